From an optimization exercise on the open Yosys and OpenROAD flow, aimed at a short achievable clock period and few clock cycles; shortcuts taken in it are not production practice. Function was checked by simulation only, so behaviour that the tests miss may differ from the original. Runs are listed by start time; runs that overlapped did not see each other's results, and the first one shown may already differ from the original design. The series may have gaps, and a smaller design here may also do less where the tests do not look. In runs 4 to 6 the design's own scripts or RTL, not TritonCTS, make the clock network. The clock port is modelled as an ideal driver, which makes a skipped or thinned clock tree look cheaper than it is; a real chip needs a root buffer or a tree. Power and IR drop assume default switching activity.

## flow/design.v

```verilog
module wfb_act (
    input  wire        bd4,      
    input  wire [3:0]  k,        
    input  wire [15:0] chunk,    
    output wire [7:0]  lanes
);
    wire [3:0] v0 = bd4 ? chunk[3:0]   : {2'b00, chunk[1:0]};
    wire [3:0] v1 = bd4 ? chunk[7:4]   : {2'b00, chunk[3:2]};
    wire [3:0] v2 = bd4 ? chunk[11:8]  : {2'b00, chunk[5:4]};
    wire [3:0] v3 = bd4 ? chunk[15:12] : {2'b00, chunk[7:6]};
    assign lanes = {1'b0, v3 > k, 1'b0, v2 > k, 1'b0, v1 > k, 1'b0, v0 > k};
endmodule
module wfb_mask (
    input  wire [4:0]  c,        
    input  wire [15:0] x,        
    input  wire [16:0] x_end,    
    output wire [7:0]  mask
);
    wire [16:0] p0 = {10'd0, c, 2'd0};
    wire [16:0] p1 = {10'd0, c, 2'd1};
    wire [16:0] p2 = {10'd0, c, 2'd2};
    wire [16:0] p3 = {10'd0, c, 2'd3};
    wire [16:0] xs = {1'b0, x};
    wire in0 = (p0 >= xs) && (p0 < x_end);
    wire in1 = (p1 >= xs) && (p1 < x_end);
    wire in2 = (p2 >= xs) && (p2 < x_end);
    wire in3 = (p3 >= xs) && (p3 < x_end);
    assign mask = {{2{in3}}, {2{in2}}, {2{in1}}, {2{in0}}};
endmodule
module wfb_core (
    input  wire         clk,
    input  wire         rst,
    input  wire         cmd_valid,
    input  wire [127:0] cmd_data,
    output wire         cmd_ready,
    output reg  [2:0]   err,
    output wire         mem_req,
    output wire [31:0]  mem_addr,
    input  wire         mem_gnt,
    input  wire         mem_rvalid,
    input  wire [15:0]  mem_rdata,
    output wire         ev_valid,
    input  wire         ev_ready,
    output reg  [2:0]   ev_op,
    output reg  [31:0]  ev_data
);
    localparam PANEL_W     = 128;
    localparam PANEL_H     = 32;
    localparam BEATS       = PANEL_W / 16;      
    localparam MIN_PULSE   = 16'd10;
    localparam DISSIPATION = 32'd12000;
    localparam DARK_TIME   = 16'd40;
    localparam CLEAR_TIME  = 16'd80;
    localparam EV_FSTART = 3'd0;
    localparam EV_FEND   = 3'd1;
    localparam EV_BUFWR  = 3'd2;
    localparam EV_SWITCH = 3'd3;
    localparam EV_COMMIT = 3'd4;
    localparam EV_FAST   = 3'd5;
    localparam EV_DWELL  = 3'd6;
    localparam ERR_NONE     = 3'd0;
    localparam ERR_BITDEPTH = 3'd1;
    localparam ERR_RECT     = 3'd3;
    localparam ERR_OPCODE   = 3'd4;
    localparam ERR_FRAME    = 3'd5;
    localparam OP_LUT   = 8'h01;
    localparam OP_IMAGE = 8'h02;
    localparam OP_SOLID = 8'h03;
    localparam OP_CLEAR = 8'h04;
    localparam S_IDLE   = 4'd0;
    localparam S_CHECK  = 4'd1;
    localparam S_FSTART = 4'd2;
    localparam S_ROW    = 4'd3;
    localparam S_GROUP  = 4'd4;
    localparam S_REQ    = 4'd5;
    localparam S_WAIT   = 4'd6;
    localparam S_BEAT   = 4'd7;
    localparam S_SWITCH = 4'd8;
    localparam S_COMMIT = 4'd9;
    localparam S_DWELL  = 4'd10;
    localparam S_FAST   = 4'd11;
    localparam S_FEND   = 4'd12;
    localparam RM_NULL  = 2'd0;
    localparam RM_IMAGE = 2'd1;
    localparam RM_FILL  = 2'd2;
    reg [3:0]   state;
    reg [127:0] desc;
    wire [7:0]  d_op   = desc[7:0];
    wire [7:0]  d_a    = desc[15:8];
    wire [15:0] d_b    = desc[31:16];
    wire [15:0] d_x    = desc[47:32];
    wire [15:0] d_y    = desc[63:48];
    wire [15:0] d_w    = desc[79:64];
    wire [15:0] d_h    = desc[95:80];
    wire [31:0] d_addr = desc[127:96];
    wire [16:0] x_end = {1'b0, d_x} + {1'b0, d_w};
    wire [16:0] y_end = {1'b0, d_y} + {1'b0, d_h};
    reg [3:0]   k;
    reg [4:0]   pass;
    reg [5:0]   row;
    reg [15:0]  skipping;
    reg [2:0]   beat;
    reg [1:0]   grp;
    reg [1:0]   rowmode;
    reg         primed;        
    reg         slow;          
    reg [7:0]   pbyte [0:3];   
    wire is_lut   = (d_op == OP_LUT);
    wire is_image = (d_op == OP_IMAGE);
    wire is_solid = (d_op == OP_SOLID);
    wire is_clear = (d_op == OP_CLEAR);
    wire bd_ok   = (d_a == 8'd2) || (d_a == 8'd4);
    wire rect_ok = (x_end <= PANEL_W) && (y_end <= PANEL_H);
    wire frame_ok = (d_a == 8'd4) ? (d_b < 16'd15) : (d_b < 16'd3);
    reg       legal;
    always @(*) begin
        case (d_op)
            OP_LUT:   legal = (desc[127:32] == 96'd0);
            OP_IMAGE: legal = (d_b == 16'd0);
            OP_SOLID: legal = (d_addr == 32'd0);
            OP_CLEAR: legal = (desc[31:8] == 24'd0) && (d_addr == 32'd0);
            default:  legal = 1'b0;
        endcase
    end
    reg [2:0] check_err;
    always @(*) begin
        if (!legal)
            check_err = ERR_OPCODE;
        else if ((is_lut || is_image) && !bd_ok)
            check_err = ERR_BITDEPTH;
        else if (is_lut && !frame_ok)
            check_err = ERR_FRAME;
        else if (!is_lut && !rect_ok)
            check_err = ERR_RECT;
        else
            check_err = ERR_NONE;
    end
    wire bd4 = (d_a == 8'd4);
    wire [3:0] last_k = bd4 ? 4'd14 : 4'd2;
    reg [15:0] contrast;
    always @(*) begin
        if (bd4) begin
            case (k)
                4'd0:  contrast = 16'd3;
                4'd1:  contrast = 16'd3;
                4'd2:  contrast = 16'd2;
                4'd3:  contrast = 16'd2;
                4'd4:  contrast = 16'd3;
                4'd5:  contrast = 16'd3;
                4'd6:  contrast = 16'd3;
                4'd7:  contrast = 16'd4;
                4'd8:  contrast = 16'd4;
                4'd9:  contrast = 16'd5;
                4'd10: contrast = 16'd5;
                4'd11: contrast = 16'd5;
                4'd12: contrast = 16'd10;
                4'd13: contrast = 16'd20;
                default: contrast = 16'd30;
            endcase
        end else begin
            case (k)
                4'd0:    contrast = 16'd8;
                4'd1:    contrast = 16'd10;
                default: contrast = 16'd100;
            endcase
        end
    end
    wire pass_dark = (pass < 5'd3) || (pass >= 5'd6 && pass < 5'd9) ||
                     (pass >= 5'd12 && pass < 5'd15);
    reg [15:0] frame_dur;
    reg [7:0]  fill_byte;
    always @(*) begin
        if (is_image) begin
            frame_dur = contrast;
            fill_byte = 8'h00;
        end else if (is_solid) begin
            frame_dur = d_b;
            fill_byte = d_a;
        end else begin
            frame_dur = (pass < 5'd3) ? DARK_TIME : CLEAR_TIME;
            fill_byte = pass_dark ? 8'h55 : 8'hAA;
        end
    end
    wire row_inside = ({11'd0, row} >= {1'b0, d_y}) && ({11'd0, row} < y_end);
    wire [4:0] cur_c = {beat, grp};
    wire [7:0] cur_mask;
    wfb_mask u_mask_cur (.c(cur_c), .x(d_x), .x_end(x_end), .mask(cur_mask));
    wire [31:0] row_base = bd4 ? (d_addr + {20'd0, row, 6'd0})
                               : (d_addr + {21'd0, row, 5'd0});
    assign mem_addr = bd4 ? (row_base + {26'd0, cur_c, 1'b0})
                          : (row_base + {27'd0, cur_c});
    assign mem_req  = (state == S_REQ);
    wire [7:0] act_lanes;
    wfb_act u_act (.bd4(bd4), .k(k), .chunk(mem_rdata), .lanes(act_lanes));
    wire [7:0] fmask0, fmask1, fmask2, fmask3;
    wfb_mask u_mask_f0 (.c({beat, 2'd0}), .x(d_x), .x_end(x_end), .mask(fmask0));
    wfb_mask u_mask_f1 (.c({beat, 2'd1}), .x(d_x), .x_end(x_end), .mask(fmask1));
    wfb_mask u_mask_f2 (.c({beat, 2'd2}), .x(d_x), .x_end(x_end), .mask(fmask2));
    wfb_mask u_mask_f3 (.c({beat, 2'd3}), .x(d_x), .x_end(x_end), .mask(fmask3));
    reg [31:0] beat_data;
    always @(*) begin
        case (rowmode)
            RM_IMAGE: beat_data = {pbyte[1], pbyte[0], pbyte[3], pbyte[2]};
            RM_FILL:  beat_data = {fill_byte & fmask1, fill_byte & fmask0,
                                   fill_byte & fmask3, fill_byte & fmask2};
            default:  beat_data = 32'd0;
        endcase
    end
    assign ev_valid = (state == S_FSTART) || (state == S_FEND) ||
                      (state == S_BEAT)   || (state == S_SWITCH) ||
                      (state == S_COMMIT) || (state == S_FAST) ||
                      (state == S_DWELL);
    always @(*) begin
        ev_op   = EV_FSTART;
        ev_data = 32'd0;
        case (state)
            S_FEND:   ev_op = EV_FEND;
            S_BEAT:   begin ev_op = EV_BUFWR; ev_data = beat_data; end
            S_SWITCH: ev_op = EV_SWITCH;
            S_COMMIT: begin
                ev_op   = EV_COMMIT;
                ev_data = {16'd0, slow ? MIN_PULSE : frame_dur};
            end
            S_FAST:   ev_op = EV_FAST;
            S_DWELL:  begin ev_op = EV_DWELL; ev_data = DISSIPATION; end
            default:  ;
        endcase
    end
    wire ev_fire  = ev_valid && ev_ready;
    assign cmd_ready = (state == S_IDLE);
    task next_row;
        begin
            row   <= row + 6'd1;
            state <= S_ROW;
        end
    endtask
    always @(posedge clk) begin
        if (rst) begin
            state    <= S_IDLE;
            err      <= ERR_NONE;
            desc     <= 128'd0;
            k        <= 4'd0;
            pass     <= 5'd0;
            row      <= 6'd0;
            skipping <= 16'd0;
            beat     <= 3'd0;
            grp      <= 2'd0;
            rowmode  <= RM_NULL;
            primed   <= 1'b0;
            slow     <= 1'b0;
        end else begin
            case (state)
                S_IDLE: begin
                    if (cmd_valid) begin
                        desc  <= cmd_data;
                        state <= S_CHECK;
                    end
                end
                S_CHECK: begin
                    k    <= 4'd0;
                    pass <= 5'd0;
                    if (check_err != ERR_NONE || is_lut) begin
                        err   <= check_err;
                        state <= S_IDLE;
                    end else begin
                        state <= S_FSTART;
                    end
                end
                S_FSTART: begin
                    if (ev_fire) begin
                        row      <= 6'd0;
                        skipping <= 16'd0;
                        state    <= S_ROW;
                    end
                end
                S_ROW: begin
                    beat <= 3'd0;
                    grp  <= 2'd0;
                    slow <= 1'b0;
                    if (row == PANEL_H) begin
                        state <= S_COMMIT;
                    end else if (!row_inside) begin
                        if (skipping < 16'd2) begin
                            rowmode <= RM_NULL;
                            slow    <= 1'b1;
                            state   <= S_BEAT;
                        end else begin
                            state <= S_FAST;
                        end
                    end else if (is_image) begin
                        rowmode <= RM_IMAGE;
                        state   <= S_GROUP;
                    end else if ({10'd0, row} == d_y) begin
                        rowmode <= RM_FILL;
                        primed  <= 1'b0;
                        state   <= S_SWITCH;
                    end else begin
                        state <= S_COMMIT;
                    end
                end
                S_GROUP: begin
                    if (cur_mask == 8'd0) begin
                        pbyte[grp] <= 8'd0;
                        grp <= grp + 2'd1;
                        if (grp == 2'd3)
                            state <= S_BEAT;
                    end else begin
                        state <= S_REQ;
                    end
                end
                S_REQ: begin
                    if (mem_gnt)
                        state <= S_WAIT;
                end
                S_WAIT: begin
                    if (mem_rvalid) begin
                        pbyte[grp] <= act_lanes & cur_mask;
                        grp <= grp + 2'd1;
                        state <= (grp == 2'd3) ? S_BEAT : S_GROUP;
                    end
                end
                S_BEAT: begin
                    if (ev_fire) begin
                        beat <= beat + 3'd1;
                        if (beat != BEATS - 1) begin
                            state <= (rowmode == RM_IMAGE) ? S_GROUP : S_BEAT;
                        end else if (rowmode == RM_FILL && !primed) begin
                            primed <= 1'b1;
                            state  <= S_SWITCH;
                        end else begin
                            state <= S_COMMIT;
                        end
                    end
                end
                S_SWITCH: begin
                    if (ev_fire) begin
                        beat  <= 3'd0;
                        state <= S_BEAT;
                    end
                end
                S_COMMIT: begin
                    if (ev_fire) begin
                        if (slow) begin
                            state <= S_DWELL;
                        end else begin
                            skipping <= 16'd0;
                            if (row == PANEL_H)
                                state <= S_FEND;
                            else
                                next_row;
                        end
                    end
                end
                S_DWELL: begin
                    if (ev_fire) begin
                        if (skipping != 16'hFFFF)
                            skipping <= skipping + 16'd1;
                        next_row;
                    end
                end
                S_FAST: begin
                    if (ev_fire) begin
                        if (skipping != 16'hFFFF)
                            skipping <= skipping + 16'd1;
                        next_row;
                    end
                end
                S_FEND: begin
                    if (ev_fire) begin
                        if (is_image && k != last_k) begin
                            k     <= k + 4'd1;
                            state <= S_FSTART;
                        end else if (is_clear && pass != 5'd17) begin
                            pass  <= pass + 5'd1;
                            state <= S_FSTART;
                        end else begin
                            err   <= ERR_NONE;
                            k     <= 4'd0;
                            pass  <= 5'd0;
                            state <= S_IDLE;
                        end
                    end
                end
                default: state <= S_IDLE;
            endcase
        end
    end
endmodule
```

## flow/run.sh

```bash
#!/bin/bash
# synth_recipe.tcl (not shown) runs the flow's synth.tcl, then flattens the netlist and writes it again
# the make line also repeats each setting of config.mk as NAME=value (left out here)
make -C /OpenROAD-flow-scripts/flow DESIGN_CONFIG=/design/flow/config.mk WORK_HOME=/design/flow/orfs CLKGATE_MAP_FILE= SYNTH_SCRIPT=/design/flow/synth_recipe.tcl finish
```

## flow/config.mk

```make
export PLATFORM = sky130hd
export DESIGN_NAME = wfb_core
export DESIGN_NICKNAME = wfb_core
export VERILOG_FILES = /design/flow/design.v
export SDC_FILE = /design/flow/constraint.sdc
export NUM_CORES = 4
export LEC_CHECK = 0
export CAP_MARGIN = 20
export CORE_MARGIN = 2
export CORE_UTILIZATION = 40
export SLEW_MARGIN = 20
```

## flow/constraint.sdc

```tcl
create_clock -name core_clock -period 6.0 [get_ports {clk}]
set_input_delay 1.2000 -clock core_clock [delete_from_list [all_inputs] [get_ports {clk}]]
set_output_delay 1.2000 -clock core_clock [all_outputs]
set_load 0.01 [all_outputs]
```

==> results.txt, run 1 <==
pre-CTS setup slack 0.502 ns; Nets 2404; CP Capture Type output pin; cell count after synthesis 1970; WP buf/inv 1; die area 37900 µm²; CTS buffer count 17; Yosys cell types 96; metal3 WL 2310 µm; DRT iter0 DRCs 1183; mux cell area share after synthesis 0.766%; Leak 0.00673 µW; I/O pins 223; GR Util All Layers 25.3%; CORE AREA 35700 µm²; Max VDD drop 0.000222 V; DIE WIDTH 195 µm; Initial Util 40.8%; via count 14.9k; FP Rows 69; I/O Buffers 222; Avg Cell Area, Syn 7.38 µm²; WL met2 22600 µm; highest metal used met4; TNS Setup 0 ns; worst-path cell chain nor4b_4, nand2_2, nand2_1, nand2_1, ha_1, o21a_1, o31a_1, o211ai_4, a21o_1, nor3b_4, and4_4, nor3b_4, nand3b_4, nor4b_2, xnor2_1, clkdlybuf4s50_1; Avg WL per Cell 18.7 µm; simple-gate portion of the synthesized area 26.9%; CTS H-Tree Depth 4; crit path DAT 4.55 ns; critical path's largest stage delay 0.55 ns; PwrDens 202 nW/µm²; max-cap check violation count 0; final WL 48900 µm; largest family of logic cells by synthesized area simple AND/OR/NAND/NOR gates; Register-to-Register Setup Slack 1.26 ns; Final min period 5.75 ns; first-pass GRT wire length 76900 µm; measured slew at the worst slew-check pin 1.01 ns; unrepaired setup endpoints after global routing no; RePlAce Congestion 0.904; end-of-flow core utilization 49.7%; Clock Skew 0.0131 ns; Die Y 195 µm; Clk Tree Root Cell clkbuf_16; CTS Buffer Depth 2; Post-synth EDFFs 16; Max Clock Freq 0.174 GHz; Total Power 3580 µW; synth warn 1; CP Launch Type flip-flop; Hold Vio Cnt, Final 0; worst hold path type reg -> reg; antenna violation net count after detailed routing 0; DR pass1 iterations 5; Setup CP Type reg -> out; critical path's top delay family simple AND/OR/NAND/NOR gates; Clock transition at path regs 0.08 ns; clock sinks 196; Adder-Cell Fraction of Synth Area 10.5%; largest register by flop count desc; vias in the first global route 14.0k; Post-Route M1 WL 23100 µm; fin crit share 95.9%; critical path's slowest cell clkdlybuf4s50_1; P&R area growth vs syn 21.8%; Seq/Total Area, Yosys 28.1%; top_reg_cell synth dfxtp_1; Async S/R FF share, synth 0%; status timing/DRC/antenna clean; Compound-Gate Fraction of Synth Area 23.8%; max reg flops 128; via/cell ratio 5.71; pin count of the biggest net entering global routing 91; synthesized flop and latch total 196; Final Max Tran Viols 0; DRC 0; Mapped Nets 2239; number of diodes 0; WP data required 4.80 ns; post-synthesis xor/xnor area fraction 5.36%; fillers 3532; DP HPWL 38000 µm; Mapped Area 14500 µm²; Crit Path Max Fanout 5; max_slew headroom 31.9%; Finish-stage setup viols 0; GRT Residual Overflow 0; CTS tree done; largest registers desc x128, pbyte x16, skipping x16; share of cells above drive strength 1 4.66%; initial antenna violation count 0; crit path setup slack, layout 0.246 ns; cts hold-fix bufs 0; Skew-Pair Late Insertion Delay 0.46 ns
cell usage after synthesis (all sizes together), types with 8 or more instances:
| cell | instances | area, µm² |
|---|---|---|
| nand3b | 8 | 72.6 |
| xor2 | 38 | 333 |
| nor2 | 142 | 541 |
| clkbuf | 81 | 304 |
| a21oi | 242 | 1220 |
| mux2i | 10 | 100 |
| ha | 113 | 1410 |
| or3 | 13 | 81.3 |
| dfxtp | 180 | 3600 |
| o211ai | 12 | 104 |
| buf | 11 | 67.6 |
| edfxtp | 16 | 480 |
| o21ai | 121 | 606 |
| nand2b | 19 | 119 |
| nor2b | 24 | 150 |
| nand4 | 26 | 163 |
| a211oi | 21 | 185 |
| inv | 74 | 278 |
| and2 | 16 | 100 |
| xnor2 | 51 | 447 |
| a31oi | 20 | 125 |
| nor3b | 9 | 90.1 |
| nand3 | 54 | 270 |
| nand2 | 394 | 1480 |
| and3 | 22 | 138 |
| o21bai | 10 | 75.1 |
| o21a | 12 | 90.1 |
| o22ai | 13 | 81.3 |
| nor4 | 38 | 287 |
| nor3 | 36 | 190 |
| a21o | 18 | 135 |
per-stage QoR:
step	instance area (µm²)	hold WS [ns]	std cells
after global routing	17700	0.486	2609
after CTS	17700	0.462	2607
after floorplan	14500	0.436	1970
after global placement	17100	0.444	2575
after detailed placement	17100	0.451	2575
final	17700	0.466	2609
layer usage:
metal | GRT usage (%) | vias to the layer above
met1 | 34.6 | 7052
met4 | 5.95 | 0
met5 | 0 | -
li1 | - | 7359
met3 | 3.87 | 47
met2 | 41.9 | 449
tightest hold or removal path, stage by stage (launching register included):
cell,delay [ns]
dfxtp_1,0.32
nand2_1,0.05
a21oi_1,0.05
kinds of logic after synthesis:
family | count (synthesis)
adders and majority gates | 119
buffers and inverters | 167
and+or+nand+nor | 827
DFF | 196
AOI/OAI and AO/OA | 561
xor gates and xnor gates | 89
muxes | 11
cell usage in the layout, fill, tap and decap left out, types with 21 or more instances in the layout:
master,instances
dfxtp_1,177
nor4_1,33
o21ai_0,108
nand4_1,26
a21oi_1,238
nor2b_1,24
ha_1,113
nor2_1,139
xor2_1,38
nor3_1,34
xnor2_1,51
inv_1,74
clkdlybuf4s50_1,221
nand3_1,54
nand2_1,392
and3_1,21
final timing paths:
| path | endpoint | start | depth (start not counted) |
|---|---|---|---|
| setup / recovery | mem_addr[31] | desc[9]$_SDFFE_PP0P_ | 16 |
| hold / removal | desc[6]$_SDFFE_PP0P_ | desc[6]$_SDFFE_PP0P_ | 2 |
| setup reg to reg | pbyte[3][0]$_DFFE_PP_ | desc[32]$_SDFFE_PP0P_ | 17 |
| hold reg to reg | desc[6]$_SDFFE_PP0P_ | desc[6]$_SDFFE_PP0P_ | 2 |
area by class of cell:
type	count	area [µm²]	share of cell area (%)
timing repair buffer	238	2340	13.2
tap	461	577	3.26
clock inverter	12	116	0.657
inverter	75	282	1.59
sequential	196	4090	23.1
clock buffer	20	467	2.64
multi-input combinational	1607	9840	55.6
power by group:
group	internal (µW)	switching, µW	total, µW
sequential	1380	86.9	1470
combinational	389	549	938
clock	613	560	1170
total	2380	1200	3580
what timing repair did:
item | in CTS | in global routing
pin swaps | 0 | 2
resized for setup | 1 | 5
setup buffers | 0 | 2
endpoints found under the setup margin | 2 | 32
Testbench counts, summed over its fixed seeds: cycles 361,854.
==> run 2: changes to the inputs <==
==> flow/design.v (replaced) <==
module wfb_pixmask (
    input  wire [2:0] b,
    input  wire [7:0] xlo,
    input  wire [7:0] xend,
    output wire [15:0] m
);
    genvar p;
    generate
        for (p = 0; p < 16; p = p + 1) begin : g_p
            wire [7:0] pix = {1'b0, b, p[3:0]};
            assign m[p] = (pix >= xlo) && (pix < xend);
        end
    endgenerate
endmodule
module wfb_thresh (
    input  wire [63:0] v,        
    input  wire [3:0]  k,
    output wire [31:0] beat
);
    wire [15:0] on;
    genvar p;
    generate
        for (p = 0; p < 16; p = p + 1) begin : g_p
            assign on[p] = v[4*p+3:4*p] > k;
        end
    endgenerate
    wire [7:0] g0 = {1'b0, on[3],  1'b0, on[2],  1'b0, on[1],  1'b0, on[0]};
    wire [7:0] g1 = {1'b0, on[7],  1'b0, on[6],  1'b0, on[5],  1'b0, on[4]};
    wire [7:0] g2 = {1'b0, on[11], 1'b0, on[10], 1'b0, on[9],  1'b0, on[8]};
    wire [7:0] g3 = {1'b0, on[15], 1'b0, on[14], 1'b0, on[13], 1'b0, on[12]};
    assign beat = {g1, g0, g3, g2};
endmodule
module wfb_fill (
    input  wire [15:0] m,
    input  wire [7:0]  fb,
    output wire [31:0] beat
);
    wire [31:0] lm;
    genvar p;
    generate
        for (p = 0; p < 16; p = p + 1) begin : g_p
            assign lm[2*p+1:2*p] = {2{m[p]}};
        end
    endgenerate
    wire [31:0] f = {4{fb}} & lm;
    assign beat = {f[15:8], f[7:0], f[31:24], f[23:16]};
endmodule
module wfb_core (
    input  wire         clk,
    input  wire         rst,
    input  wire         cmd_valid,
    input  wire [127:0] cmd_data,
    output wire         cmd_ready,
    output reg  [2:0]   err,
    output reg          mem_req,
    output reg  [31:0]  mem_addr,
    input  wire         mem_gnt,
    input  wire         mem_rvalid,
    input  wire [15:0]  mem_rdata,
    output reg          ev_valid,
    input  wire         ev_ready,
    output reg  [2:0]   ev_op,
    output reg  [31:0]  ev_data
);
    localparam MIN_PULSE   = 16'd10;
    localparam DISSIPATION = 32'd12000;
    localparam DARK_TIME   = 16'd40;
    localparam CLEAR_TIME  = 16'd80;
    localparam EV_FSTART = 3'd0;
    localparam EV_FEND   = 3'd1;
    localparam EV_BUFWR  = 3'd2;
    localparam EV_SWITCH = 3'd3;
    localparam EV_COMMIT = 3'd4;
    localparam EV_FAST   = 3'd5;
    localparam EV_DWELL  = 3'd6;
    localparam ERR_NONE     = 3'd0;
    localparam ERR_BITDEPTH = 3'd1;
    localparam ERR_RECT     = 3'd3;
    localparam ERR_OPCODE   = 3'd4;
    localparam ERR_FRAME    = 3'd5;
    localparam OP_LUT   = 8'h01;
    localparam OP_IMAGE = 8'h02;
    localparam OP_SOLID = 8'h03;
    localparam OP_CLEAR = 8'h04;
    localparam C_IDLE = 2'd0;
    localparam C_CHK  = 2'd1;
    localparam C_GO   = 2'd2;
    localparam C_RUN  = 2'd3;
    localparam P_OFF   = 4'd0;
    localparam P_FS    = 4'd1;
    localparam P_IMG   = 4'd2;
    localparam P_NUL   = 4'd3;
    localparam P_SW1   = 4'd4;
    localparam P_FIL1  = 4'd5;
    localparam P_SW2   = 4'd6;
    localparam P_FIL2  = 4'd7;
    localparam P_COM   = 4'd8;
    localparam P_SCOM  = 4'd9;
    localparam P_DWL   = 4'd10;
    localparam P_FST   = 4'd11;
    localparam P_FLU   = 4'd12;
    localparam P_FE    = 4'd13;
    localparam P_DRAIN = 4'd14;
    reg [1:0]   cst;
    reg         rdy;
    reg [127:0] desc;
    assign cmd_ready = rdy;
    always @(posedge clk)
        if (rdy) desc <= cmd_data;
    wire [7:0]  d_op   = desc[7:0];
    wire [7:0]  d_a    = desc[15:8];
    wire [15:0] d_b    = desc[31:16];
    wire [15:0] d_x    = desc[47:32];
    wire [15:0] d_y    = desc[63:48];
    wire [15:0] d_w    = desc[79:64];
    wire [15:0] d_h    = desc[95:80];
    wire [31:0] d_addr = desc[127:96];
    wire [16:0] x_end = {1'b0, d_x} + {1'b0, d_w};
    wire [16:0] y_end = {1'b0, d_y} + {1'b0, d_h};
    wire is_lut   = (d_op == OP_LUT);
    wire is_image = (d_op == OP_IMAGE);
    wire is_solid = (d_op == OP_SOLID);
    wire is_clear = (d_op == OP_CLEAR);
    wire bd_ok    = (d_a == 8'd2) || (d_a == 8'd4);
    wire rect_ok  = (x_end <= 17'd128) && (y_end <= 17'd32);
    wire frame_ok = (d_a == 8'd4) ? (d_b < 16'd15) : (d_b < 16'd3);
    reg legal;
    always @(*) begin
        case (d_op)
            OP_LUT:   legal = (desc[127:32] == 96'd0);
            OP_IMAGE: legal = (d_b == 16'd0);
            OP_SOLID: legal = (d_addr == 32'd0);
            OP_CLEAR: legal = (desc[31:8] == 24'd0) && (d_addr == 32'd0);
            default:  legal = 1'b0;
        endcase
    end
    reg [2:0] check_err;
    always @(*) begin
        if (!legal)
            check_err = ERR_OPCODE;
        else if ((is_lut || is_image) && !bd_ok)
            check_err = ERR_BITDEPTH;
        else if (is_lut && !frame_ok)
            check_err = ERR_FRAME;
        else if (!is_lut && !rect_ok)
            check_err = ERR_RECT;
        else
            check_err = ERR_NONE;
    end
    reg [2:0]  q_err;
    reg        q_stop;            
    reg        p_img, p_clr, p_bd4;
    reg [5:0]  p_ylo, p_yend, p_h;
    reg [7:0]  p_xlo, p_xend;
    reg        p_wnz, p_hnz;
    reg [4:0]  p_wlo, p_whi;
    reg [11:0] p_off;
    reg [4:0]  p_lastf;
    reg [7:0]  p_a;
    reg [15:0] p_b;
    reg        p_in0, p_first0;
    reg [11:0] p_rot;
    reg [31:0] p_base;
    reg [31:0] tsel;              
    wire [6:0] xm1 = x_end[6:0] - 7'd1;
    wire [4:0] wlo_c = (d_a == 8'd4) ? d_x[6:2] : {1'b0, d_x[6:3]};
    wire [4:0] whi_c = (d_a == 8'd4) ? xm1[6:2] : {1'b0, xm1[6:3]};
    integer ti;
    always @(posedge clk) begin
        if (cst == C_CHK) begin
            q_err   <= check_err;
            q_stop  <= (check_err != ERR_NONE) || is_lut;
            p_img   <= is_image;
            p_clr   <= is_clear;
            p_bd4   <= (d_a == 8'd4);
            p_ylo   <= d_y[5:0];
            p_yend  <= y_end[5:0];
            p_h     <= d_h[5:0];
            p_xlo   <= d_x[7:0];
            p_xend  <= x_end[7:0];
            p_wnz   <= (d_w != 16'd0);
            p_hnz   <= (d_h != 16'd0);
            p_wlo   <= wlo_c;
            p_whi   <= whi_c;
            p_off   <= ((d_a == 8'd4) ? {d_y[5:0], 6'd0} : {1'b0, d_y[5:0], 5'd0})
                       + {6'd0, wlo_c, 1'b0};
            p_lastf <= is_image ? ((d_a == 8'd4) ? 5'd14 : 5'd2) :
                       is_clear ? 5'd17 : 5'd0;
            p_a     <= d_a;
            p_b     <= d_b;
            p_in0   <= (d_y == 16'd0) && (d_h != 16'd0);
            p_first0 <= (d_y == 16'd0);
            p_rot   <= (d_a == 8'd4) ? ({d_h[5:0], 7'd0} - {2'd0, d_h[5:0], 4'd0})
                                     : {2'd0, d_h[5:0], 4'd0};
            p_base  <= d_addr;
            for (ti = 0; ti < 32; ti = ti + 1)
                tsel[ti] <= (d_h[5:0] == ti + 1);
        end
    end
    function [15:0] contrast;
        input       bd4;
        input [4:0] k;
        begin
            if (bd4) begin
                case (k[3:0])
                    4'd0:  contrast = 16'd3;
                    4'd1:  contrast = 16'd3;
                    4'd2:  contrast = 16'd2;
                    4'd3:  contrast = 16'd2;
                    4'd4:  contrast = 16'd3;
                    4'd5:  contrast = 16'd3;
                    4'd6:  contrast = 16'd3;
                    4'd7:  contrast = 16'd4;
                    4'd8:  contrast = 16'd4;
                    4'd9:  contrast = 16'd5;
                    4'd10: contrast = 16'd5;
                    4'd11: contrast = 16'd5;
                    4'd12: contrast = 16'd10;
                    4'd13: contrast = 16'd20;
                    default: contrast = 16'd30;
                endcase
            end else begin
                case (k[1:0])
                    2'd0:    contrast = 16'd8;
                    2'd1:    contrast = 16'd10;
                    default: contrast = 16'd100;
                endcase
            end
        end
    endfunction
    function [23:0] frame_cfg;
        input [4:0] f;
        begin
            if (p_img)
                frame_cfg = {8'h00, contrast(p_bd4, f)};
            else if (p_clr)
                frame_cfg = {((f < 5'd3) || (f >= 5'd6 && f < 5'd9) ||
                              (f >= 5'd12 && f < 5'd15)) ? 8'h55 : 8'hAA,
                             (f < 5'd3) ? DARK_TIME : CLEAR_TIME};
            else
                frame_cfg = {p_a, p_b};
        end
    endfunction
    reg [3:0]  pst;
    reg [4:0]  frame;
    reg [5:0]  nr;                
    reg        f_in, f_first, f_flush;    
    reg [1:0]  sk;                
    reg [2:0]  pb;                
    reg [15:0] dur;
    reg [7:0]  fillb;
    reg [63:0] bf0, bf1, bf2, bf3;
    reg [1:0]  bwp, brp;
    reg [2:0]  bcnt;
    reg        sh, sh_rot;
    reg [63:0] asm_reg;
    reg [16383:0] chain;
    wire [63:0] bhead = (brp == 2'd0) ? bf0 : (brp == 2'd1) ? bf1 :
                        (brp == 2'd2) ? bf2 : bf3;
    wire [63:0] bin   = sh_rot ? chain[63:0] : asm_reg;
    wire adv = !ev_valid || ev_ready;
    wire can = (pst != P_OFF) && (pst != P_DRAIN) &&
               ((pst != P_IMG) || (bcnt != 3'd0));
    wire go  = adv && can;
    wire pop = go && (pst == P_IMG);
    wire [31:0] img_beat;
    wfb_thresh u_thr (.v(bhead), .k(frame[3:0]), .beat(img_beat));
    wire [15:0] pmask;
    wfb_pixmask u_pm (.b(pb), .xlo(p_xlo), .xend(p_xend), .m(pmask));
    wire [31:0] fill_beat;
    wfb_fill u_fill (.m(pmask), .fb(fillb), .beat(fill_beat));
    reg [2:0]  n_op;
    reg [31:0] n_data;
    always @(*) begin
        n_op   = EV_FSTART;
        n_data = 32'd0;
        case (pst)
            P_FE:   n_op = EV_FEND;
            P_IMG:  begin n_op = EV_BUFWR; n_data = img_beat; end
            P_NUL:  n_op = EV_BUFWR;
            P_FIL1, P_FIL2: begin n_op = EV_BUFWR; n_data = fill_beat; end
            P_SW1, P_SW2: n_op = EV_SWITCH;
            P_COM, P_FLU: begin n_op = EV_COMMIT; n_data = {16'd0, dur}; end
            P_SCOM: begin n_op = EV_COMMIT; n_data = {16'd0, MIN_PULSE}; end
            P_FST:  n_op = EV_FAST;
            P_DWL:  begin n_op = EV_DWELL; n_data = DISSIPATION; end
            default: ;
        endcase
    end
    function [3:0] row_state;
        input [1:0] s;
        begin
            if (f_flush)      row_state = P_FLU;
            else if (!f_in)   row_state = (s < 2'd2) ? P_NUL : P_FST;
            else if (p_img)   row_state = P_IMG;
            else if (f_first) row_state = P_SW1;
            else              row_state = P_COM;
        end
    endfunction
    wire [5:0] nr1 = nr + 6'd1;
    wire [1:0] sk_inc = (sk == 2'd2) ? 2'd2 : sk + 2'd1;
    wire [23:0] cfg_next = frame_cfg(frame + 5'd1);
    wire [23:0] cfg_0    = frame_cfg(5'd0);
    reg start;                    
    always @(posedge clk) begin
        start <= 1'b0;
        if (rst) begin
            cst      <= C_IDLE;
            rdy      <= 1'b1;
            err      <= ERR_NONE;
            pst      <= P_OFF;
            ev_valid <= 1'b0;
        end else begin
            case (cst)
                C_IDLE: if (cmd_valid) begin
                    rdy <= 1'b0;
                    cst <= C_CHK;
                end
                C_CHK: cst <= C_GO;
                C_GO: begin
                    if (q_stop) begin
                        err <= q_err;
                        rdy <= 1'b1;
                        cst <= C_IDLE;
                    end else begin
                        err     <= ERR_NONE;
                        cst     <= C_RUN;
                        pst     <= P_FS;
                        frame   <= 5'd0;
                        nr      <= 6'd0;
                        f_in    <= p_in0;
                        f_first <= p_first0;
                        f_flush <= 1'b0;
                        {fillb, dur} <= cfg_0;
                        start   <= 1'b1;
                    end
                end
                default: ;
            endcase
            if (adv) begin
                ev_valid <= can;
                if (can) begin
                    ev_op   <= n_op;
                    ev_data <= n_data;
                end
            end
            if (pst == P_DRAIN && adv) begin
                pst <= P_OFF;
                cst <= C_IDLE;
                rdy <= 1'b1;
            end
            if (go) begin
                case (pst)
                    P_FS: begin
                        sk  <= 2'd0;
                        pb  <= 3'd0;
                        pst <= row_state(2'd0);
                        nr  <= nr1;
                        f_in    <= (nr1 >= p_ylo) && (nr1 < p_yend);
                        f_first <= (nr1 == p_ylo);
                        f_flush <= (nr1 == 6'd32);
                    end
                    P_IMG, P_NUL, P_FIL1, P_FIL2: begin
                        pb <= pb + 3'd1;
                        if (pb == 3'd7)
                            pst <= (pst == P_IMG)  ? P_COM :
                                   (pst == P_NUL)  ? P_SCOM :
                                   (pst == P_FIL1) ? P_SW2 : P_COM;
                    end
                    P_SW1: pst <= P_FIL1;
                    P_SW2: pst <= P_FIL2;
                    P_SCOM: pst <= P_DWL;
                    P_COM, P_DWL, P_FST: begin
                        sk  <= (pst == P_COM) ? 2'd0 : sk_inc;
                        pb  <= 3'd0;
                        pst <= row_state((pst == P_COM) ? 2'd0 : sk_inc);
                        nr  <= nr1;
                        f_in    <= (nr1 >= p_ylo) && (nr1 < p_yend);
                        f_first <= (nr1 == p_ylo);
                        f_flush <= (nr1 == 6'd32);
                    end
                    P_FLU: pst <= P_FE;
                    P_FE: begin
                        if (frame != p_lastf) begin
                            pst     <= P_FS;
                            frame   <= frame + 5'd1;
                            nr      <= 6'd0;
                            f_in    <= p_in0;
                            f_first <= p_first0;
                            f_flush <= 1'b0;
                            {fillb, dur} <= cfg_next;
                        end else begin
                            pst <= P_DRAIN;
                        end
                    end
                    default: ;
                endcase
            end
        end
    end
    reg [31:0] row_first;
    reg [4:0]  f_w;
    reg [5:0]  f_rows;
    reg [3:0]  pending;
    wire       wpop;              
    wire [31:0] pitch    = p_bd4 ? 32'd64 : 32'd32;
    wire        f_eol    = (f_w == p_whi);
    wire        f_last   = f_eol && (f_rows == 6'd1);
    wire        fire     = mem_req && mem_gnt;
    wire        credit   = (pending < 4'd8);
    wire        raise    = credit && ((!mem_req && f_rows != 6'd0) ||
                                      (fire && !f_last));
    always @(posedge clk) begin
        if (rst) begin
            mem_req <= 1'b0;
            f_rows  <= 6'd0;
            pending <= 4'd0;
        end else begin
            pending <= pending + {3'd0, raise} - {3'd0, wpop};
            if (start) begin
                mem_addr  <= p_base + {20'd0, p_off};
                row_first <= p_base + {20'd0, p_off};
                f_w       <= p_wlo;
                f_rows    <= (p_img && p_wnz) ? p_h : 6'd0;
            end else if (fire) begin
                if (f_eol) begin
                    mem_addr  <= row_first + pitch;
                    row_first <= row_first + pitch;
                    f_w       <= p_wlo;
                    f_rows    <= f_rows - 6'd1;
                end else begin
                    mem_addr <= mem_addr + 32'd2;
                    f_w      <= f_w + 5'd1;
                end
            end
            if (!mem_req || fire)
                mem_req <= raise;
        end
    end
    reg [15:0] wf [0:7];
    reg [2:0]  wwp, wrp;
    reg [3:0]  wcnt;
    always @(posedge clk) begin
        if (mem_rvalid)
            wf[wwp] <= mem_rdata;
    end
    always @(posedge clk) begin
        if (rst) begin
            wwp  <= 3'd0;
            wrp  <= 3'd0;
            wcnt <= 4'd0;
        end else begin
            if (mem_rvalid) wwp <= wwp + 3'd1;
            if (wpop)       wrp <= wrp + 3'd1;
            wcnt <= wcnt + {3'd0, mem_rvalid} - {3'd0, wpop};
        end
    end
    wire [15:0] whead = wf[wrp];
    reg        src_fill, src_rot;
    reg [5:0]  a_rows;
    reg [2:0]  a_b;
    reg [5:0]  aw;
    reg [63:0] stg;
    reg [11:0] rot_cnt;
    wire [5:0] a_lastidx = p_bd4 ? {1'b0, a_b, 2'b11} : {2'b00, a_b, 1'b1};
    wire       need  = p_wnz && (aw <= {1'b0, p_whi}) && (aw <= a_lastidx);
    wire       lastw = (aw == {1'b0, p_whi}) || (aw == a_lastidx);
    wire       room  = ({1'b0, bcnt} + {3'd0, sh}) < 4'd4;
    wire       take  = src_fill && need && (wcnt != 4'd0);
    wire       done_b = src_fill && room && (!need || (take && lastw));
    wire       rot_go = src_rot && room && (rot_cnt != 12'd0);
    assign wpop = take;
    wire [1:0] slot = p_bd4 ? aw[1:0] : {1'b0, aw[0]};
    reg [63:0] mstg;
    always @(*) begin
        mstg = stg;
        if (take) begin
            case (slot)
                2'd0: mstg[15:0]  = whead;
                2'd1: mstg[31:16] = whead;
                2'd2: mstg[47:32] = whead;
                default: mstg[63:48] = whead;
            endcase
        end
    end
    wire [15:0] amask;
    wfb_pixmask u_am (.b(a_b), .xlo(p_xlo), .xend(p_xend), .m(amask));
    reg [63:0] abeat;
    integer pi;
    always @(*) begin
        for (pi = 0; pi < 16; pi = pi + 1) begin
            if (p_bd4)
                abeat[4*pi +: 4] = amask[pi] ? mstg[4*pi +: 4] : 4'd0;
            else
                abeat[4*pi +: 4] = amask[pi] ? {2'b00, mstg[2*pi +: 2]} : 4'd0;
        end
    end
    always @(posedge clk) begin
        if (take) stg <= mstg;
        if (done_b) asm_reg <= abeat;
    end
    always @(posedge clk) begin
        if (rst) begin
            src_fill <= 1'b0;
            src_rot  <= 1'b0;
            sh       <= 1'b0;
            sh_rot   <= 1'b0;
        end else begin
            sh     <= done_b || rot_go;
            sh_rot <= rot_go;
            if (start) begin
                src_fill <= p_img && p_hnz;
                src_rot  <= 1'b0;
                a_rows   <= p_h;
                a_b      <= 3'd0;
                aw       <= {1'b0, p_wlo};
                rot_cnt  <= p_rot;
            end else begin
                if (take)
                    aw <= aw + 6'd1;
                if (done_b) begin
                    a_b <= a_b + 3'd1;
                    if (a_b == 3'd7) begin
                        aw     <= {1'b0, p_wlo};
                        a_rows <= a_rows - 6'd1;
                        if (a_rows == 6'd1) begin
                            src_fill <= 1'b0;
                            src_rot  <= 1'b1;
                        end
                    end
                end
                if (rot_go) begin
                    rot_cnt <= rot_cnt - 12'd1;
                    if (rot_cnt == 12'd1)
                        src_rot <= 1'b0;
                end
            end
        end
    end
    wire [16383:0] chain_nxt;
    genvar ci;
    generate
        for (ci = 0; ci < 256; ci = ci + 1) begin : g_ch
            if (ci == 255) begin : g_last
                assign chain_nxt[64*ci +: 64] = bin;
            end else if (ci % 8 == 7) begin : g_row
                assign chain_nxt[64*ci +: 64] = tsel[ci / 8] ? bin : chain[64*(ci+1) +: 64];
            end else begin : g_mid
                assign chain_nxt[64*ci +: 64] = chain[64*(ci+1) +: 64];
            end
        end
    endgenerate
    always @(posedge clk)
        if (sh) chain <= chain_nxt;
    always @(posedge clk) begin
        if (sh) begin
            case (bwp)
                2'd0: bf0 <= bin;
                2'd1: bf1 <= bin;
                2'd2: bf2 <= bin;
                default: bf3 <= bin;
            endcase
        end
    end
    always @(posedge clk) begin
        if (rst) begin
            bwp  <= 2'd0;
            brp  <= 2'd0;
            bcnt <= 3'd0;
        end else begin
            if (sh)  bwp <= bwp + 2'd1;
            if (pop) brp <= brp + 2'd1;
            bcnt <= bcnt + {2'd0, sh} - {2'd0, pop};
        end
    end
endmodule
==> run 2 against run 1 <==
Against the previous run:
- sequential share of layout area grew 58 points
- flip-flop and latch count grew 17207
- via count grew to 15 times the previous value
- combinational power grew to 12 times the previous value
- largest cell class is now flip-flops and latches
- register-to-register slack gained 0.04 ns
- setup slack gained 1.1 ns
- synthesized area grew to 39 times the previous value
- critical path depth shrank 5
- worst hold slack lost 0.12 ns
==> results.txt, run 2 <==
Post-synth EDFFs 17.4k (+17.3k); via/cell ratio 4.91 (-14%); CTS H-Tree Depth 7 (+3); Final Max Tran Viols 0 (unchanged); clock sinks 17.4k (+8800%); Clock Skew 0.133 ns (+0.120 ns); Adder-Cell Fraction of Synth Area 0.476% (-10 points); share of cells above drive strength 1 10.9% (+6.2 points); largest register by flop count chain; DP HPWL 560000 µm (+1400%); Async S/R FF share, synth 0% (unchanged); largest family of logic cells by synthesized area compound AO/OA/AOI/OAI gates; DRC 0 (unchanged); status timing/DRC/antenna clean; final WL 1060000 µm (+2100%); Finish-stage setup viols 0 (unchanged); max_slew headroom 22.8% (-9.1 points); CTS tree done; most common cell after layout, fill and taps aside edfxtp_1; Commonest cells post-synth 17.4k x edfxtp_1, 2315 x nor2_1, 2219 x a21oi_1; Mapped Area 560000 µm² (+3800%); Die Y 1190 µm (+510%); CTS Buffer Depth 6 (+4); largest cells by area after synthesis edfxtp_1 93%, a21oi_1 2.0%, nor2_1 1.6%; RePlAce Congestion 0.825 (-8.7%); worst reg-to-reg path cell count 11 (-6); hold endpoint chain[8109]$_DFFE_PP_; simple-gate portion of the synthesized area 2.29% (-25 points); hold_sp chain[8173]$_DFFE_PP_; Register-to-Register Setup Slack 1.30 ns (+0.04 ns); Max VDD drop 0.000276 V (+25%); RR Endpoint asm_reg[41]$_DFFE_PP_; post_cts resized 0 (-1); Clock transition at path regs 0.06 ns (-0.02 ns); Final min period 4.70 ns (-1.05 ns); largest registers chain x16384, desc x128, wf x128; Initial Util 40.1% (-0.67 points); antenna violation net count after detailed routing 0 (unchanged); Compound-Gate Fraction of Synth Area 2.51% (-21 points); TNS Setup 0 ns (unchanged); worst hold path type reg -> reg; Mapped Nets 25.2k (+1000%); Worst Hold Depth 0 (-2); Setup CP Type reg -> reg; FP Rows 434 (+530%); most numerous cell in the Yosys netlist edfxtp_1; Nets 26.8k (+1000%); cell count after synthesis 24.8k (+1200%); CORE AREA 1400000 µm² (+3800%); vias in the first global route 222k (+1500%); Max Clock Freq 0.213 GHz (+22%); mux cell area share after synthesis 0.635% (-0.13 points); Post-CTS Setup Repair Bufs 0 (unchanged); CP Launch Type flip-flop; first-pass GRT wire length 1540000 µm (+1900%); CTS buffer count 1729 (+1712); DR pass1 iterations 6 (+1); PwrDens 387 nW/µm² (+92%); end-of-flow core utilization 46.0% (-3.6 points); GR Util All Layers 14.5% (-11 points); pin count of the biggest net entering global routing 225 (+150%); DRT iter0 DRCs 27.8k (+2300%); WP data required 6.96 ns (+2.16 ns); Seq/Total Area, Yosys 93.2% (+65 points); CP Capture Type flip-flop; area post-placement 589000 µm² (+3300%); via count 228k (+1400%); P&R area growth vs syn 14.7%; synth warn 1 (unchanged); max reg flops 16.4k (+13000%); Hold Vio Cnt, Final 0 (unchanged); DIE WIDTH 1190 µm (+510%); Clk Tree Root Cell clkbuf_16; Leak 0.201 µW (+2900%); Avg WL per Cell 22.8 µm (+22%); I/O pins 223 (unchanged); unrepaired setup endpoints after global routing no; Reg-to-Reg Start p_bd4$_DFFE_PP_; initial antenna violation count 94 (+94); Skew-Pair Late Insertion Delay 1.33 ns (+0.87 ns); Avg Cell Area, Syn 22.6 µm² (+210%); Crit Path Max Fanout 68 (+63); Yosys cell types 88 (-8.3%); post-synthesis xor/xnor area fraction 0.227% (-5.1 points); fin crit share 78.4% (-18 points); hold slack final 0.343 ns (-0.124 ns); I/O Buffers 222 (unchanged); die area 1410000 µm² (+3600%); post-route cell area 643000 µm² (+3500%); largest area contributor in the netlist edfxtp_1; share of the synthesized area in the top cell type 93.0% (+68 points); most frequent cells in the layout 17.4k x edfxtp_1, 2311 x nor2_1, 2218 x a21oi_1, 1746 x clkbuf_16, 405 x clkinv_1; synthesized flop and latch total 17.4k (+8800%); GRT Residual Overflow 0 (unchanged); crit path DAT 5.67 ns (+1.12 ns); cts hold-fix bufs 0 (unchanged); measured slew at the worst slew-check pin 1.16 ns (+0.150 ns); top_reg_cell synth edfxtp_1; max-cap check violation count 0 (unchanged)
-- run 2: where the power goes --
group / leakage, µW / internal, µW / switching (µW) / total [µW]
Clock: 0.0263 / 59600 / 44200 / 104000
Combinational: 0.0182 / 2660 / 8650 / 11300
Sequential: 0.156 / 133000 / 666 / 134000
Total: 0.201 / 195000 / 53500 / 249000
-- run 2: cells by family (layout without fill, tap and decap cells) --
logic type                 Yosys count  in the layout
and+or+nand+nor                   3109           3109
other                                1             28
DFF                              17400          17400
AOI/OAI and AO/OA                 2650           2650
xor gates and xnor gates           145            145
muxes                              306            306
adders and majority gates          209            209
buffers and inverters              984           3975
-- run 2: worst max-delay path by stage --
stage / from / to / slack (ns) / cells past startpoint
CTS: p_bd4$_DFFE_PP_ / asm_reg[41]$_DFFE_PP_ / 1.26 / 11
global placement: p_bd4$_DFFE_PP_ / asm_reg[33]$_DFFE_PP_ / 1.08 / 11
detailed placement: p_bd4$_DFFE_PP_ / asm_reg[41]$_DFFE_PP_ / 1.32 / 11
finish: p_bd4$_DFFE_PP_ / asm_reg[41]$_DFFE_PP_ / 1.30 / 11
global route: p_bd4$_DFFE_PP_ / asm_reg[60]$_DFFE_PP_ / 1.03 / 11
floorplan: sh$_SDFF_PP0_ / chain[0]$_DFFE_PP_ / -107.77 / 0
-- run 2: worst max-delay path, cell delays in order (launching register included) --
cell	delay (ns)
edfxtp_1	0.79
nand2_1	0.17
ha_1	0.39
nand3_1	0.11
nor3_1	0.35
a31o_2	0.22
and4_4	0.35
buf_4	0.78
nand3_4	0.50
mux2i_1	0.42
mux2i_1	0.12
and2_1	0.19
-- run 2: routing by layer --
| layer | share of wire (%) | track usage, % |
|---|---|---|
| met5 | 0.0051 | 0 |
| met4 | 2.2 | 3.53 |
| met3 | 5.8 | 2.39 |
| met2 | 44 | 21.0 |
| met1 | 48 | 23.0 |
-- run 2: cell type report --
class | count | area, µm²
inverter | 205 | 771
fill | 115000 | 754000
tap | 18500 | 23200
clock buffer | 2100 | 45100
multi-input combinational | 6420 | 35400
antenna | 27 | 67.6
sequential | 17400 | 522000
timing repair buffer | 681 | 7460
clock inverter | 989 | 8750
-- run 2: metrics by stage --
stage,std cells,power (µW),setup WS [ns]
6_report,46400,249000,1.30
5_1_grt,46300,257000,1.03
4_1_cts,46300,252000,1.26
3_5_place_dp,43200,148000,1.32
3_3_place_gp,43200,148000,1.08
2_1_floorplan,24800,141000,-107.77
Testbench counts for the RTL of run 2, summed over its fixed seeds: cycles 54,558.
==> run 3: changes to the inputs <==
--- a/flow/design.v
+++ b/flow/design.v
@@ -16,4 +16,5 @@
     input  wire [63:0] v,        
     input  wire [3:0]  k,
+    input  wire [15:0] m,        
     output wire [31:0] beat
 );
@@ -22,5 +23,5 @@
     generate
         for (p = 0; p < 16; p = p + 1) begin : g_p
-            assign on[p] = v[4*p+3:4*p] > k;
+            assign on[p] = m[p] && (v[4*p+3:4*p] > k);
         end
     endgenerate
@@ -107,5 +108,5 @@
     assign cmd_ready = rdy;
     always @(posedge clk)
-        if (rdy) desc <= cmd_data;
+        if (cst == C_IDLE) desc <= cmd_data;
     wire [7:0]  d_op   = desc[7:0];
     wire [7:0]  d_a    = desc[15:8];
@@ -135,19 +136,29 @@
         endcase
     end
-    reg [2:0] check_err;
+    reg c_legal, c_bd_ok, c_rect_ok, c_frame_ok, c_lut, c_img;
+    always @(posedge clk) begin
+        if (cst == C_CHK) begin
+            c_legal    <= legal;
+            c_bd_ok    <= bd_ok;
+            c_rect_ok  <= rect_ok;
+            c_frame_ok <= frame_ok;
+            c_lut      <= is_lut;
+            c_img      <= is_image;
+        end
+    end
+    reg [2:0] q_err;
     always @(*) begin
-        if (!legal)
-            check_err = ERR_OPCODE;
-        else if ((is_lut || is_image) && !bd_ok)
-            check_err = ERR_BITDEPTH;
-        else if (is_lut && !frame_ok)
-            check_err = ERR_FRAME;
-        else if (!is_lut && !rect_ok)
-            check_err = ERR_RECT;
+        if (!c_legal)
+            q_err = ERR_OPCODE;
+        else if ((c_lut || c_img) && !c_bd_ok)
+            q_err = ERR_BITDEPTH;
+        else if (c_lut && !c_frame_ok)
+            q_err = ERR_FRAME;
+        else if (!c_lut && !c_rect_ok)
+            q_err = ERR_RECT;
         else
-            check_err = ERR_NONE;
+            q_err = ERR_NONE;
     end
-    reg [2:0]  q_err;
-    reg        q_stop;            
+    wire q_stop = (q_err != ERR_NONE) || c_lut;    
     reg        p_img, p_clr, p_bd4;
     reg [5:0]  p_ylo, p_yend, p_h;
@@ -169,6 +180,4 @@
     always @(posedge clk) begin
         if (cst == C_CHK) begin
-            q_err   <= check_err;
-            q_stop  <= (check_err != ERR_NONE) || is_lut;
             p_img   <= is_image;
             p_clr   <= is_clear;
@@ -264,8 +273,8 @@
     wire go  = adv && can;
     wire pop = go && (pst == P_IMG);
-    wire [31:0] img_beat;
-    wfb_thresh u_thr (.v(bhead), .k(frame[3:0]), .beat(img_beat));
     wire [15:0] pmask;
     wfb_pixmask u_pm (.b(pb), .xlo(p_xlo), .xend(p_xend), .m(pmask));
+    wire [31:0] img_beat;
+    wfb_thresh u_thr (.v(bhead), .k(frame[3:0]), .m(pmask), .beat(img_beat));
     wire [31:0] fill_beat;
     wfb_fill u_fill (.m(pmask), .fb(fillb), .beat(fill_beat));
@@ -303,4 +312,14 @@
     wire [23:0] cfg_0    = frame_cfg(5'd0);
     reg start;                    
+    reg [2:0]  hold_op;
+    reg [31:0] hold_data;
+    always @(posedge clk) begin
+        if (go) begin
+            hold_op   <= n_op;
+            hold_data <= n_data;
+        end
+        ev_op   <= adv ? n_op   : hold_op;
+        ev_data <= adv ? n_data : hold_data;
+    end
     always @(posedge clk) begin
         start <= 1'b0;
@@ -338,11 +357,6 @@
                 default: ;
             endcase
-            if (adv) begin
+            if (adv)
                 ev_valid <= can;
-                if (can) begin
-                    ev_op   <= n_op;
-                    ev_data <= n_data;
-                end
-            end
             if (pst == P_DRAIN && adv) begin
                 pst <= P_OFF;
@@ -399,4 +413,5 @@
         end
     end
+    reg [31:0] it_addr;           
     reg [31:0] row_first;
     reg [4:0]  f_w;
@@ -419,5 +434,5 @@
             pending <= pending + {3'd0, raise} - {3'd0, wpop};
             if (start) begin
-                mem_addr  <= p_base + {20'd0, p_off};
+                it_addr   <= p_base + {20'd0, p_off};
                 row_first <= p_base + {20'd0, p_off};
                 f_w       <= p_wlo;
@@ -425,10 +440,10 @@
             end else if (fire) begin
                 if (f_eol) begin
-                    mem_addr  <= row_first + pitch;
+                    it_addr   <= row_first + pitch;
                     row_first <= row_first + pitch;
                     f_w       <= p_wlo;
                     f_rows    <= f_rows - 6'd1;
                 end else begin
-                    mem_addr <= mem_addr + 32'd2;
+                    it_addr  <= it_addr + 32'd2;
                     f_w      <= f_w + 5'd1;
                 end
@@ -438,4 +453,6 @@
         end
     end
+    always @(posedge clk)
+        mem_addr <= fire ? (f_eol ? row_first + pitch : it_addr + 32'd2) : it_addr;
     reg [15:0] wf [0:7];
     reg [2:0]  wwp, wrp;
@@ -460,16 +477,39 @@
     reg [5:0]  a_rows;
     reg [2:0]  a_b;
-    reg [5:0]  aw;
     reg [63:0] stg;
     reg [11:0] rot_cnt;
-    wire [5:0] a_lastidx = p_bd4 ? {1'b0, a_b, 2'b11} : {2'b00, a_b, 1'b1};
-    wire       need  = p_wnz && (aw <= {1'b0, p_whi}) && (aw <= a_lastidx);
-    wire       lastw = (aw == {1'b0, p_whi}) || (aw == a_lastidx);
+    reg [2:0]  bn [0:7];
+    reg [1:0]  bs [0:7];
+    reg [2:0]  rem;               
+    reg [1:0]  slot;              
+    reg [31:0] wmask;
+    reg        start2;
+    function [4:0] beat_words;       
+        input [3:0] m;
+        begin
+            beat_words[4:2] = {2'b00, m[0]} + {2'b00, m[1]} + {2'b00, m[2]} + {2'b00, m[3]};
+            beat_words[1:0] = m[0] ? 2'd0 : m[1] ? 2'd1 : m[2] ? 2'd2 : 2'd3;
+        end
+    endfunction
     wire       room  = ({1'b0, bcnt} + {3'd0, sh}) < 4'd4;
-    wire       take  = src_fill && need && (wcnt != 4'd0);
-    wire       done_b = src_fill && room && (!need || (take && lastw));
+    wire       take  = src_fill && (rem != 3'd0) && (wcnt != 4'd0);
+    wire       done_b = src_fill && room && ((rem == 3'd0) || (take && rem == 3'd1));
     wire       rot_go = src_rot && room && (rot_cnt != 12'd0);
     assign wpop = take;
-    wire [1:0] slot = p_bd4 ? aw[1:0] : {1'b0, aw[0]};
+    integer bi;
+    always @(posedge clk) begin
+        for (bi = 0; bi < 32; bi = bi + 1)
+            if (cst == C_GO)
+                wmask[bi] <= p_wnz && (bi[5:0] >= {1'b0, p_wlo}) && (bi[5:0] <= {1'b0, p_whi});
+        if (start) begin
+            for (bi = 0; bi < 8; bi = bi + 1)
+                {bn[bi], bs[bi]} <= beat_words(p_bd4 ? wmask[4*bi +: 4] : {2'b00, wmask[2*bi +: 2]});
+        end else if (done_b) begin
+            for (bi = 0; bi < 8; bi = bi + 1) begin
+                bn[bi] <= bn[(bi + 1) % 8];
+                bs[bi] <= bs[(bi + 1) % 8];
+            end
+        end
+    end
     reg [63:0] mstg;
     always @(*) begin
@@ -484,6 +524,4 @@
         end
     end
-    wire [15:0] amask;
-    wfb_pixmask u_am (.b(a_b), .xlo(p_xlo), .xend(p_xend), .m(amask));
     reg [63:0] abeat;
     integer pi;
@@ -491,7 +529,7 @@
         for (pi = 0; pi < 16; pi = pi + 1) begin
             if (p_bd4)
-                abeat[4*pi +: 4] = amask[pi] ? mstg[4*pi +: 4] : 4'd0;
+                abeat[4*pi +: 4] = mstg[4*pi +: 4];
             else
-                abeat[4*pi +: 4] = amask[pi] ? {2'b00, mstg[2*pi +: 2]} : 4'd0;
+                abeat[4*pi +: 4] = {2'b00, mstg[2*pi +: 2]};
         end
     end
@@ -504,4 +542,5 @@
             src_fill <= 1'b0;
             src_rot  <= 1'b0;
+            start2   <= 1'b0;
             sh       <= 1'b0;
             sh_rot   <= 1'b0;
@@ -509,18 +548,23 @@
             sh     <= done_b || rot_go;
             sh_rot <= rot_go;
-            if (start) begin
+            start2 <= start;
+            if (start2) begin
                 src_fill <= p_img && p_hnz;
                 src_rot  <= 1'b0;
                 a_rows   <= p_h;
                 a_b      <= 3'd0;
-                aw       <= {1'b0, p_wlo};
+                rem      <= bn[0];
+                slot     <= bs[0];
                 rot_cnt  <= p_rot;
             end else begin
-                if (take)
-                    aw <= aw + 6'd1;
+                if (take) begin
+                    rem  <= rem - 3'd1;
+                    slot <= slot + 2'd1;
+                end
                 if (done_b) begin
-                    a_b <= a_b + 3'd1;
+                    rem  <= bn[1];
+                    slot <= bs[1];
+                    a_b  <= a_b + 3'd1;
                     if (a_b == 3'd7) begin
-                        aw     <= {1'b0, p_wlo};
                         a_rows <= a_rows - 6'd1;
                         if (a_rows == 6'd1) begin
--- a/flow/config.mk
+++ b/flow/config.mk
@@ -8,4 +8,5 @@
 export CAP_MARGIN = 20
 export CORE_MARGIN = 2
-export CORE_UTILIZATION = 40
+export CORE_UTILIZATION = 60
+export SETUP_SLACK_MARGIN = 3.5
 export SLEW_MARGIN = 20
==> run 3 against run 2 <==
Against the previous run:
- maximum frequency rose by 55%
- setup slack improved by 1.7 ns
- combinational power fell by 45%
- highest routed layer unchanged
==> results.txt, run 3 <==
I/O pins 223 (unchanged); CP Capture Type flip-flop; CTS H-Tree Depth 7 (unchanged); Mapped Area 565000 µm² (+0.84%); Max VDD drop 0.000292 V (+5.7%); critical path's top delay family compound AO/OA/AOI/OAI gates; RR Endpoint ev_data[14]$_DFF_P_; largest registers chain x16384, desc x128, wf x128; WP data required 7.04 ns (+0.08 ns); CTS Buffer Depth 5 (-1); Skew-Pair Late Insertion Delay 1.23 ns (-0.10 ns); status timing/DRC/antenna clean; Initial Util 60.2% (+20 points); CTS buffer count 1666 (-3.6%); max-cap check violation count 0 (unchanged); pin count of the biggest net entering global routing 212 (-5.8%); DIE WIDTH 974 µm (-18%); Setup CP Type reg -> reg; Post-synth EDFFs 17.4k (+0.41%); TNS Setup 0 ns (unchanged); measured slew at the worst slew-check pin 1.11 ns (-0.0489 ns); Leak 0.206 µW (+2.6%); hold_sp chain[14003]$_DFFE_PP_; GRT Residual Overflow 0 (unchanged); most numerous cell in the Yosys netlist edfxtp_1; cts hold-fix bufs 0 (unchanged); Max Clock Freq 0.329 GHz (+55%); Commonest cells post-synth 17.4k x edfxtp_1, 2399 x nor2_1, 2267 x a21oi_1; Yosys cell types 87 (-1.1%); crit path DAT 4.08 ns (-1.59 ns); synthesized flop and latch total 17.5k (+0.80%); max reg flops 16.4k (unchanged); non-filler instance count after layout 41.1k (-11%); most frequent cells in the layout 17.4k x edfxtp_1, 2371 x nor2_1, 2210 x a21oi_1, 1704 x clkbuf_16, 433 x buf_4; antenna violation net count after detailed routing 0 (unchanged); die area 949000 µm² (-33%); Placed Cells 37.7k (-13%); DR pass1 iterations 8 (+2); DRT iter0 DRCs 28.4k (+2.0%); clock network power share 42.3% (+0.6 points); Hold Vio Cnt, Final 0 (unchanged); hold endpoint chain[13939]$_DFFE_PP_; Clock Skew 0.104 ns (-0.0283 ns); Async S/R FF share, synth 0% (unchanged); Finish-stage setup viols 0 (unchanged); Clock transition at path regs 0.06 ns (about the same); I/O Buffers 222 (unchanged); clock sinks 17.5k (+0.80%); most common cell after layout, fill and taps aside edfxtp_1; Reg-to-Reg Start brp[0]$_SDFFE_PP0P_; CORE AREA 939000 µm² (-33%); critical path's slowest cell dfxtp_2; via/cell ratio 5.66 (+15%); Worst Hold Depth 0 (unchanged); Final min period 3.04 ns (-1.66 ns); Avg Cell Area, Syn 22.4 µm² (-0.87%); Seq/Total Area, Yosys 93.0% (-0.15 points); Final Max Tran Viols 0 (unchanged); top_reg_cell synth edfxtp_1; Avg WL per Cell 25.9 µm (+14%); max_slew headroom 26.1% (+3.3 points); largest cells by area after synthesis edfxtp_1 93%, a21oi_1 2.0%, nor2_1 1.6%; share of cells above drive strength 1 13.4% (+2.6 points); initial antenna violation count 67 (-29%); Nets 27.5k (+2.7%); Comb power frac 2.6% (-1.9 points); synth warn 3 (+2); P&R area growth vs syn 14.7% (about the same); largest area contributor in the netlist edfxtp_1; DRC 0 (unchanged); worst hold path type reg -> reg; unrepaired setup endpoints after global routing yes; worst-path cell chain inv_4, ha_4, buf_16, mux2i_1, nor2_1, a21oi_1, o21ai_1, ha_1, nor2b_4, o21a_1, o21a_1, o211ai_1, a21oi_1, a21o_1, mux2_2; RePlAce Congestion 0.822 (-0.44%); final WL 1060000 µm (+0.55%); Crit Path Max Fanout 7 (-90%); PwrDens 375 nW/µm² (-3.2%); Internal 194000 µW (-0.87%); via count 232k (+2.0%); CP Launch Type flip-flop; FP Rows 356 (-18%); cell count after synthesis 25.2k (+1.7%); Switching Fraction 20.2% (-1.2 points); DP HPWL 549000 µm (-1.9%); WP buf/inv 2 (+1); crit path setup slack, layout 2.96 ns (+1.66 ns); Psw 49200 µW (-8.0%); largest register by flop count chain; critical path's largest stage delay 0.34 ns (-0.45 ns); first-pass GRT wire length 1540000 µm (about the same); pre-CTS setup slack 1.77 ns (+0.452 ns); Register-to-Register Setup Slack 2.96 ns (+1.66 ns); vias in the first global route 224k (+1.0%); worst reg-to-reg path cell count 15 (+4); Seq pwr share 55.1% (+1.3 points); fin crit share 50.7% (-28 points); share of the synthesized area in the top cell type 92.6% (-0.39 points); Mapped Nets 25.6k (+1.8%); CTS tree done; Die Y 974 µm (-18%); GR Util All Layers 22.1% (+7.6 points); Clk Tree Root Cell clkbuf_16
-- run 3: changes by cell type after synthesis, moves of 18 or more --
cell,delta
nand2b_1,-27
edfxtp_1,+72
inv_1,+43
clkbuf_1,+25
nor2b_1,-18
xor2_1,-19
o21ai_0,+85
a21oi_1,+48
mux2_1,-20
nand2_1,+70
dfxtp_1,+68
nor2_1,+84
-- run 3: final cells by class --
| cell class | instances | area (µm²) |
|---|---|---|
| Clock buffer | 2039 | 43600 |
| Timing Repair Buffer | 1044 | 13300 |
| Clock inverter | 997 | 9980 |
| Inverter | 246 | 990 |
| Sequential cell | 17500 | 526000 |
| Tap cell | 12500 | 15700 |
| Antenna cell | 15 | 37.5 |
| Fill cell | 58200 | 291000 |
| Multi-Input combinational cell | 6642 | 38600 |
-- run 3: routing by layer --
| metal | vias to the layer above | global-route usage, % | share of wire (%) |
|---|---|---|---|
| met5 | - | 0 | 0.0012 |
| met4 | 2 | 5.97 | 2.6 |
| met3 | 1685 | 2.87 | 5.7 |
| met2 | 6609 | 32.2 | 45 |
| met1 | 122000 | 36.2 | 46 |
| li1 | 102000 | - | - |
-- run 3: timing repair --
| item | in CTS | in global routing |
|---|---|---|
| hold endpoints to repair | 0 | 0 |
| gates resized for setup | 1085 | 286 |
| setup endpoints to repair | 16300 | 3227 |
| pin swaps | 154 | 121 |
| cloned | 54 | 17 |
| setup buffers | 190 | 85 |
-- run 3: through the flow --
stage          utilization (%)  hold slack, ns  cell area (µm²)  power [µW]
3_5_place_dp              62.4           0.405           586000      142000
5_1_grt                   69.0           0.336           648000      250000
3_3_place_gp              62.4           0.400           586000      142000
6_report                  69.0           0.358           648000      243000
2_1_floorplan                -           0.400           565000      139000
4_1_cts                   68.8           0.312           646000      245000
-- run 3: how the worst max path moves through the flow --
stage	from	end	depth (start not counted)
6_report	brp[0]$_SDFFE_PP0P_	ev_data[14]$_DFF_P_	15
5_1_grt	brp[0]$_SDFFE_PP0P_	ev_data[0]$_DFF_P_	16
4_1_cts	brp[0]$_SDFFE_PP0P_	hold_data[10]$_DFFE_PP_	14
3_5_place_dp	ev_ready	bcnt[2]$_SDFF_PP0_	13
3_3_place_gp	ev_ready	bcnt[2]$_SDFF_PP0_	13
2_1_floorplan	sh$_SDFF_PP0_	chain[0]$_DFFE_PP_	0
-- run 3: cells by family (layout without fill, tap and decap cells) --
group	after synthesis	in the layout	synth area share (%)
xor gates and xnor gates	131	131	0.203
AOI/OAI and AO/OA	2786	2786	2.62
muxes	291	291	0.598
and+or+nand+nor	3201	3203	2.31
other	1	16	0.000664
DFF	17500	17500	93.0
buffers and inverters	1052	4326	0.703
adders and majority gates	230	230	0.529
-- run 3: power by group through the flow --
stage / registers (µW) / clock network, µW / logic, µW
final: 134000 / 103000 / 6250
after global routing: 134000 / 110000 / 6710
after CTS: 134000 / 105000 / 6140
after detailed placement: 137000 / 0 / 5600
after global placement: 137000 / 0 / 5550
after floorplan: 136000 / 0 / 2800
Testbench counts for the RTL of run 3, summed over its fixed seeds: cycles 54,559.
==> run 4: changes to the inputs <==
--- a/flow/design.v
+++ b/flow/design.v
@@ -1,16 +1,2 @@
-module wfb_pixmask (
-    input  wire [2:0] b,
-    input  wire [7:0] xlo,
-    input  wire [7:0] xend,
-    output wire [15:0] m
-);
-    genvar p;
-    generate
-        for (p = 0; p < 16; p = p + 1) begin : g_p
-            wire [7:0] pix = {1'b0, b, p[3:0]};
-            assign m[p] = (pix >= xlo) && (pix < xend);
-        end
-    endgenerate
-endmodule
 module wfb_thresh (
     input  wire [63:0] v,        
@@ -107,6 +93,16 @@
     reg [127:0] desc;
     assign cmd_ready = rdy;
+    reg [16:0] pr_xe, pr_ye;
+    reg        pr_z_lut, pr_z_b, pr_z_addr, pr_z_clr;
     always @(posedge clk)
-        if (cst == C_IDLE) desc <= cmd_data;
+        if (cst == C_IDLE) begin
+            desc      <= cmd_data;
+            pr_xe     <= {1'b0, cmd_data[47:32]} + {1'b0, cmd_data[79:64]};
+            pr_ye     <= {1'b0, cmd_data[63:48]} + {1'b0, cmd_data[95:80]};
+            pr_z_lut  <= (cmd_data[127:32] == 96'd0);
+            pr_z_b    <= (cmd_data[31:16] == 16'd0);
+            pr_z_addr <= (cmd_data[127:96] == 32'd0);
+            pr_z_clr  <= (cmd_data[31:8] == 24'd0);
+        end
     wire [7:0]  d_op   = desc[7:0];
     wire [7:0]  d_a    = desc[15:8];
@@ -117,6 +113,6 @@
     wire [15:0] d_h    = desc[95:80];
     wire [31:0] d_addr = desc[127:96];
-    wire [16:0] x_end = {1'b0, d_x} + {1'b0, d_w};
-    wire [16:0] y_end = {1'b0, d_y} + {1'b0, d_h};
+    wire [16:0] x_end = pr_xe;
+    wire [16:0] y_end = pr_ye;
     wire is_lut   = (d_op == OP_LUT);
     wire is_image = (d_op == OP_IMAGE);
@@ -129,8 +125,8 @@
     always @(*) begin
         case (d_op)
-            OP_LUT:   legal = (desc[127:32] == 96'd0);
-            OP_IMAGE: legal = (d_b == 16'd0);
-            OP_SOLID: legal = (d_addr == 32'd0);
-            OP_CLEAR: legal = (desc[31:8] == 24'd0) && (d_addr == 32'd0);
+            OP_LUT:   legal = pr_z_lut;
+            OP_IMAGE: legal = pr_z_b;
+            OP_SOLID: legal = pr_z_addr;
+            OP_CLEAR: legal = pr_z_clr && pr_z_addr;
             default:  legal = 1'b0;
         endcase
@@ -265,6 +261,7 @@
     reg [63:0] asm_reg;
     reg [16383:0] chain;
-    wire [63:0] bhead = (brp == 2'd0) ? bf0 : (brp == 2'd1) ? bf1 :
-                        (brp == 2'd2) ? bf2 : bf3;
+    reg  [63:0] bhead;            
+    wire [63:0] bstore = (brp == 2'd0) ? bf0 : (brp == 2'd1) ? bf1 :
+                         (brp == 2'd2) ? bf2 : bf3;
     wire [63:0] bin   = sh_rot ? chain[63:0] : asm_reg;
     wire adv = !ev_valid || ev_ready;
@@ -273,6 +270,17 @@
     wire go  = adv && can;
     wire pop = go && (pst == P_IMG);
-    wire [15:0] pmask;
-    wfb_pixmask u_pm (.b(pb), .xlo(p_xlo), .xend(p_xend), .m(pmask));
+    reg [127:0] smask;
+    wire [15:0] pmask = smask[15:0];
+    wire        beat_go = go && ((pst == P_IMG) || (pst == P_NUL) ||
+                                 (pst == P_FIL1) || (pst == P_FIL2));
+    integer si;
+    always @(posedge clk) begin
+        if (cst == C_GO) begin
+            for (si = 0; si < 128; si = si + 1)
+                smask[si] <= ({1'b0, si[6:0]} >= p_xlo) && ({1'b0, si[6:0]} < p_xend);
+        end else if (beat_go) begin
+            smask <= {smask[15:0], smask[127:16]};
+        end
+    end
     wire [31:0] img_beat;
     wfb_thresh u_thr (.v(bhead), .k(frame[3:0]), .m(pmask), .beat(img_beat));
@@ -597,6 +605,13 @@
     always @(posedge clk)
         if (sh) chain <= chain_nxt;
-    always @(posedge clk) begin
-        if (sh) begin
+    wire bh_valid = (bcnt != 3'd0);
+    wire bs_empty = (bcnt <= 3'd1);           
+    wire bh_load  = !bh_valid || pop;
+    wire bs_write = sh && !(bh_load && bs_empty);
+    wire bs_read  = bh_load && !bs_empty;
+    always @(posedge clk) begin
+        if (bh_load)
+            bhead <= bs_empty ? bin : bstore;
+        if (bs_write) begin
             case (bwp)
                 2'd0: bf0 <= bin;
@@ -613,6 +628,6 @@
             bcnt <= 3'd0;
         end else begin
-            if (sh)  bwp <= bwp + 2'd1;
-            if (pop) brp <= brp + 2'd1;
+            if (bs_write) bwp <= bwp + 2'd1;
+            if (bs_read)  brp <= brp + 2'd1;
             bcnt <= bcnt + {2'd0, sh} - {2'd0, pop};
         end
==> flow/flow/run.sh (new file) <==
#!/bin/bash
# The standard layout, with the clock tree built by flow/cts_pre.tcl.
# make's output goes to flow_make.log; each ORFS step logs under orfs/logs.
set -euo pipefail
bash standard.sh PRE_CTS_TCL="$PWD/flow/cts_pre.tcl" finish > flow_make.log 2>&1
==> flow/flow/cts_pre.tcl (new file) <==
# Sourced by ORFS's CTS step before clock_tree_synthesis (PRE_CTS_TCL):
# replaces TritonCTS with a balanced tree built by recursive bisection
# (flow/tree.tcl): leaf clusters of 24 flip-flops, then 8, 6 and 4 buffers
# per driver, and the clock port driving the 4 top buffers.
source [file join [file dirname [info script]] tree.tcl]
rename clock_tree_synthesis ct_triton_cts
proc clock_tree_synthesis {args} {
  puts "custom clock tree in place of: clock_tree_synthesis $args"
  build_clock_tree 24 {8 6 4} 4
  set_propagated_clock [all_clocks]
}
==> flow/flow/tree.tcl (new file) <==
# Build a balanced clock tree by recursive bisection.
# Levels: leaf clusters of <= LEAF sinks; then groups of <= FAN buffers per level
# until <= TOPFAN remain, which the clock port's net drives (optionally via a root buffer).
proc ct_center {it} {
  set inst [$it getInst]
  set bb [$inst getBBox]
  return [list [expr {([$bb xMin]+[$bb xMax])/2}] [expr {([$bb yMin]+[$bb yMax])/2}]]
}
# items: list of {x y payload}; returns list of clusters (lists of items)
proc ct_bisect {items maxn {dir 0}} {
  set n [llength $items]
  if {$n <= $maxn} { return [list $items] }
  # split along the wider extent
  set xs [lmap i $items {lindex $i 0}]; set ys [lmap i $items {lindex $i 1}]
  set dx [expr {[tcl::mathfunc::max {*}$xs] - [tcl::mathfunc::min {*}$xs]}]
  set dy [expr {[tcl::mathfunc::max {*}$ys] - [tcl::mathfunc::min {*}$ys]}]
  set k [expr {$dx >= $dy ? 0 : 1}]
  set s [lsort -integer -index $k $items]
  # split so both halves hold about the same number of final clusters
  set nc [expr {int(ceil(double($n)/$maxn))}]
  set lc [expr {$nc/2}]
  set cut [expr {int(round(double($n)*$lc/$nc))}]
  if {$cut < 1} { set cut 1 }
  return [concat [ct_bisect [lrange $s 0 [expr {$cut-1}]] $maxn] [ct_bisect [lrange $s $cut end] $maxn]]
}
proc ct_make_level {block master clusters prefix} {
  # each cluster: items {x y iterm}; make a buffer at the centroid driving them
  set out {}
  set i 0
  foreach cl $clusters {
    set sx 0; set sy 0
    foreach it $cl { set sx [expr {$sx + [lindex $it 0]}]; set sy [expr {$sy + [lindex $it 1]}] }
    set cx [expr {int($sx / [llength $cl])}]; set cy [expr {int($sy / [llength $cl])}]
    set name "${prefix}_$i"
    set inst [odb::dbInst_create $block $master $name]
    set w [[$inst getMaster] getWidth]; set h [[$inst getMaster] getHeight]
    $inst setLocation [expr {$cx - $w/2}] [expr {$cy - $h/2}]
    $inst setPlacementStatus PLACED
    set net [odb::dbNet_create $block "${name}_net"]
    $net setSigType CLOCK
    [$inst findITerm X] connect $net
    foreach it $cl { [lindex $it 2] disconnect; [lindex $it 2] connect $net }
    lappend out [list $cx $cy [$inst findITerm A]]
    incr i
  }
  return $out
}
proc build_clock_tree {leaf fans topfan} {
  set block [ord::get_db_block]
  set master [[ord::get_db] findMaster sky130_fd_sc_hd__clkbuf_16]
  set clk [$block findNet clk]
  set items {}
  foreach it [$clk getITerms] { lappend items [concat [ct_center $it] [list $it]] }
  puts "CT sinks: [llength $items]"
  set lvl 0
  set cur [ct_make_level $block $master [ct_bisect $items $leaf] "ctb_L$lvl"]
  puts "CT level $lvl: [llength $cur] buffers"
  while {[llength $cur] > $topfan} {
    incr lvl
    set fan [lindex $fans [expr {min($lvl-1, [llength $fans]-1)}]]
    set cur [ct_make_level $block $master [ct_bisect $cur $fan] "ctb_L$lvl"]
    puts "CT level $lvl: [llength $cur] buffers"
  }
  # the port net drives the top level
  foreach it $cur { [lindex $it 2] connect $clk }
  return $lvl
}
==> flow/standard.sh (new file) <==
#!/bin/bash
# synth_recipe.tcl (not shown) runs the flow's synth.tcl, then flattens the netlist and writes it again
# the make line also repeats each setting of config.mk as NAME=value (left out here)
make -C /OpenROAD-flow-scripts/flow DESIGN_CONFIG=/design/flow/config.mk WORK_HOME=/design/flow/orfs CLKGATE_MAP_FILE= SYNTH_SCRIPT=/design/flow/synth_recipe.tcl "${@:-finish}"
--- a/flow/config.mk
+++ b/flow/config.mk
@@ -9,4 +9,4 @@
 export CORE_MARGIN = 2
 export CORE_UTILIZATION = 60
-export SETUP_SLACK_MARGIN = 3.5
+export SETUP_SLACK_MARGIN = 3.3
 export SLEW_MARGIN = 20
removed: flow/run.sh
==> run 4 against run 3 <==
Against the previous run:
- sequential share of layout area rose by 4.2 points
- critical path type unchanged
- routed wire length down 2.1%
- synthesized area rose by 1.8%
- via count down 1.2%
- setup slack gained 0.31 ns
- final cell count decreased by 3.7%
- flip-flop and latch count is 222 higher
- design area shrank 3.8%
- clock skew rose by 0.029 ns
==> results.txt, run 4 <==
GR Util All Layers 21.1% (-1.0 points); unrepaired setup endpoints after global routing yes; max-cap check violation count 0 (unchanged); synthesized flop and latch total 17.8k (+1.3%); Post-synth EDFFs 17.7k (+1.3%); initial antenna violation count 67 (unchanged); DR pass1 iterations 6 (-2); TNS Setup 0 ns (unchanged); GRT Residual Overflow 0 (unchanged); pin count of the biggest net entering global routing 203 (-4.2%); Crit Path Max Fanout 8 (+1); synth warn 3 (unchanged); via/cell ratio 5.81 (+2.6%); final WL 1040000 µm (-2.1%); Initial Util 60.2% (about the same); post-route cell area 624000 µm² (-3.8%); CP Launch Type flip-flop; I/O Buffers 222 (unchanged); Clock Skew 0.133 ns (+0.0290 ns); cell count after synthesis 25.9k (+2.8%); share of cells above drive strength 1 7.97% (-5.5 points); fillers 62.2k (+6.9%); Die Y 983 µm (+0.87%); top_reg_cell synth edfxtp_1; largest register by flop count chain; most common cell after layout, fill and taps aside edfxtp_1; RePlAce Congestion 0.811 (-1.3%); DIE WIDTH 983 µm (+0.87%); vias in the first global route 217k (-3.3%); Total Power 201000 µW (-17%); crit path setup slack, layout 3.27 ns (+0.311 ns); max_slew headroom 24.1% (-2.0 points); cts hold-fix bufs 0 (unchanged); PwrDens 323 nW/µm² (-14%); largest registers chain x16384, smask x128, wf x128; fin crit share 45.5% (-5.2 points); DRC 0 (unchanged); measured slew at the worst slew-check pin 1.14 ns (+0.0298 ns); Max Clock Freq 0.366 GHz (+11%); crit path DAT 3.37 ns (-0.71 ns); max reg flops 16.4k (unchanged); Mapped Area 575000 µm² (+1.8%); Hold Vio Cnt, Final 0 (unchanged); P&R area growth vs syn 8.47%; most frequent cells in the layout 17.7k x edfxtp_1, 2389 x nor2_1, 2302 x a21oi_1, 867 x clkbuf_16, 359 x buf_4; Final Max Tran Viols 0 (unchanged); Final min period 2.73 ns (-0.311 ns); Storage cell area 532000 µm² (+1.3%); CORE AREA 955000 µm² (+1.8%); Clock transition at path regs 0.10 ns (+0.04 ns); die area 966000 µm² (+1.7%); pre-CTS setup slack 1.50 ns (-0.272 ns); Worst Hold Depth 0 (unchanged); FP Rows 359 (+0.84%); area post-placement 596000 µm² (+1.6%); Commonest cells post-synth 17.7k x edfxtp_1, 2408 x nor2_1, 2320 x a21oi_1; Avg Cell Area, Syn 22.2 µm² (-1.0%); CP Capture Type flip-flop; Setup CP Type reg -> reg; status timing/DRC/antenna clean; Yosys cell types 82 (-5.7%); first-pass GRT wire length 1500000 µm (-2.4%); DRT iter0 DRCs 28.1k (-1.1%); Leak 0.193 µW (-6.5%); largest cells by area after synthesis edfxtp_1 92%, a21oi_1 2.0%, nor2_1 1.6%; largest area contributor in the netlist edfxtp_1; Avg WL per Cell 26.4 µm (+1.7%); antenna violation net count after detailed routing 0 (unchanged); multi-input logic area 40500 µm² (+4.9%); I/O pins 223 (unchanged); Mapped Nets 26.3k (+2.7%); Nets 27.2k (-1.0%); via count 230k (-1.2%); worst hold path type reg -> reg; most numerous cell in the Yosys netlist edfxtp_1; Seq/Total Area, Yosys 92.6% (-0.44 points); WP data required 6.64 ns (-0.40 ns); worst reg-to-reg path cell count 10 (-5); Finish-stage setup viols 0 (unchanged); share of the synthesized area in the top cell type 92.2% (-0.44 points); Skew-Pair Late Insertion Delay 0.96 ns (-0.27 ns); Async S/R FF share, synth 0% (unchanged); DP HPWL 551000 µm (+0.25%); Max VDD drop 0.000315 V (+7.8%)
-- run 4: timing repair --
item | CTS | global route
cloned | 63 | 16
endpoints found under the setup margin | 15300 | 3873
resized for setup | 736 | 205
pin swaps | 42 | 55
setup buffers | 152 | 47
-- run 4: logic make-up (layout without fill, tap and decap cells) --
| group | count (synthesis) | count (layout) | synth area share, % |
|---|---|---|---|
| flip-flops | 17800 | 17800 | 92.6 |
| AND/OR/NAND/NOR | 3223 | 3236 | 2.30 |
| AO/OA/AOI/OAI | 3096 | 3099 | 2.96 |
| buffers and inverters | 1171 | 2083 | 0.767 |
| multiplexers | 328 | 328 | 0.662 |
| adder cells (fa/ha/maj) | 225 | 225 | 0.509 |
| XOR/XNOR | 135 | 135 | 0.206 |
| other | 1 | 15 | 0.000652 |
-- run 4: cell type report --
class | count | share of cell area [%]
Tap cell | 12600 | 2.54
Multi-Input combinational cell | 7024 | 6.49
Antenna cell | 14 | 0.00562
Buffer | 854 | 3.43
Sequential cell | 17800 | 85.4
Timing Repair inverter | 3 | 0.00843
Inverter | 302 | 0.192
Timing Repair Buffer | 924 | 1.95
-- run 4: stage by stage --
stage / hold WS [ns] / utilization (%) / std cells
detailed placement: 0.405 / 62.3 / 38400
finish: 0.377 / 65.3 / 39500
CTS: 0.362 / 65.1 / 39400
global route: 0.368 / 65.3 / 39500
floorplan: 0.400 / - / 25900
global placement: 0.400 / 62.3 / 38400
-- run 4: worst paths after layout --
check / end / slack [ns] / from
max reg2reg: row_first[19]$_DFFE_PP_ / 3.27 / p_wlo[0]$_DFFE_PN_
min reg2reg: chain[2650]$_DFFE_PP_ / 0.38 / chain[2714]$_DFFE_PP_
min: chain[2650]$_DFFE_PP_ / 0.38 / chain[2714]$_DFFE_PP_
max: row_first[19]$_DFFE_PP_ / 3.27 / p_wlo[0]$_DFFE_PN_
-- run 4: critical path: stages, from the launching register on --
cell and delay, ns:
edfxtp_1 0.48, ha_4 0.22, fa_2 0.34, a21o_1 0.18, a21oi_2 0.15, o21a_2 0.20
nor4_4 0.06, buf_6 0.17, o2111ai_4 0.20, mux2i_2 0.32, a21oi_1 0.07
-- run 4: metal layers --
| metal | global-route usage [%] | routed length [µm] | vias up |
|---|---|---|---|
| met5 | 0 | 35 | - |
| met4 | 3.82 | 22800 | 6 |
| met3 | 2.09 | 53700 | 1229 |
| met2 | 32.1 | 480000 | 5309 |
| met1 | 34.5 | 486000 | 121000 |
| li1 | - | - | 102000 |
-- run 4: where the power goes --
part	switching [µW]	internal (µW)	leakage, µW
Clock	34300	25600	0.0105
Combinational	4160	1560	0.0224
Sequential	416	135000	0.160
Testbench counts for the RTL of run 4, summed over its fixed seeds: cycles 54,559.
==> run 5: changes to the inputs <==
--- a/flow/design.v
+++ b/flow/design.v
@@ -93,11 +93,15 @@
     reg [127:0] desc;
     assign cmd_ready = rdy;
-    reg [16:0] pr_xe, pr_ye;
+    reg [8:0]  pr_xe;
+    reg [6:0]  pr_ye;
+    reg        pr_xhz, pr_yhz;
     reg        pr_z_lut, pr_z_b, pr_z_addr, pr_z_clr;
     always @(posedge clk)
         if (cst == C_IDLE) begin
             desc      <= cmd_data;
-            pr_xe     <= {1'b0, cmd_data[47:32]} + {1'b0, cmd_data[79:64]};
-            pr_ye     <= {1'b0, cmd_data[63:48]} + {1'b0, cmd_data[95:80]};
+            pr_xe     <= {1'b0, cmd_data[39:32]} + {1'b0, cmd_data[71:64]};
+            pr_ye     <= {1'b0, cmd_data[53:48]} + {1'b0, cmd_data[85:80]};
+            pr_xhz    <= (cmd_data[47:40] == 8'd0) && (cmd_data[79:72] == 8'd0);
+            pr_yhz    <= (cmd_data[63:54] == 10'd0) && (cmd_data[95:86] == 10'd0);
             pr_z_lut  <= (cmd_data[127:32] == 96'd0);
             pr_z_b    <= (cmd_data[31:16] == 16'd0);
@@ -113,6 +117,6 @@
     wire [15:0] d_h    = desc[95:80];
     wire [31:0] d_addr = desc[127:96];
-    wire [16:0] x_end = pr_xe;
-    wire [16:0] y_end = pr_ye;
+    wire [8:0] x_end = pr_xe;
+    wire [6:0] y_end = pr_ye;
     wire is_lut   = (d_op == OP_LUT);
     wire is_image = (d_op == OP_IMAGE);
@@ -120,5 +124,5 @@
     wire is_clear = (d_op == OP_CLEAR);
     wire bd_ok    = (d_a == 8'd2) || (d_a == 8'd4);
-    wire rect_ok  = (x_end <= 17'd128) && (y_end <= 17'd32);
+    wire rect_ok  = pr_xhz && (x_end <= 9'd128) && pr_yhz && (y_end <= 7'd32);
     wire frame_ok = (d_a == 8'd4) ? (d_b < 16'd15) : (d_b < 16'd3);
     reg legal;
@@ -169,5 +173,7 @@
     reg [11:0] p_rot;
     reg [31:0] p_base;
+    reg [31:0] p_start;           
     reg [31:0] tsel;              
+    reg [15:0] seg_on;            
     wire [6:0] xm1 = x_end[6:0] - 7'd1;
     wire [4:0] wlo_c = (d_a == 8'd4) ? d_x[6:2] : {1'b0, d_x[6:3]};
@@ -201,4 +207,6 @@
             for (ti = 0; ti < 32; ti = ti + 1)
                 tsel[ti] <= (d_h[5:0] == ti + 1);
+            for (ti = 0; ti < 16; ti = ti + 1)
+                seg_on[ti] <= (d_h[5:0] > 2 * ti);
         end
     end
@@ -255,17 +263,19 @@
     reg [15:0] dur;
     reg [7:0]  fillb;
-    reg [63:0] bf0, bf1, bf2, bf3;
-    reg [1:0]  bwp, brp;
-    reg [2:0]  bcnt;
+    wire [1023:0] bf;             
+    reg [15:0] bwp;               
+    reg [3:0]  brp;
+    reg [4:0]  bcnt;
     reg        sh, sh_rot;
+    reg [15:0] sh_seg;            
     reg [63:0] asm_reg;
-    reg [16383:0] chain;
+    wire [16383:0] chain;
     reg  [63:0] bhead;            
-    wire [63:0] bstore = (brp == 2'd0) ? bf0 : (brp == 2'd1) ? bf1 :
-                         (brp == 2'd2) ? bf2 : bf3;
     wire [63:0] bin   = sh_rot ? chain[63:0] : asm_reg;
-    wire adv = !ev_valid || ev_ready;
+    reg  v_i;
+    wire adv = !v_i || ev_ready;
+    reg  bhv;                     
     wire can = (pst != P_OFF) && (pst != P_DRAIN) &&
-               ((pst != P_IMG) || (bcnt != 3'd0));
+               ((pst != P_IMG) || bhv);
     wire go  = adv && can;
     wire pop = go && (pst == P_IMG);
@@ -338,4 +348,5 @@
             pst      <= P_OFF;
             ev_valid <= 1'b0;
+            v_i      <= 1'b0;
         end else begin
             case (cst)
@@ -366,5 +377,6 @@
             endcase
             if (adv)
-                ev_valid <= can;
+                v_i <= can;
+            ev_valid <= can || (ev_valid && !ev_ready);
             if (pst == P_DRAIN && adv) begin
                 pst <= P_OFF;
@@ -430,11 +442,13 @@
     wire        f_eol    = (f_w == p_whi);
     wire        f_last   = f_eol && (f_rows == 6'd1);
-    wire        fire     = mem_req && mem_gnt;
+    reg         req_i;
+    wire        fire     = req_i && mem_gnt;
     wire        credit   = (pending < 4'd8);
-    wire        raise    = credit && ((!mem_req && f_rows != 6'd0) ||
+    wire        raise    = credit && ((!req_i && f_rows != 6'd0) ||
                                       (fire && !f_last));
     always @(posedge clk) begin
         if (rst) begin
             mem_req <= 1'b0;
+            req_i   <= 1'b0;
             f_rows  <= 6'd0;
             pending <= 4'd0;
@@ -442,6 +456,6 @@
             pending <= pending + {3'd0, raise} - {3'd0, wpop};
             if (start) begin
-                it_addr   <= p_base + {20'd0, p_off};
-                row_first <= p_base + {20'd0, p_off};
+                it_addr   <= p_start;
+                row_first <= p_start;
                 f_w       <= p_wlo;
                 f_rows    <= (p_img && p_wnz) ? p_h : 6'd0;
@@ -457,6 +471,7 @@
                 end
             end
-            if (!mem_req || fire)
-                mem_req <= raise;
+            if (!req_i || fire)
+                req_i <= raise;
+            mem_req <= raise || (mem_req && !mem_gnt);
         end
     end
@@ -500,9 +515,11 @@
         end
     endfunction
-    wire       room  = ({1'b0, bcnt} + {3'd0, sh}) < 4'd4;
+    wire       room  = (bcnt < 5'd15) || ((bcnt == 5'd15) && !sh);
     wire       take  = src_fill && (rem != 3'd0) && (wcnt != 4'd0);
     wire       done_b = src_fill && room && ((rem == 3'd0) || (take && rem == 3'd1));
     wire       rot_go = src_rot && room && (rot_cnt != 12'd0);
     assign wpop = take;
+    always @(posedge clk)
+        if (cst == C_GO) p_start <= p_base + {20'd0, p_off};
     integer bi;
     always @(posedge clk) begin
@@ -552,7 +569,9 @@
             start2   <= 1'b0;
             sh       <= 1'b0;
+            sh_seg   <= 16'd0;
             sh_rot   <= 1'b0;
         end else begin
             sh     <= done_b || rot_go;
+            sh_seg <= {16{done_b || rot_go}} & seg_on;
             sh_rot <= rot_go;
             start2 <= start;
@@ -603,32 +622,43 @@
         end
     endgenerate
-    always @(posedge clk)
-        if (sh) chain <= chain_nxt;
-    wire bh_valid = (bcnt != 3'd0);
-    wire bs_empty = (bcnt <= 3'd1);           
-    wire bh_load  = !bh_valid || pop;
-    wire bs_write = sh && !(bh_load && bs_empty);
-    wire bs_read  = bh_load && !bs_empty;
-    always @(posedge clk) begin
-        if (bh_load)
-            bhead <= bs_empty ? bin : bstore;
-        if (bs_write) begin
-            case (bwp)
-                2'd0: bf0 <= bin;
-                2'd1: bf1 <= bin;
-                2'd2: bf2 <= bin;
-                default: bf3 <= bin;
-            endcase
+    genvar sgi;
+    generate
+        for (sgi = 0; sgi < 16; sgi = sgi + 1) begin : g_seg
+            reg [1023:0] q;
+            always @(posedge clk)
+                if (sh_seg[sgi]) q <= chain_nxt[1024*sgi +: 1024];
+            assign chain[1024*sgi +: 1024] = q;
         end
+    endgenerate
+    wire       bh_valid = bhv;
+    wire [3:0] brp1     = brp + 4'd1;
+    always @(posedge clk) begin
+        if (!bh_valid || pop)
+            bhead <= (bcnt >= 5'd2) ? bf[64*brp1 +: 64] : bin;
     end
+    genvar bfi;
+    generate
+        for (bfi = 0; bfi < 16; bfi = bfi + 1) begin : g_bf
+            reg [63:0] e;
+            always @(posedge clk)
+                if (sh && bwp[bfi]) e <= bin;
+            assign bf[64*bfi +: 64] = e;
+        end
+    endgenerate
     always @(posedge clk) begin
         if (rst) begin
-            bwp  <= 2'd0;
-            brp  <= 2'd0;
-            bcnt <= 3'd0;
+            bwp  <= 16'd1;
+            brp  <= 4'd0;
+            bcnt <= 5'd0;
+            bhv  <= 1'b0;
         end else begin
-            if (bs_write) bwp <= bwp + 2'd1;
-            if (bs_read)  brp <= brp + 2'd1;
-            bcnt <= bcnt + {2'd0, sh} - {2'd0, pop};
+            if (sh)  bwp <= {bwp[14:0], bwp[15]};
+            if (pop) brp <= brp + 4'd1;
+            case ({sh, pop})
+                2'b10:   bcnt <= bcnt + 5'd1;
+                2'b01:   bcnt <= bcnt - 5'd1;
+                default: bcnt <= bcnt;
+            endcase
+            bhv <= sh || (bhv && !(pop && bcnt == 5'd1));
         end
     end
==> flow/flow/cts_pre.tcl (replaced) <==
# Sourced by ORFS's CTS step before clock_tree_synthesis (PRE_CTS_TCL).
# 1. Each port's buffer gets a fixed drive strength (buf_4), and a
#    flip-flop that drives only an output port's buffer is moved next to
#    it (the detailed placement after CTS legalizes it).
source [file join [file dirname [info script]] tree.tcl]
rename clock_tree_synthesis ct_triton_cts
proc clock_tree_synthesis {args} {
  puts "custom clock tree in place of: clock_tree_synthesis $args"
  pull_output_flops sky130_fd_sc_hd__buf_4
  build_clock_tree 24 3 4 {8 6}
  set_propagated_clock [all_clocks]
}
--- a/flow/flow/tree.tcl
+++ b/flow/flow/tree.tcl
@@ -8,11 +8,13 @@
 }
 # items: list of {x y payload}; returns list of clusters (lists of items)
-proc ct_bisect {items maxn {dir 0}} {
+proc ct_bisect {items maxn {maxd 0}} {
   set n [llength $items]
-  if {$n <= $maxn} { return [list $items] }
-  # split along the wider extent
+  if {$n <= 1} { return [list $items] }
   set xs [lmap i $items {lindex $i 0}]; set ys [lmap i $items {lindex $i 1}]
   set dx [expr {[tcl::mathfunc::max {*}$xs] - [tcl::mathfunc::min {*}$xs]}]
   set dy [expr {[tcl::mathfunc::max {*}$ys] - [tcl::mathfunc::min {*}$ys]}]
+  # small enough: few items, and (if maxd is set) a small half-perimeter
+  if {$n <= $maxn && ($maxd <= 0 || $dx + $dy <= $maxd)} { return [list $items] }
+  # split along the wider extent
   set k [expr {$dx >= $dy ? 0 : 1}]
   set s [lsort -integer -index $k $items]
@@ -22,5 +24,5 @@
   set cut [expr {int(round(double($n)*$lc/$nc))}]
   if {$cut < 1} { set cut 1 }
-  return [concat [ct_bisect [lrange $s 0 [expr {$cut-1}]] $maxn] [ct_bisect [lrange $s $cut end] $maxn]]
+  return [concat [ct_bisect [lrange $s 0 [expr {$cut-1}]] $maxn $maxd] [ct_bisect [lrange $s $cut end] $maxn $maxd]]
 }
 proc ct_make_level {block master clusters prefix} {
@@ -46,5 +48,9 @@
   return $out
 }
-proc build_clock_tree {leaf fans topfan} {
+# leaf: flip-flops per leaf buffer; levels: buffer levels above the
+# leaves; topfan: buffers the clock port drives; fans: fanouts of the
+# lowest levels above the leaves. The top level's fanout is chosen so that
+# it has at most topfan buffers.
+proc build_clock_tree {leaf levels topfan {fans {}} {leafd 0}} {
   set block [ord::get_db_block]
   set master [[ord::get_db] findMaster sky130_fd_sc_hd__clkbuf_16]
@@ -53,15 +59,65 @@
   foreach it [$clk getITerms] { lappend items [concat [ct_center $it] [list $it]] }
   puts "CT sinks: [llength $items]"
-  set lvl 0
-  set cur [ct_make_level $block $master [ct_bisect $items $leaf] "ctb_L$lvl"]
-  puts "CT level $lvl: [llength $cur] buffers"
-  while {[llength $cur] > $topfan} {
-    incr lvl
-    set fan [lindex $fans [expr {min($lvl-1, [llength $fans]-1)}]]
+  set cur [ct_make_level $block $master [ct_bisect $items $leaf [expr {$leafd * 1000}]] "ctb_L0"]
+  puts "CT level 0: [llength $cur] buffers"
+  for {set lvl 1} {$lvl <= $levels} {incr lvl} {
+    set r [expr {$levels - $lvl + 1}]
+    if {$r == 1} {
+      # the top level: at most topfan buffers
+      set fan [expr {int(ceil(double([llength $cur]) / $topfan))}]
+    } elseif {$lvl <= [llength $fans]} {
+      set fan [lindex $fans [expr {$lvl - 1}]]
+    } else {
+      set fan [expr {int(ceil(pow(double([llength $cur]) / $topfan, 1.0 / $r) - 1e-9))}]
+    }
+    if {$fan < 2} { set fan 2 }
     set cur [ct_make_level $block $master [ct_bisect $cur $fan] "ctb_L$lvl"]
-    puts "CT level $lvl: [llength $cur] buffers"
+    puts "CT level $lvl: [llength $cur] buffers (fanout $fan)"
   }
+  if {[llength $cur] > $topfan} { error "clock tree top has [llength $cur] buffers" }
   # the port net drives the top level
   foreach it $cur { [lindex $it 2] connect $clk }
-  return $lvl
+  return $levels
 }
+
+# Give each port's buffer a fixed drive strength, and move each
+# flip-flop that drives only that buffer next to it.
+proc pull_output_flops {bufcell} {
+  set block [ord::get_db_block]
+  set moved 0
+  set sized 0
+  foreach bt [$block getBTerms] {
+    if {[$bt getIoType] == "INPUT"} {
+      # the input port's buffer: the port net's only load
+      set net [$bt getNet]
+      if {[$net getSigType] == "CLOCK" || [$bt getName] == "clk"} continue
+      set its [$net getITerms]
+      if {[llength $its] != 1} continue
+      set ib [[lindex $its 0] getInst]
+      if {[[$ib getMaster] isSequential]} continue
+      if {[[[lindex $its 0] getMTerm] getName] != "A"} continue
+      replace_cell [$ib getName] $bufcell
+      incr sized
+      continue
+    }
+    if {[$bt getIoType] != "OUTPUT"} continue
+    set net [$bt getNet]
+    set buf ""
+    foreach it [$net getITerms] { if {[$it isOutputSignal]} { set buf [$it getInst] } }
+    if {$buf == ""} continue
+    set a [$buf findITerm A]
+    if {$a == "NULL"} continue
+    replace_cell [$buf getName] $bufcell
+    incr sized
+    set qnet [$a getNet]
+    if {[llength [$qnet getITerms]] != 2} continue
+    set fl ""
+    foreach it [$qnet getITerms] { if {[$it isOutputSignal]} { set fl [$it getInst] } }
+    if {$fl == "" || ![[$fl getMaster] isSequential]} continue
+    set bb [$buf getBBox]
+    $fl setLocation [$bb xMin] [$bb yMin]
+    $fl setPlacementStatus PLACED
+    incr moved
+  }
+  puts "resized $sized port buffers, pulled $moved flip-flops to output buffers"
+}
==> run 5 against run 4 <==
Against the previous run:
- final cell count rose by 4.3%
- largest power group unchanged
- critical endpoint is now it_addr[21]$_DFFE_PN_
- sequential power rose by 4%
- highest routed layer unchanged
- clock skew rose by 0.011 ns
- via count rose by 4.0%
- register-to-register slack got worse by 0.19 ns
==> results.txt, run 5 <==
status timing/DRC/antenna clean; WP data required 6.69 ns (+0.05 ns); share of the synthesized area in the top cell type 91.6% (-0.64 points); DR pass1 iterations 6 (unchanged); Final Max Tran Viols 0 (unchanged); Nets 28.2k (+3.6%); CP Launch Type flip-flop; FP Rows 368 (+2.5%); vias in the first global route 230k (+6.3%); largest registers g_seg.q x16384, g_bf.e x1024; cell count after synthesis 26.9k (+3.7%); Die Y 1010 µm (+2.6%); fillers 65.3k (+5.0%); Placed Cells 40.1k (+4.4%); I/O pins 223 (unchanged); max_slew headroom 21.0% (-3.1 points); Avg Cell Area, Syn 22.5 µm² (+1.5%); worst reg-to-reg path cell count 12 (+2); initial antenna violation count 47 (-30%); P&R area growth vs syn 8.17%; Setup CP Type reg -> reg; pin count of the biggest net entering global routing 208 (+2.5%); multi-input logic area 45900 µm² (+13%); most numerous cell in the Yosys netlist edfxtp_1; fin crit share 48.7% (+3.2 points); DRT iter0 DRCs 27.1k (-3.6%); synthesized flop and latch total 18.6k (+4.7%); crit path DAT 3.61 ns (+0.24 ns); top_reg_cell synth edfxtp_1; Total Power 211000 µW (+5.1%); worst hold path type reg -> reg; non-filler instance count after layout 41.2k (+4.3%); Yosys cell types 87 (+6.1%); Worst Hold Depth 0 (unchanged); CP Capture Type flip-flop; Register-to-Register Setup Slack 3.08 ns (-0.19 ns); most common cell after layout, fill and taps aside edfxtp_1; antenna violation net count after detailed routing 0 (unchanged); synth warn 3 (unchanged); Internal 171000 µW (+5.2%); largest area contributor in the netlist edfxtp_1; RR Endpoint it_addr[21]$_DFFE_PN_; crit path capture it_addr[21]$_DFFE_PN_; GRT Residual Overflow 0 (unchanged); Initial Util 60.2% (+0.062 points); Max Clock Freq 0.342 GHz (-6.5%); first-pass GRT wire length 1530000 µm (+2.2%); via count 239k (+4.0%); Switching Fraction 19.3% (-0.048 points); final WL 1050000 µm (+0.54%); end-of-flow core utilization 65.2% (-0.11 points); most frequent cells in the layout 18.5k x edfxtp_1, 2296 x nor2_1, 2204 x a21oi_1, 913 x clkbuf_16, 621 x buf_4; clock network power share 29.6% (about the same); TNS Setup 0 ns (unchanged); Max VDD drop 0.000366 V (+16%); RePlAce Congestion 0.803 (-1.0%); via/cell ratio 5.79 (-0.22%); Clock transition at path regs 0.10 ns (about the same); Clock Skew 0.144 ns (+0.0106 ns); unrepaired setup endpoints after global routing yes; Commonest cells post-synth 18.5k x edfxtp_1, 2308 x nor2_1, 2232 x a21oi_1; Hold Vio Cnt, Final 0 (unchanged); GR Util All Layers 20.1% (-1.0 points); share of cells above drive strength 1 9.91% (+1.9 points); I/O Buffers 222 (unchanged); max reg flops 16.4k (unchanged); Post-synth EDFFs 18.5k (+4.5%); Seq/Total Area, Yosys 92.1% (-0.54 points); Skew-Pair Late Insertion Delay 0.99 ns (+0.03 ns); CORE AREA 1000000 µm² (+5.2%); Finish-stage setup viols 0 (unchanged); Leak 0.202 µW (+4.7%); max-cap check violation count 0 (unchanged); Mapped Area 605000 µm² (+5.3%); DP HPWL 571000 µm (+3.6%); Async S/R FF share, synth 0% (unchanged); largest cells by area after synthesis edfxtp_1 92%, a21oi_1 1.8%, nor2_1 1.4%; Avg WL per Cell 25.4 µm (-3.6%); Crit Path Max Fanout 4 (-4); Mapped Nets 27.3k (+3.6%); crit path from p_bd4$_DFFE_PN_; Comb power frac 3.0% (+0.2 points); largest register by flop count g_seg.q; Seq pwr share 67.4% (about the same); measured slew at the worst slew-check pin 1.18 ns (+0.0461 ns); Storage cell area 557000 µm² (+4.7%); die area 1020000 µm² (+5.2%); Final min period 2.92 ns (+0.189 ns); PwrDens 323 nW/µm² (+0.15%); Psw 40700 µW (+4.9%); Reg-to-Reg Start p_bd4$_DFFE_PN_; DRC 0 (unchanged); DIE WIDTH 1010 µm (+2.6%)
-- run 5: metal layers --
metal / global-route usage [%] / vias to the layer above / share of wire [%]
li1: - / 106000 / -
met1: 32.4 / 126000 / 46
met2: 30.8 / 4863 / 46
met3: 2.28 / 1273 / 5.1
met4: 3.57 / 10 / 2.2
met5: 0 / - / 0.0064
-- run 5: cell type report --
type,instances,area share [%]
Multi-Input combinational cell,7109,7.01
Buffer,894,3.42
Tap cell,13300,2.55
Inverter,284,0.170
Antenna cell,20,0.00765
Sequential cell,18600,85.1
Timing Repair Buffer,977,1.72
-- run 5: cell families (layout without fill, tap and decap cells) --
group | after synthesis | after routing | share of synthesized area (%)
buffers and inverters | 1210 | 2155 | 0.758
adders and majority gates | 201 | 201 | 0.433
xor gates and xnor gates | 118 | 118 | 0.171
other | 1 | 21 | 0.000620
AOI/OAI and AO/OA | 2946 | 2948 | 2.64
DFF | 18600 | 18600 | 92.1
and+or+nand+nor | 3238 | 3254 | 2.22
muxes | 587 | 587 | 1.72
-- run 5: power groups by stage --
stage,Sequential [µW],Clock [µW],Combinational [µW]
after floorplan,145000,0,3670
after global placement,146000,0,5740
after detailed placement,146000,0,5810
after CTS,142000,64800,6210
after global routing,143000,68800,6930
final,142000,62700,6340
-- run 5: worst min-delay path by stage --
stage,startpoint,to
after CTS,cmd_data[4],desc[4]$_DFFE_PN_
after floorplan,g_seg[0].q[64]$_DFFE_PP_,g_seg[0].q[0]$_DFFE_PP_
after global placement,g_seg[10].q[834]$_DFFE_PP_,g_seg[10].q[770]$_DFFE_PP_
after detailed placement,g_seg[0].q[190]$_DFFE_PP_,g_seg[0].q[126]$_DFFE_PP_
after global routing,cmd_data[3],desc[3]$_DFFE_PN_
final,g_seg[11].q[194]$_DFFE_PP_,g_seg[11].q[130]$_DFFE_PP_
-- run 5: through the flow --
step	setup slack (ns)	hold slack [ns]	cell area [µm²]
floorplan	-1.74	0.400	605000
global placement	1.75	0.400	628000
detailed placement	1.76	0.405	628000
CTS	3.00	0.260	653000
global route	3.00	0.314	655000
finish	3.08	0.328	655000
-- run 5: repair_timing --
item,in CTS,in global routing
cloned,27,28
setup endpoints to repair,3267,1253
hold buffers,0,0
resized for setup,332,178
setup buffers,114,55
pin swaps,60,63
-- run 5: worst max-delay path: stages, from the launching register on --
cell      delay, ns
edfxtp_1       0.48
clkinv_4       0.10
buf_8          0.15
buf_6          0.12
fa_2           0.44
nand2b_4       0.18
nor4_4         0.16
buf_6          0.17
nor2b_4        0.16
xnor2_2        0.14
a21oi_2        0.08
o22a_1         0.21
mux2_4         0.27
Testbench counts for the RTL of run 5, summed over its fixed seeds: cycles 54,450.
==> run 6: changes to the inputs <==
--- a/flow/flow/cts_pre.tcl
+++ b/flow/flow/cts_pre.tcl
@@ -8,5 +8,5 @@
   puts "custom clock tree in place of: clock_tree_synthesis $args"
   pull_output_flops sky130_fd_sc_hd__buf_4
-  build_clock_tree 24 3 4 {8 6}
+  build_clock_tree 24 3 4 {8 6} 90
   set_propagated_clock [all_clocks]
 }
==> run 6 against run 5 <==
Against the previous run:
- still clean
- first-iteration DRC count barely moved
- synthesized area did not move
- worst hold slack improved by 0.0022 ns
- sequential share of layout area fell by 0.54 points
==> results.txt, run 6 <==
Finish-stage setup viols 0 (unchanged); worst reg-to-reg path cell count 12 (unchanged); largest cells by area after synthesis edfxtp_1 92%, a21oi_1 1.8%, nor2_1 1.4%; Leak 0.204 µW (+1.1%); Clock Skew 0.132 ns (-0.0116 ns); Async S/R FF share, synth 0% (unchanged); final WL 1050000 µm (about the same); first-pass GRT wire length 1540000 µm (+0.26%); Commonest cells post-synth 18.5k x edfxtp_1, 2308 x nor2_1, 2232 x a21oi_1; status timing/DRC/antenna clean; Clock transition at path regs 0.08 ns (-0.02 ns); via/cell ratio 5.78 (-0.18%); synthesized flop and latch total 18.6k (unchanged); mux cell area share after synthesis 1.72% (unchanged); DIE WIDTH 1010 µm (unchanged); Initial Util 60.2% (unchanged); Die Y 1010 µm (unchanged); simple-gate portion of the synthesized area 2.22% (unchanged); Adder-Cell Fraction of Synth Area 0.433% (unchanged); Nets 28.4k (+0.64%); max reg flops 16.4k (unchanged); largest area contributor in the netlist edfxtp_1; GRT Residual Overflow 0 (unchanged); Final min period 2.90 ns (-0.0240 ns); Final Max Tran Viols 0 (unchanged); Max VDD drop 0.000366 V (about the same); DP HPWL 571000 µm (unchanged); GR Util All Layers 20.1% (+0.039 points); max-cap check violation count 0 (unchanged); DR pass1 iterations 5 (-1); Avg Cell Area, Syn 22.5 µm² (unchanged); DRT iter0 DRCs 27.0k (-0.030%); CP Capture Type flip-flop; antenna violation net count after detailed routing 0 (unchanged); Setup CP Type reg -> reg; measured slew at the worst slew-check pin 1.25 ns (+0.0651 ns); RePlAce Congestion 0.803 (unchanged); initial antenna violation count 44 (-6.4%); synth warn 3 (unchanged); worst hold path type reg -> reg; most frequent cells in the layout 18.5k x edfxtp_1, 2295 x nor2_1, 2210 x a21oi_1, 1097 x clkbuf_16, 706 x buf_4; largest family of logic cells by synthesized area compound AO/OA/AOI/OAI gates; I/O pins 223 (unchanged); Avg WL per Cell 25.3 µm (-0.49%); share of cells above drive strength 1 10.3% (+0.39 points); Total Power 218000 µW (+3.0%); I/O Buffers 222 (unchanged); die area 1020000 µm² (unchanged); Yosys cell types 87 (unchanged); TNS Setup 0 ns (unchanged); Skew-Pair Late Insertion Delay 0.96 ns (-0.03 ns); DRC 0 (unchanged); Crit Path Max Fanout 4 (unchanged); via count 239k (+0.23%); Seq/Total Area, Yosys 92.1% (unchanged); most numerous cell in the Yosys netlist edfxtp_1; unrepaired setup endpoints after global routing yes; Mapped Area 605000 µm² (unchanged); cts hold-fix bufs 0 (unchanged); Worst Hold Depth 0 (unchanged); vias in the first global route 232k (+0.66%); fillers 65.1k (-0.43%); WP data required 6.59 ns (-0.10 ns); most common cell after layout, fill and taps aside edfxtp_1; CORE AREA 1000000 µm² (unchanged); max_slew headroom 16.7% (-4.3 points); pin count of the biggest net entering global routing 208 (unchanged); P&R area growth vs syn 8.85%; Hold Vio Cnt, Final 0 (unchanged); cell count after synthesis 26.9k (unchanged); largest register by flop count g_seg.q; share of the synthesized area in the top cell type 91.6% (unchanged); Post-synth EDFFs 18.5k (unchanged); Max Clock Freq 0.345 GHz (+0.83%); largest registers g_seg.q x16384, g_bf.e x1024; PwrDens 331 nW/µm² (+2.4%); Mapped Nets 27.3k (unchanged); CP Launch Type flip-flop; Compound-Gate Fraction of Synth Area 2.64% (unchanged); top_reg_cell synth edfxtp_1; post-synthesis xor/xnor area fraction 0.171% (unchanged); FP Rows 368 (unchanged); crit path DAT 3.48 ns (-0.13 ns); fin crit share 48.3% (-0.40 points)
run 6: cells by family after synthesis:
family	count (synthesis)
muxes	587
buffers and inverters	1210
AOI/OAI and AO/OA	2946
xor gates and xnor gates	118
and+or+nand+nor	3238
DFF	18600
other	1
adders and majority gates	201
run 6: power by group:
group	internal [µW]	leakage (µW)	switching [µW]
clock	32100	0.0134	37100
sequential	142000	0.167	644
combinational	2090	0.0233	4180
total	176000	0.204	41900
run 6: area by class of cell:
class	instances	area [µm²]	share of cell area, %
tap	13300	16700	2.53
multi-input combinational	7096	45700	6.94
antenna	7	17.5	0.00266
inverter	284	1130	0.171
sequential	18600	557000	84.6
timing repair buffer	978	10800	1.64
buffer	1086	27200	4.13
run 6: per-stage QoR:
stage	cells	hold WS [ns]	worst slack, ns	cell area (µm²)	util [%]
after floorplan	26900	0.400	-1.74	605000	-
after global placement	40100	0.400	1.75	628000	62.5
after detailed placement	40100	0.405	1.76	628000	62.5
after CTS	41300	0.318	3.00	657000	65.4
after global routing	41400	0.318	3.05	659000	65.6
final	41400	0.330	3.10	659000	65.6
run 6: final timing paths:
kind	start	endpoint	slack, ns
hold / removal	desc[102]$_DFFE_PN_	p_base[6]$_DFFE_PN_	0.33
setup reg to reg	p_bd4$_DFFE_PN_	it_addr[21]$_DFFE_PN_	3.10
hold reg to reg	desc[102]$_DFFE_PN_	p_base[6]$_DFFE_PN_	0.33
setup / recovery	p_bd4$_DFFE_PN_	it_addr[21]$_DFFE_PN_	3.10
run 6: worst max-delay path, cell delays in order (launching register included):
cell      delay, ns
edfxtp_1       0.48
inv_4          0.18
ha_4           0.16
inv_2          0.04
fa_2           0.38
nand2b_4       0.18
nor4_4         0.16
buf_6          0.17
nor2b_4        0.15
xnor2_2        0.14
a21oi_2        0.08
o22a_1         0.20
mux2_4         0.27
run 6: per-layer routing:
metal / vias to the layer above / routed length (µm) / part of all wire, % / track usage (%)
met5: - / 44 / 0.0042 / 0
met4: 6 / 22400 / 2.1 / 3.80
met3: 1310 / 52400 / 5.0 / 2.36
met1: 127000 / 487000 / 46 / 32.3
li1: 106000 / - / - / -
met2: 4925 / 485000 / 46 / 30.8
run 6: timing repair:
| action | in CTS | in global routing |
|---|---|---|
| setup endpoints to repair | 3042 | 574 |
| gates resized for setup | 232 | 143 |
| cloned | 14 | 15 |
| pin swaps | 57 | 65 |
| setup buffers | 116 | 67 |

==> what the ideal ports hide <==
The flow's constraints put no driver on any port. The routed layouts listed below were extracted and timed again, unchanged, in two steps.
Step 1 (the two cells are an assumption about what drives the block):
set clk [get_ports {clk}]
set_driving_cell -lib_cell sky130_fd_sc_hd__clkbuf_16 $clk
set_driving_cell -lib_cell sky130_fd_sc_hd__buf_2 [delete_from_list [all_inputs] $clk]
Step 2, shift: input delay + t, output delay - t, t = (earliest + latest rising clock arrival at the registers) / 2. This alone moves slack from input paths to output paths.
Slacks: ideal ports / drivers / drivers and shift; pairs: ideal ports / drivers.
run | t, ns | slack for setup (ns) | worst setup path after step 2 | cell pins on the clock port's net
run 1 | 0.505 | 0.246 / 0.194 / 0.699 | register to output | 1
run 2 | 1.385 | 1.296 / 1.296 / 1.296 | register to register | 1
run 3 | 1.325 | 2.958 / 2.928 / 2.156 | input to register | 1
run 4 | 1.208 | 3.269 / 3.029 / 2.385 | input to register | 4
run 5 | 1.240 | 3.080 / 3.013 / 2.640 | input to register | 4
run 6 | 1.216 | 3.104 / 3.049 / 2.731 | input to register | 4
After both steps every run listed still meets setup and hold. The setup slack of run 4, which loses most, moves by -0.240 ns with the drivers and by -0.884 ns with both steps.
